From an optimization exercise on the open Yosys and OpenROAD flow, aimed at small area; shortcuts taken in it are not production practice.
Only simulation tests tie the RTL to the original design; equivalence was not proved.
The runs stand in the order in which they began. Some may have run side by side, so a run need not build on the results above it, and the first need not be the original design.
The series may have gaps, and a smaller design here may also do less where the tests do not look.
No activity file was given, so power comes from the tool's default toggle rates.

`flow/design.v`:
```
module periph_i2cm (
    input  wire        clk,
    input  wire        rst_n,
    input  wire        cmd_we,
    input  wire        stat_we,
    input  wire        delay_we,
    input  wire [31:0] wdata,
    input  wire        sda_p,
    output reg         scl_o,
    output reg         sda_o,
    output wire [31:0] stat,
    output wire [31:0] data,
    output wire [31:0] delay_reg
);
    localparam [3:0] OP_INIT  = 4'h1;
    localparam [3:0] OP_START = 4'h2;
    localparam [3:0] OP_STOP  = 4'h3;
    localparam [3:0] OP_SENDB = 4'h4;
    localparam [3:0] OP_RECVB = 4'h5;
    localparam [3:0] OP_SACK  = 4'h6;
    localparam [3:0] OP_RACK  = 4'h7;
    localparam [3:0] OP_WSCL  = 4'h8;
    localparam [3:0] OP_WSDA  = 4'h9;
    localparam [3:0] OP_RSDA  = 4'hA;
    localparam [1:0] MU_SCL    = 2'd0;
    localparam [1:0] MU_SDA    = 2'd1;
    localparam [1:0] MU_SAMPLE = 2'd2;
    localparam [1:0] DST_RAW = 2'd0;
    localparam [1:0] DST_BIT = 2'd1;
    localparam [1:0] DST_ACK = 2'd2;
    reg        busy;
    reg [3:0]  cur_op;
    reg [7:0]  cur_arg;
    reg [4:0]  k;
    reg [15:0] dq;
    reg [15:0] wait_cnt;
    reg [7:0]  acc;
    reg        owned;
    reg [7:0]  rxdata;
    reg        sda_in;
    reg        ack;
    reg        nackf, cmderr, busyerr, seqerr;
    reg [15:0] delay;
    wire [3:0] w_op  = wdata[3:0];
    wire [7:0] w_arg = wdata[15:8];
    reg w_valid;
    always @(*) begin
        w_valid = 1'b0;
        if (wdata[31:16] == 16'd0 && wdata[7:4] == 4'd0) begin
            case (w_op)
                OP_INIT, OP_START, OP_STOP, OP_RECVB, OP_RACK, OP_RSDA:
                    w_valid = (w_arg == 8'd0);
                OP_SENDB:
                    w_valid = 1'b1;
                OP_SACK, OP_WSCL, OP_WSDA:
                    w_valid = (w_arg[7:1] == 7'd0);
                default:
                    w_valid = 1'b0;
            endcase
        end
    end
    function [4:0] num_steps(input [3:0] op);
        case (op)
            OP_INIT:  num_steps = 5'd2;
            OP_START: num_steps = 5'd4;
            OP_STOP:  num_steps = 5'd3;
            OP_SENDB: num_steps = 5'd24;
            OP_RECVB: num_steps = 5'd25;
            OP_SACK:  num_steps = 5'd3;
            OP_RACK:  num_steps = 5'd4;
            default:  num_steps = 5'd1;
        endcase
    endfunction
    reg [1:0] mu_kind;
    reg       mu_val;
    reg [1:0] mu_dst;
    reg [2:0] mu_bit;
    reg [2:0] j;
    reg [1:0] r;
    wire [4:0] k_m1     = k - 5'd1;
    wire [4:0] k_div3   = k / 5'd3;
    wire [4:0] k_mod3   = k % 5'd3;
    wire [4:0] km1_div3 = k_m1 / 5'd3;
    wire [4:0] km1_mod3 = k_m1 % 5'd3;
    always @(*) begin
        mu_kind = MU_SCL;
        mu_val  = 1'b1;
        mu_dst  = DST_RAW;
        mu_bit  = 3'd0;
        j       = 3'd0;
        r       = 2'd0;
        case (cur_op)
            OP_INIT: begin
                mu_kind = (k == 5'd0) ? MU_SCL : MU_SDA;
                mu_val  = 1'b1;
            end
            OP_START: begin
                case (k[1:0])
                    2'd0: begin mu_kind = MU_SDA; mu_val = 1'b1; end
                    2'd1: begin mu_kind = MU_SCL; mu_val = 1'b1; end
                    2'd2: begin mu_kind = MU_SDA; mu_val = 1'b0; end
                    default: begin mu_kind = MU_SCL; mu_val = 1'b0; end
                endcase
            end
            OP_STOP: begin
                case (k[1:0])
                    2'd0: begin mu_kind = MU_SDA; mu_val = 1'b0; end
                    2'd1: begin mu_kind = MU_SCL; mu_val = 1'b1; end
                    default: begin mu_kind = MU_SDA; mu_val = 1'b1; end
                endcase
            end
            OP_SENDB: begin
                j = k_div3[2:0];
                r = k_mod3[1:0];
                case (r)
                    2'd0: begin mu_kind = MU_SDA; mu_val = cur_arg[3'd7 - j]; end
                    2'd1: begin mu_kind = MU_SCL; mu_val = 1'b1; end
                    default: begin mu_kind = MU_SCL; mu_val = 1'b0; end
                endcase
            end
            OP_RECVB: begin
                if (k == 5'd0) begin
                    mu_kind = MU_SDA;
                    mu_val  = 1'b1;
                end else begin
                    j = km1_div3[2:0];
                    r = km1_mod3[1:0];
                    case (r)
                        2'd0: begin mu_kind = MU_SCL; mu_val = 1'b1; end
                        2'd1: begin mu_kind = MU_SAMPLE; mu_dst = DST_BIT; mu_bit = 3'd7 - j; end
                        default: begin mu_kind = MU_SCL; mu_val = 1'b0; end
                    endcase
                end
            end
            OP_SACK: begin
                case (k[1:0])
                    2'd0: begin mu_kind = MU_SDA; mu_val = cur_arg[0]; end
                    2'd1: begin mu_kind = MU_SCL; mu_val = 1'b1; end
                    default: begin mu_kind = MU_SCL; mu_val = 1'b0; end
                endcase
            end
            OP_RACK: begin
                case (k[1:0])
                    2'd0: begin mu_kind = MU_SDA; mu_val = 1'b1; end
                    2'd1: begin mu_kind = MU_SCL; mu_val = 1'b1; end
                    2'd2: begin mu_kind = MU_SAMPLE; mu_dst = DST_ACK; end
                    default: begin mu_kind = MU_SCL; mu_val = 1'b0; end
                endcase
            end
            OP_WSCL: begin
                mu_kind = MU_SCL;
                mu_val  = cur_arg[0];
            end
            OP_WSDA: begin
                mu_kind = MU_SDA;
                mu_val  = cur_arg[0];
            end
            default: begin
                mu_kind = MU_SAMPLE;
                mu_dst  = DST_RAW;
            end
        endcase
    end
    wire [4:0] n_steps  = num_steps(cur_op);
    wire       tick_due = busy && (wait_cnt == 16'd1);
    wire       do_step  = tick_due && (k < n_steps);
    wire       complete = tick_due && (k >= n_steps);
    wire       busy_now = busy && !complete;
    wire       sample   = sda_o & sda_p;
    always @(posedge clk) begin
        if (!rst_n) begin
            scl_o    <= 1'b1;
            sda_o    <= 1'b1;
            busy     <= 1'b0;
            cur_op   <= 4'd0;
            cur_arg  <= 8'd0;
            k        <= 5'd0;
            dq       <= 16'd1;
            wait_cnt <= 16'd0;
            acc      <= 8'd0;
            owned    <= 1'b0;
            rxdata   <= 8'd0;
            sda_in   <= 1'b0;
            ack      <= 1'b0;
            nackf    <= 1'b0;
            cmderr   <= 1'b0;
            busyerr  <= 1'b0;
            seqerr   <= 1'b0;
            delay    <= 16'd10;
        end else begin
            if (busy) begin
                wait_cnt <= wait_cnt - 16'd1;
                if (do_step) begin
                    case (mu_kind)
                        MU_SCL: scl_o <= mu_val;
                        MU_SDA: sda_o <= mu_val;
                        default: begin
                            sda_in <= sample;
                            if (mu_dst == DST_BIT) begin
                                if (sample)
                                    acc[mu_bit] <= 1'b1;
                            end else if (mu_dst == DST_ACK) begin
                                acc[0] <= sample;
                            end
                        end
                    endcase
                    k        <= k + 5'd1;
                    wait_cnt <= dq;
                end else if (complete) begin
                    case (cur_op)
                        OP_INIT:  owned <= 1'b0;
                        OP_START: owned <= 1'b1;
                        OP_STOP:  owned <= 1'b0;
                        OP_RECVB: rxdata <= acc;
                        OP_RACK: begin
                            ack <= acc[0];
                            if (acc[0])
                                nackf <= 1'b1;
                        end
                        default: ;
                    endcase
                    busy <= 1'b0;
                    k    <= 5'd0;
                end
            end
            if (cmd_we) begin
                if (busy_now) begin
                    busyerr <= 1'b1;
                end else if (!w_valid) begin
                    cmderr <= 1'b1;
                end else begin
                    cur_op   <= w_op;
                    cur_arg  <= w_arg;
                    k        <= 5'd0;
                    dq       <= (delay == 16'd0) ? 16'd1 : delay;
                    acc      <= 8'd0;
                    wait_cnt <= 16'd1;
                    busy     <= 1'b1;
                    if ((w_op == OP_STOP || w_op == OP_SENDB || w_op == OP_RECVB ||
                         w_op == OP_SACK || w_op == OP_RACK) && scl_o)
                        seqerr <= 1'b1;
                end
            end
            if (stat_we) begin
                if (wdata[8])  nackf   <= 1'b0;
                if (wdata[9])  cmderr  <= 1'b0;
                if (wdata[10]) busyerr <= 1'b0;
                if (wdata[11]) seqerr  <= 1'b0;
            end
            if (delay_we)
                delay <= wdata[15:0];
        end
    end
    assign stat      = {20'd0, seqerr, busyerr, cmderr, nackf, 2'b00,
                        owned, ack, sda_in, sda_o, scl_o, busy};
    assign data      = {24'd0, rxdata};
    assign delay_reg = {16'd0, delay};
endmodule
module periph_flc #(
    parameter [31:0] FLASH_BASE   = 32'h0800_0000,
    parameter        PAGE_BITS    = 10,           
    parameter        NUM_PAGES    = 64,
    parameter        T_ERASE_PAGE = 200,
    parameter        T_ERASE_ALL  = 1000,
    parameter        T_PROG_HALF  = 5,
    parameter        T_PROG_WORD  = 8
) (
    input  wire        clk,
    input  wire        rst_n,
    input  wire        cmd_we,
    input  wire        addr_we,
    input  wire        data_we,
    input  wire        stat_we,
    input  wire [31:0] wdata,
    input  wire        host_rd,
    input  wire [31:0] rd_addr,
    output wire [13:0] fl_raddr,
    input  wire [31:0] fl_rdata,
    output wire [13:0] fl_waddr,
    output wire        fl_we,
    output wire [3:0]  fl_wstrb,
    output wire [31:0] fl_wdata,
    output wire        fl_erase_page,
    output wire        fl_erase_all,
    output wire [31:0] rd_word,
    output wire        busy_now_o,
    output wire [31:0] addr_reg,
    output wire [31:0] data_reg,
    output wire [31:0] stat
);
    localparam [31:0] FLASH_SIZE = NUM_PAGES << PAGE_BITS;
    localparam [3:0] OP_UNLOCK = 4'h1;
    localparam [3:0] OP_LOCK   = 4'h2;
    localparam [3:0] OP_ERASEP = 4'h3;
    localparam [3:0] OP_ERASEA = 4'h4;
    localparam [3:0] OP_PROGH  = 4'h5;
    localparam [3:0] OP_PROGW  = 4'h6;
    reg        locked;
    reg        busy;
    reg [3:0]  cur_op;
    reg [31:0] cur_addr;
    reg [31:0] cur_data;
    reg        pg_fail;
    reg [15:0] remaining;
    reg [31:0] addr;
    reg [31:0] data;
    reg        eop, pgerr, lockerr, addrerr, cmderr, busyerr;
    wire [3:0]  w_op     = wdata[3:0];
    wire        w_valid  = (wdata[31:4] == 28'd0) &&
                           (w_op >= OP_UNLOCK) && (w_op <= OP_PROGW);
    wire        w_mutate = (w_op == OP_ERASEP) || (w_op == OP_ERASEA) ||
                           (w_op == OP_PROGH)  || (w_op == OP_PROGW);
    wire [31:0] offset   = addr - FLASH_BASE;
    wire        in_win   = (addr >= FLASH_BASE) && (offset < FLASH_SIZE);
    wire        page_ok  = in_win && (offset[PAGE_BITS-1:0] == {PAGE_BITS{1'b0}});
    wire        half_ok  = in_win && (addr[0] == 1'b0);
    wire        word_ok  = in_win && (addr[1:0] == 2'b00);
    reg w_addr_ok;
    always @(*) begin
        case (w_op)
            OP_ERASEP: w_addr_ok = page_ok;
            OP_PROGH:  w_addr_ok = half_ok;
            OP_PROGW:  w_addr_ok = word_ok;
            default:   w_addr_ok = 1'b1;
        endcase
    end
    reg [15:0] w_time;
    always @(*) begin
        case (w_op)
            OP_ERASEP: w_time = T_ERASE_PAGE;
            OP_ERASEA: w_time = T_ERASE_ALL;
            OP_PROGH:  w_time = T_PROG_HALF;
            default:   w_time = T_PROG_WORD;
        endcase
    end
    wire        complete = busy && (remaining == 16'd1);
    wire        busy_now = busy && !complete;
    wire [31:0] cur_off = cur_addr - FLASH_BASE;
    wire [31:0] rd_off  = host_rd ? (rd_addr - FLASH_BASE) : offset;
    assign fl_raddr      = rd_off[15:2];
    assign fl_waddr      = cur_off[15:2];
    assign fl_we         = complete && !pg_fail &&
                           (cur_op == OP_PROGH || cur_op == OP_PROGW);
    assign fl_wstrb      = (cur_op == OP_PROGW) ? 4'b1111 :
                           (cur_addr[1] ? 4'b1100 : 4'b0011);
    assign fl_wdata      = (cur_op == OP_PROGW) ? cur_data :
                           {cur_data[15:0], cur_data[15:0]};
    assign fl_erase_page = complete && (cur_op == OP_ERASEP);
    assign fl_erase_all  = complete && (cur_op == OP_ERASEA);
    reg [31:0] fwd_word;
    integer    b;
    always @(*) begin
        fwd_word = fl_rdata;
        if (fl_erase_all)
            fwd_word = 32'hFFFF_FFFF;
        if (fl_erase_page && (rd_off[15:PAGE_BITS] == cur_off[15:PAGE_BITS]))
            fwd_word = 32'hFFFF_FFFF;
        if (fl_we && (rd_off[15:2] == cur_off[15:2])) begin
            for (b = 0; b < 4; b = b + 1)
                if (fl_wstrb[b])
                    fwd_word[8*b +: 8] = fl_wdata[8*b +: 8];
        end
    end
    assign rd_word = fwd_word;
    wire        tgt_half_erased = addr[1] ? (fwd_word[31:16] == 16'hFFFF)
                                          : (fwd_word[15:0]  == 16'hFFFF);
    wire        tgt_word_erased = (fwd_word == 32'hFFFF_FFFF);
    always @(posedge clk) begin
        if (!rst_n) begin
            locked    <= 1'b1;
            busy      <= 1'b0;
            cur_op    <= 4'd0;
            cur_addr  <= 32'd0;
            cur_data  <= 32'd0;
            pg_fail   <= 1'b0;
            remaining <= 16'd0;
            addr      <= 32'd0;
            data      <= 32'd0;
            eop       <= 1'b0;
            pgerr     <= 1'b0;
            lockerr   <= 1'b0;
            addrerr   <= 1'b0;
            cmderr    <= 1'b0;
            busyerr   <= 1'b0;
        end else begin
            if (busy) begin
                remaining <= remaining - 16'd1;
                if (complete) begin
                    if (pg_fail)
                        pgerr <= 1'b1;
                    else
                        eop <= 1'b1;
                    busy <= 1'b0;
                end
            end
            if (cmd_we) begin
                if (busy_now) begin
                    busyerr <= 1'b1;
                end else if (!w_valid) begin
                    cmderr <= 1'b1;
                end else if (w_mutate && locked) begin
                    lockerr <= 1'b1;
                end else if (!w_addr_ok) begin
                    addrerr <= 1'b1;
                end else if (w_op == OP_UNLOCK) begin
                    locked <= 1'b0;
                end else if (w_op == OP_LOCK) begin
                    locked <= 1'b1;
                end else begin
                    cur_op    <= w_op;
                    cur_addr  <= addr;
                    cur_data  <= data;
                    pg_fail   <= (w_op == OP_PROGH && !tgt_half_erased) ||
                                 (w_op == OP_PROGW && !tgt_word_erased);
                    remaining <= w_time;
                    busy      <= 1'b1;
                end
            end
            if (addr_we)
                addr <= wdata;
            if (data_we)
                data <= wdata;
            if (stat_we) begin
                if (wdata[2])  eop     <= 1'b0;
                if (wdata[8])  pgerr   <= 1'b0;
                if (wdata[9])  lockerr <= 1'b0;
                if (wdata[10]) addrerr <= 1'b0;
                if (wdata[11]) cmderr  <= 1'b0;
                if (wdata[12]) busyerr <= 1'b0;
            end
        end
    end
    assign busy_now_o = busy_now;
    assign addr_reg = addr;
    assign data_reg = data;
    assign stat     = {19'd0, busyerr, cmderr, addrerr, lockerr, pgerr,
                       5'd0, eop, 1'b0, busy};
endmodule
module periph (
    input  wire        clk,
    input  wire        rst_n,
    input  wire        hreq,
    input  wire        hwrite,
    input  wire [1:0]  hsize,       
    input  wire [31:0] haddr,
    input  wire [31:0] hwdata,
    output wire        hready,
    output wire [31:0] hrdata,
    output wire [1:0]  hfault,
    output wire        scl_o,
    output wire        sda_o,
    input  wire        sda_p,
    output wire [13:0] fl_raddr,
    input  wire [31:0] fl_rdata,
    output wire [13:0] fl_waddr,
    output wire        fl_we,
    output wire [3:0]  fl_wstrb,
    output wire [31:0] fl_wdata,
    output wire        fl_erase_page,
    output wire        fl_erase_all
);
    localparam [31:0] I2CM_BASE  = 32'h4000_0000;
    localparam [31:0] FLC_BASE   = 32'h4000_0010;
    localparam [31:0] FLASH_BASE = 32'h0800_0000;
    localparam [1:0] BF_NONE  = 2'd0;
    localparam [1:0] BF_WIDTH = 2'd1;
    localparam [1:0] BF_ALIGN = 2'd2;
    localparam [1:0] BF_RO    = 2'd3;
    wire sel_i2cm  = (haddr[31:4]  == I2CM_BASE[31:4]);
    wire sel_flc   = (haddr[31:4]  == FLC_BASE[31:4]);
    wire sel_flash = (haddr[31:16] == FLASH_BASE[31:16]);
    reg [1:0] fault;
    always @(*) begin
        fault = BF_NONE;
        if (sel_flash) begin
            if (hwrite)
                fault = BF_RO;
            else if ((hsize == 2'd1 && haddr[0]) ||
                     (hsize == 2'd2 && haddr[1:0] != 2'b00))
                fault = BF_ALIGN;
        end else if (sel_i2cm || sel_flc) begin
            if (hsize != 2'd2)
                fault = BF_WIDTH;
            else if (haddr[1:0] != 2'b00)
                fault = BF_ALIGN;
        end
    end
    wire flc_busy_now;
    wire flash_rd = hreq && !hwrite && sel_flash && (fault == BF_NONE);
    assign hready = !(flash_rd && flc_busy_now);
    wire go     = hreq && hready && (fault == BF_NONE);
    wire reg_wr = go && hwrite;
    wire [1:0] reg_idx = haddr[3:2];
    wire i2cm_cmd_we   = reg_wr && sel_i2cm && (reg_idx == 2'd0);
    wire i2cm_stat_we  = reg_wr && sel_i2cm && (reg_idx == 2'd1);
    wire i2cm_delay_we = reg_wr && sel_i2cm && (reg_idx == 2'd3);
    wire flc_cmd_we    = reg_wr && sel_flc  && (reg_idx == 2'd0);
    wire flc_addr_we   = reg_wr && sel_flc  && (reg_idx == 2'd1);
    wire flc_data_we   = reg_wr && sel_flc  && (reg_idx == 2'd2);
    wire flc_stat_we   = reg_wr && sel_flc  && (reg_idx == 2'd3);
    wire [31:0] i2cm_stat, i2cm_data, i2cm_delay;
    wire [31:0] flc_addr, flc_data, flc_stat, flash_word;
    periph_i2cm u_i2cm (
        .clk       (clk),
        .rst_n     (rst_n),
        .cmd_we    (i2cm_cmd_we),
        .stat_we   (i2cm_stat_we),
        .delay_we  (i2cm_delay_we),
        .wdata     (hwdata),
        .sda_p     (sda_p),
        .scl_o     (scl_o),
        .sda_o     (sda_o),
        .stat      (i2cm_stat),
        .data      (i2cm_data),
        .delay_reg (i2cm_delay)
    );
    periph_flc #(
        .FLASH_BASE (FLASH_BASE)
    ) u_flc (
        .clk           (clk),
        .rst_n         (rst_n),
        .cmd_we        (flc_cmd_we),
        .addr_we       (flc_addr_we),
        .data_we       (flc_data_we),
        .stat_we       (flc_stat_we),
        .wdata         (hwdata),
        .host_rd       (flash_rd),
        .rd_addr       (haddr),
        .fl_raddr      (fl_raddr),
        .fl_rdata      (fl_rdata),
        .fl_waddr      (fl_waddr),
        .fl_we         (fl_we),
        .fl_wstrb      (fl_wstrb),
        .fl_wdata      (fl_wdata),
        .fl_erase_page (fl_erase_page),
        .fl_erase_all  (fl_erase_all),
        .rd_word       (flash_word),
        .busy_now_o    (flc_busy_now),
        .addr_reg      (flc_addr),
        .data_reg      (flc_data),
        .stat          (flc_stat)
    );
    reg [1:0]  fault_q;
    reg        rd_flash_q;
    reg        rd_i2cm_q;
    reg [1:0]  rd_idx_q;
    reg [1:0]  rd_size_q;
    reg [1:0]  rd_lane_q;
    reg [31:0] rd_word_q;
    always @(posedge clk) begin
        if (!rst_n) begin
            fault_q    <= BF_NONE;
            rd_flash_q <= 1'b0;
            rd_i2cm_q  <= 1'b0;
            rd_idx_q   <= 2'd0;
            rd_size_q  <= 2'd0;
            rd_lane_q  <= 2'd0;
            rd_word_q  <= 32'd0;
        end else if (hreq && hready) begin
            fault_q    <= fault;
            rd_flash_q <= sel_flash;
            rd_i2cm_q  <= sel_i2cm;
            rd_idx_q   <= reg_idx;
            rd_size_q  <= hsize;
            rd_lane_q  <= haddr[1:0];
            rd_word_q  <= flash_word;
        end
    end
    reg [31:0] reg_rdata;
    always @(*) begin
        if (rd_i2cm_q) begin
            case (rd_idx_q)
                2'd0:    reg_rdata = 32'd0;
                2'd1:    reg_rdata = i2cm_stat;
                2'd2:    reg_rdata = i2cm_data;
                default: reg_rdata = i2cm_delay;
            endcase
        end else begin
            case (rd_idx_q)
                2'd0:    reg_rdata = 32'd0;
                2'd1:    reg_rdata = flc_addr;
                2'd2:    reg_rdata = flc_data;
                default: reg_rdata = flc_stat;
            endcase
        end
    end
    reg [31:0] flash_rdata;
    always @(*) begin
        case (rd_size_q)
            2'd0:    flash_rdata = {24'd0, rd_word_q[8*rd_lane_q +: 8]};
            2'd1:    flash_rdata = {16'd0, rd_word_q[16*rd_lane_q[1] +: 16]};
            default: flash_rdata = rd_word_q;
        endcase
    end
    assign hrdata = rd_flash_q ? flash_rdata : reg_rdata;
    assign hfault = fault_q;
endmodule
```
`flow/run.sh`:
```
#!/bin/bash
# synth_recipe.tcl (not shown) runs the flow's synth.tcl, then flattens the netlist and writes it again
# the make line also repeats each setting of config.mk as NAME=value (left out here)
make -C /OpenROAD-flow-scripts/flow DESIGN_CONFIG=/design/flow/config.mk WORK_HOME=/design/flow/orfs CLKGATE_MAP_FILE= SYNTH_SCRIPT=/design/flow/synth_recipe.tcl finish
```
`flow/config.mk`:
```
export PLATFORM = sky130hd
export DESIGN_NAME = periph
export DESIGN_NICKNAME = periph
export VERILOG_FILES = /design/flow/design.v
export SDC_FILE = /design/flow/constraint.sdc
export NUM_CORES = 4
export LEC_CHECK = 0
export CAP_MARGIN = 20
export CORE_MARGIN = 2
export CORE_UTILIZATION = 40
export SLEW_MARGIN = 20
```
`flow/constraint.sdc`:
```
create_clock -name core_clock -period 10.0 [get_ports {clk}]
set_input_delay 2.0000 -clock core_clock [delete_from_list [all_inputs] [get_ports {clk}]]
set_output_delay 2.0000 -clock core_clock [all_outputs]
set_load 0.01 [all_outputs]
```
==> results.sh, run 1 <==
export IMPL_max_clock_freq_ghz=0.150
export IMPL_drc_errors=0
export IMPL_synthDistinctLibCells=102
export IMPL_synth_seq_cells=273
export IMPL_min_period_over_period_pct=66.5
export IMPL_netlist_instances=2045
export IMPL_drive_gt1_share_pct=8.19
export IMPL_hold_path_class="flip-flop to flip-flop"
export IMPL_core_area_um2=38600
export IMPL_leakagePower_nw=6.19
export IMPL_num_vias=15400
export IMPL_worst_setup_path_type="input port to primary output"
export IMPL_antenna_diode_count=0
export IMPL_final_common_cell="nand2_1"
export IMPL_slew_limit_headroom_pct=30.8
export IMPL_place_inst=2615
export IMPL_antenna_found_initial=0
export IMPL_grt_pass1_vias=14700
export IMPL_multi_input_area_um2=9200
export IMPL_clkSlewWorstSetupHoldPaths_ns=0.06
export IMPL_rsz0062_at_grt="no"
export IMPL_final_setup_viol_count=0
export IMPL_yosys_warnings=3
export IMPL_hold_viol=0
export IMPL_irDropWorstVdd_uv=131
export IMPL_p_per_area_nw_per_um2=126
export IMPL_fillers=3880
export IMPL_layout_common_cells="468 x nand2_1, 273 x dfxtp_1, 221 x a21oi_1"
export IMPL_cts_hold_buf=0
export IMPL_wirelength_mm=56.3
export IMPL_dieWidth_um=202
export IMPL_tns_ns=0
export IMPL_tritoncts="built"
export IMPL_drv_slew=0
export IMPL_cts_buffer_depth=3
export IMPL_path_max_fanout=13
export IMPL_io_pins=207
export IMPL_rows=72
export IMPL_die_area_um2=40600
export IMPL_die_h_um=202
export IMPL_grt_use_total_pct=27.0
export IMPL_grt_max_degree=89
export IMPL_io_buffers=206
export IMPL_grt_overflow_total=0
export IMPL_critPathLaunchType="input port"
export IMPL_post_cts_resized=0
export IMPL_hold_ws_ns=0.452
export IMPL_maxCapViolCount=0
export IMPL_drtAntennaViolNets=0
export IMPL_gp_congestion=0.987
export IMPL_ctsHtreeMaxLevel=1
export IMPL_ys_seq_area_share_pct=35.0
export IMPL_fin_nets=2257
export IMPL_syn_avg_cell_area_um2=7.63
export IMPL_seq_area_um2=5470
export IMPL_cts_sinks=273
export IMPL_worstSkewPairLatency_ns=0.60
export IMPL_initial_utilization_pct=40.5
export IMPL_cts_root_buffer="clkbuf_16"
export IMPL_critPathCaptureType="primary output"
export IMPL_post_cts_repair_setup_buffers=0
export IMPL_finClkSkew_ns=0.0348
export IMPL_arrival_ns=4.65
export IMPL_avgViaCountPerCell=5.79
export IMPL_required_ns=8.00
export IMPL_fin_cells=2666
export IMPL_dp_hpwl_mm=40.9
export IMPL_drt_iter0_markers=1517
export IMPL_async_reset_ff_share_pct=0
export IMPL_fin_crit_ns=6.65
export IMPL_synth_enable_flop_cells=0
export IMPL_firstDrtPassIters=6
export IMPL_tightest_slew_ns=1.04
export IMPL_syn2layout_area_growth_pct=19.3
export IMPL_synthFlopType="dfxtp_1"
export IMPL_numCtsBuffers=30
export IMPL_synth_area_um2=15600
export IMPL_synth_net_count=2173
export IMPL_outcome="timing/DRC/antenna clean"
export IMPL_grt_pass1_wl_mm=87.1
export IMPL_routedWlPerCell_um=21.1
## synthesized netlist by cell type (5+ instances only)
library cell | instances | area (um^2)
and2_1 | 6 | 37.5
dfxtp_1 | 273 | 5470
o21a_1 | 20 | 150
buf_4 | 35 | 263
a211oi_1 | 20 | 150
o221ai_1 | 11 | 96.3
a31oi_1 | 15 | 93.8
nor4_1 | 30 | 188
o21ai_1 | 8 | 40.0
nor3b_1 | 11 | 82.6
o22ai_1 | 28 | 175
a22oi_1 | 33 | 248
or2_2 | 10 | 62.6
o211ai_1 | 12 | 90.1
nand2_1 | 468 | 1760
nor3_1 | 39 | 195
or3_1 | 13 | 81.3
nand4_1 | 22 | 138
buf_2 | 15 | 75.1
mux2i_1 | 35 | 350
nand3b_1 | 10 | 75.1
and3_1 | 14 | 87.6
o21ai_0 | 80 | 400
nor2_1 | 115 | 432
mux2_2 | 40 | 450
nor2b_1 | 23 | 144
nand3_1 | 34 | 170
o31ai_1 | 5 | 37.5
or4_1 | 11 | 82.6
a21oi_2 | 11 | 96.3
o221ai_2 | 10 | 150
inv_1 | 45 | 169
xor2_1 | 14 | 123
a221oi_1 | 17 | 149
a21oi_1 | 221 | 1110
clkbuf_1 | 115 | 432
nand2b_1 | 23 | 144
ha_1 | 25 | 313
xnor2_1 | 21 | 184
## cell type report
| class | instances | share of cell area (%) |
|---|---|---|
| repair buffers | 224 | 11.8 |
| inverters | 46 | 0.954 |
| multi-input cells | 1554 | 49.4 |
| flip-flops and latches | 273 | 29.4 |
| well taps | 518 | 3.48 |
| clock buffers | 47 | 4.75 |
| clock inverters | 4 | 0.255 |
## worst max-delay path, cell delays in order
cell,delay [ns]
clkdlybuf4s50_1,0.52
nor4b_2,0.29
nand4_2,0.46
nor2_4,0.48
mux2i_1,0.34
inv_1,0.07
clkdlybuf4s50_1,0.48
## routing by layer
layer  part of all wire [%]  track usage (%)  up-vias
li1                       -                -     7390
met1                     44             37.1     7358
met2                     46             43.3      580
met3                    6.3             3.39      110
met4                    3.8             10.3        0
met5                      0                0        -
## report_power, final
part / total, W / switching, W / internal [W]
Sequential: 0.00111 / 0.0000123 / 0.00110
Combinational: 0.000157 / 0.0000925 / 0.0000649
Clock: 0.00107 / 0.000469 / 0.000604
## through the flow
stage	util, %	area (um^2)	total power (W)	worst slack, ns
final	48.3	18600	0.00234	3.35
after CTS	48.3	18600	0.00235	3.39
after global placement	45.9	17700	0.00129	3.43
after detailed placement	45.9	17700	0.00129	3.39
after floorplan	-	15600	0.00120	4.76
after global routing	48.3	18600	0.00240	3.13
## cell families after synthesis
| family | synth area share, % |
|---|---|
| XOR/XNOR | 2.07 |
| flip-flops | 35.0 |
| adder cells (fa/ha/maj) | 2.00 |
| buffers and inverters | 6.40 |
| multiplexers | 5.42 |
| AO/OA/AOI/OAI | 22.7 |
| AND/OR/NAND/NOR | 26.4 |
## worst paths after layout
path                                         from                         endpoint  slack, ns  depth (start not counted)
hold / removal    u_flc.cur_data[17]$_SDFFE_PN0P_  u_flc.cur_data[17]$_SDFFE_PN0P_       0.45                          2
setup / recovery                        haddr[27]                      fl_raddr[5]       3.35                          7
setup reg to reg           u_i2cm.k[0]$_SDFF_PN0_         u_i2cm.acc[0]$_SDFF_PN0_       3.60                         24
hold reg to reg   u_flc.cur_data[17]$_SDFFE_PN0P_  u_flc.cur_data[17]$_SDFFE_PN0P_       0.45                          2
==> run 2: changes to the inputs <==
==> flow/design.v (replaced) <==
module periph_i2cm (
    input  wire        clk,
    input  wire        rst_n,
    input  wire        cmd_we,
    input  wire        stat_we,
    input  wire        delay_we,
    input  wire [31:0] wdata,
    input  wire        sda_p,
    output reg         scl_o,
    output reg         sda_o,
    output wire [11:0] stat,
    output wire [7:0]  data,
    output wire [15:0] delay_reg
);
    localparam [4:0] S_SD   = 5'd0;    
    localparam [4:0] S_SH   = 5'd1;    
    localparam [4:0] S_SL   = 5'd2;    
    localparam [4:0] R_PRE  = 5'd3;    
    localparam [4:0] R_SH   = 5'd4;    
    localparam [4:0] R_SM   = 5'd5;    
    localparam [4:0] R_SL   = 5'd6;    
    localparam [4:0] A_PRE  = 5'd7;    
    localparam [4:0] A_SH   = 5'd8;    
    localparam [4:0] A_SM   = 5'd9;    
    localparam [4:0] A_SL   = 5'd10;   
    localparam [4:0] T_0    = 5'd11;   
    localparam [4:0] T_1    = 5'd12;   
    localparam [4:0] T_2    = 5'd13;   
    localparam [4:0] T_3    = 5'd14;   
    localparam [4:0] P_0    = 5'd15;   
    localparam [4:0] P_1    = 5'd16;   
    localparam [4:0] P_2    = 5'd17;   
    localparam [4:0] I_0    = 5'd18;   
    localparam [4:0] W_SCL  = 5'd19;   
    localparam [4:0] W_SDA  = 5'd20;   
    localparam [4:0] W_RD   = 5'd21;   
    localparam [4:0] D_NONE = 5'd24;   
    localparam [4:0] D_OWN0 = 5'd25;
    localparam [4:0] D_OWN1 = 5'd26;
    localparam [4:0] D_RX   = 5'd27;
    localparam [4:0] D_ACK  = 5'd28;
    reg        busy;
    reg [4:0]  st;
    reg [8:0]  sh;
    reg [15:0] dq;
    reg [15:0] wait_cnt;
    reg        owned;
    reg [7:0]  rxdata;
    reg        sda_in;
    reg        ack;
    reg        nackf, cmderr, busyerr, seqerr;
    reg [15:0] delay;
    wire [3:0] w_op  = wdata[3:0];
    wire [7:0] w_arg = wdata[15:8];
    wire       w_hi0 = (wdata[31:16] == 16'd0) && (wdata[7:4] == 4'd0);
    reg       w_valid;
    reg [4:0] w_st;
    reg [8:0] w_sh;
    always @(*) begin
        w_valid = 1'b0;
        w_st    = W_RD;
        w_sh    = {w_arg[0], 8'b1000_0000};
        case (w_op)
            4'd1: begin w_valid = (w_arg == 8'd0);      w_st = I_0;   end
            4'd2: begin w_valid = (w_arg == 8'd0);      w_st = T_0;   end
            4'd3: begin w_valid = (w_arg == 8'd0);      w_st = P_0;   end
            4'd4: begin w_valid = 1'b1;                 w_st = S_SD;
                        w_sh = {w_arg, 1'b1};                         end
            4'd5: begin w_valid = (w_arg == 8'd0);      w_st = R_PRE;
                        w_sh = 9'b0_0000_0001;                        end
            4'd6: begin w_valid = (w_arg[7:1] == 7'd0); w_st = S_SD;  end
            4'd7: begin w_valid = (w_arg == 8'd0);      w_st = A_PRE; end
            4'd8: begin w_valid = (w_arg[7:1] == 7'd0); w_st = W_SCL; end
            4'd9: begin w_valid = (w_arg[7:1] == 7'd0); w_st = W_SDA; end
            4'd10: begin w_valid = (w_arg == 8'd0);     w_st = W_RD;  end
            default: ;
        endcase
        w_valid = w_valid && w_hi0;
    end
    wire w_seq = (w_op == 4'd3) || (w_op == 4'd4) || (w_op == 4'd5) ||
                 (w_op == 4'd6) || (w_op == 4'd7);
    wire sample = sda_o & sda_p;
    reg       m_scl, m_sda, m_smp, m_done;
    reg       m_val;
    reg [4:0] m_next;
    always @(*) begin
        m_scl  = 1'b0;
        m_sda  = 1'b0;
        m_smp  = 1'b0;
        m_done = 1'b0;
        m_val  = 1'b0;
        m_next = D_NONE;
        case (st)
            S_SD:  begin m_sda = 1'b1; m_val = sh[8]; m_next = S_SH; end
            S_SH:  begin m_scl = 1'b1; m_val = 1'b1;  m_next = S_SL; end
            S_SL:  begin m_scl = 1'b1; m_val = 1'b0;
                         m_next = (sh[7:0] == 8'd0) ? D_NONE : S_SD; end
            R_PRE: begin m_sda = 1'b1; m_val = 1'b1;  m_next = R_SH; end
            R_SH:  begin m_scl = 1'b1; m_val = 1'b1;  m_next = R_SM; end
            R_SM:  begin m_smp = 1'b1;                m_next = R_SL; end
            R_SL:  begin m_scl = 1'b1; m_val = 1'b0;
                         m_next = sh[8] ? D_RX : R_SH; end
            A_PRE: begin m_sda = 1'b1; m_val = 1'b1;  m_next = A_SH; end
            A_SH:  begin m_scl = 1'b1; m_val = 1'b1;  m_next = A_SM; end
            A_SM:  begin m_smp = 1'b1;                m_next = A_SL; end
            A_SL:  begin m_scl = 1'b1; m_val = 1'b0;  m_next = D_ACK; end
            T_0:   begin m_sda = 1'b1; m_val = 1'b1;  m_next = T_1; end
            T_1:   begin m_scl = 1'b1; m_val = 1'b1;  m_next = T_2; end
            T_2:   begin m_sda = 1'b1; m_val = 1'b0;  m_next = T_3; end
            T_3:   begin m_scl = 1'b1; m_val = 1'b0;  m_next = D_OWN1; end
            P_0:   begin m_sda = 1'b1; m_val = 1'b0;  m_next = P_1; end
            P_1:   begin m_scl = 1'b1; m_val = 1'b1;  m_next = P_2; end
            P_2:   begin m_sda = 1'b1; m_val = 1'b1;  m_next = D_OWN0; end
            I_0:   begin m_scl = 1'b1; m_val = 1'b1;  m_next = P_2; end
            W_SCL: begin m_scl = 1'b1; m_val = sh[8]; m_next = D_NONE; end
            W_SDA: begin m_sda = 1'b1; m_val = sh[8]; m_next = D_NONE; end
            W_RD:  begin m_smp = 1'b1;                m_next = D_NONE; end
            default: m_done = 1'b1;
        endcase
    end
    wire tick     = busy && (wait_cnt[15:1] == 15'd0);
    wire do_step  = tick && !m_done;
    wire complete = tick && m_done;
    wire busy_now = busy && !complete;
    wire accept   = cmd_we && !busy_now && w_valid;
    always @(posedge clk) begin
        wait_cnt <= tick ? dq : wait_cnt - 16'd1;
        if (do_step) begin
            st <= m_next;
            if (st == S_SH)
                sh <= {sh[7:0], 1'b0};
            else if (m_smp)
                sh <= {sh[7:0], sample};
        end
        if (accept) begin
            st       <= w_st;
            sh       <= w_sh;
            dq       <= delay;
            wait_cnt <= 16'd1;
        end
    end
    always @(posedge clk) begin
        if (!rst_n) begin
            scl_o    <= 1'b1;
            sda_o    <= 1'b1;
            busy     <= 1'b0;
            owned    <= 1'b0;
            rxdata   <= 8'd0;
            sda_in   <= 1'b0;
            ack      <= 1'b0;
            nackf    <= 1'b0;
            cmderr   <= 1'b0;
            busyerr  <= 1'b0;
            seqerr   <= 1'b0;
            delay    <= 16'd10;
        end else begin
            if (do_step) begin
                if (m_scl) scl_o  <= m_val;
                if (m_sda) sda_o  <= m_val;
                if (m_smp) sda_in <= sample;
            end
            if (complete) begin
                case (st)
                    D_OWN0: owned <= 1'b0;
                    D_OWN1: owned <= 1'b1;
                    D_RX:   rxdata <= sh[7:0];
                    D_ACK: begin
                        ack <= sh[0];
                        if (sh[0])
                            nackf <= 1'b1;
                    end
                    default: ;
                endcase
                busy <= 1'b0;
            end
            if (cmd_we) begin
                if (busy_now) begin
                    busyerr <= 1'b1;
                end else if (!w_valid) begin
                    cmderr <= 1'b1;
                end else begin
                    busy <= 1'b1;
                    if (w_seq && scl_o)
                        seqerr <= 1'b1;
                end
            end
            if (stat_we) begin
                if (wdata[8])  nackf   <= 1'b0;
                if (wdata[9])  cmderr  <= 1'b0;
                if (wdata[10]) busyerr <= 1'b0;
                if (wdata[11]) seqerr  <= 1'b0;
            end
            if (delay_we)
                delay <= wdata[15:0];
        end
    end
    assign stat      = {seqerr, busyerr, cmderr, nackf, 2'b00,
                        owned, ack, sda_in, sda_o, scl_o, busy};
    assign data      = rxdata;
    assign delay_reg = delay;
endmodule
module periph_flc (
    input  wire        clk,
    input  wire        rst_n,
    input  wire        cmd_we,
    input  wire        addr_we,
    input  wire        data_we,
    input  wire        stat_we,
    input  wire [31:0] wdata,
    input  wire [15:0] rd_addr,
    output wire [13:0] fl_raddr,
    input  wire [31:0] fl_rdata,
    output wire [13:0] fl_waddr,
    output wire        fl_we,
    output wire [3:0]  fl_wstrb,
    output wire [31:0] fl_wdata,
    output wire        fl_erase_page,
    output wire        fl_erase_all,
    output wire [1:0]  rd_lane,
    output wire        busy_now_o,
    output wire [31:0] addr_reg,
    output wire [31:0] data_reg,
    output wire [12:0] stat
);
    reg        locked;
    reg        busy;
    reg        c_prog;       
    reg        c_wide;       
    reg [15:0] areg;
    reg [31:0] cur_data;
    reg [9:0]  cnt;
    reg [31:0] addr;
    reg [31:0] data;
    reg        eop, pgerr, lockerr, addrerr, cmderr, busyerr;
    localparam [9:0] CNT_END   = 10'd0;
    localparam [9:0] SEED_200  = 10'd154;
    localparam [9:0] SEED_1000 = 10'd8;
    localparam [9:0] SEED_5    = 10'd448;
    localparam [9:0] SEED_8    = 10'd568;
    wire [9:0] cnt_step = {cnt[8:0], ~(cnt[9] ^ cnt[6])};
    wire [3:0] w_op    = wdata[3:0];
    wire       w_hi0   = (wdata[31:4] == 28'd0);
    wire       w_lock  = w_hi0 && (w_op == 4'd1 || w_op == 4'd2);
    wire       w_mut   = w_hi0 && (w_op >= 4'd3 && w_op <= 4'd6);
    wire       in_win  = (addr[31:16] == 16'h0800);
    reg        w_addr_ok;
    always @(*) begin
        case (w_op[1:0])
            2'b11:   w_addr_ok = in_win && (addr[9:0] == 10'd0);    
            2'b01:   w_addr_ok = in_win && !addr[0];                
            2'b10:   w_addr_ok = in_win && (addr[1:0] == 2'b00);    
            default: w_addr_ok = 1'b1;                              
        endcase
    end
    reg [9:0] w_seed;
    always @(*) begin
        case (w_op[1:0])
            2'b11:   w_seed = SEED_200;
            2'b00:   w_seed = SEED_1000;
            2'b01:   w_seed = SEED_5;
            default: w_seed = SEED_8;
        endcase
    end
    wire complete = busy && (cnt == CNT_END);
    wire busy_now = busy && !complete;
    wire accept   = cmd_we && !busy_now && w_mut && !locked && w_addr_ok;
    assign fl_raddr = areg[15:2];
    assign fl_waddr = areg[15:2];
    wire lo_ok      = (fl_rdata[15:0]  == 16'hFFFF);
    wire hi_ok      = (fl_rdata[31:16] == 16'hFFFF);
    wire tgt_ok     = (lo_ok || (!c_wide &&  areg[1])) &&
                      (hi_ok || (!c_wide && !areg[1]));
    wire pg_fail    = c_prog && !tgt_ok;
    assign fl_we         = complete && c_prog && !pg_fail;
    assign fl_erase_page = complete && !c_prog && !c_wide;
    assign fl_erase_all  = complete && !c_prog && c_wide;
    assign fl_wstrb      = {{2{c_wide | areg[1]}}, {2{c_wide | !areg[1]}}};
    assign fl_wdata      = cur_data;
    assign rd_lane       = areg[1:0];
    always @(posedge clk) begin
        cnt <= accept ? w_seed : cnt_step;
        if (!busy_now) begin
            areg <= accept ? addr[15:0] : rd_addr;
        end
        if (accept) begin
            c_prog   <= w_op[2] && (w_op[1:0] != 2'b00);
            c_wide   <= w_op[2] && !w_op[0];
            cur_data <= {(w_op[1] ? data[31:16] : data[15:0]), data[15:0]};
        end
    end
    always @(posedge clk) begin
        if (!rst_n) begin
            locked    <= 1'b1;
            busy      <= 1'b0;
            addr      <= 32'd0;
            data      <= 32'd0;
            eop       <= 1'b0;
            pgerr     <= 1'b0;
            lockerr   <= 1'b0;
            addrerr   <= 1'b0;
            cmderr    <= 1'b0;
            busyerr   <= 1'b0;
        end else begin
            if (complete) begin
                if (pg_fail)
                    pgerr <= 1'b1;
                else
                    eop <= 1'b1;
                busy <= 1'b0;
            end
            if (cmd_we) begin
                if (busy_now)
                    busyerr <= 1'b1;
                else if (!w_lock && !w_mut)
                    cmderr <= 1'b1;
                else if (w_mut && locked)
                    lockerr <= 1'b1;
                else if (w_mut && !w_addr_ok)
                    addrerr <= 1'b1;
                else if (w_lock)
                    locked <= !w_op[0];
                else
                    busy <= 1'b1;
            end
            if (addr_we)
                addr <= wdata;
            if (data_we)
                data <= wdata;
            if (stat_we) begin
                if (wdata[2])  eop     <= 1'b0;
                if (wdata[8])  pgerr   <= 1'b0;
                if (wdata[9])  lockerr <= 1'b0;
                if (wdata[10]) addrerr <= 1'b0;
                if (wdata[11]) cmderr  <= 1'b0;
                if (wdata[12]) busyerr <= 1'b0;
            end
        end
    end
    assign busy_now_o = busy_now;
    assign addr_reg   = addr;
    assign data_reg   = data;
    assign stat       = {busyerr, cmderr, addrerr, lockerr, pgerr,
                         5'd0, eop, 1'b0, busy};
endmodule
module periph (
    input  wire        clk,
    input  wire        rst_n,
    input  wire        hreq,
    input  wire        hwrite,
    input  wire [1:0]  hsize,       
    input  wire [31:0] haddr,
    input  wire [31:0] hwdata,
    output wire        hready,
    output wire [31:0] hrdata,
    output wire [1:0]  hfault,
    output wire        scl_o,
    output wire        sda_o,
    input  wire        sda_p,
    output wire [13:0] fl_raddr,
    input  wire [31:0] fl_rdata,
    output wire [13:0] fl_waddr,
    output wire        fl_we,
    output wire [3:0]  fl_wstrb,
    output wire [31:0] fl_wdata,
    output wire        fl_erase_page,
    output wire        fl_erase_all
);
    wire sel_flash = haddr[27];
    wire sel_flc   = haddr[4];
    wire a_mis     = haddr[1] | haddr[0];
    wire f_align = (hsize[0] & haddr[0]) | (hsize[1] & a_mis);
    wire [1:0] fault = sel_flash ? {hwrite | f_align, hwrite}
                                 : {hsize[1] & a_mis, ~hsize[1]};
    wire flt = fault[1] | fault[0];
    wire flc_busy_now;
    wire flash_rd = sel_flash & ~hwrite & ~f_align;
    assign hready = ~(flash_rd & flc_busy_now);
    wire reg_wr = hreq & hwrite & ~sel_flash & ~flt;
    wire [1:0] reg_idx = haddr[3:2];
    wire i2cm_cmd_we   = reg_wr & ~sel_flc & (reg_idx == 2'd0);
    wire i2cm_stat_we  = reg_wr & ~sel_flc & (reg_idx == 2'd1);
    wire i2cm_delay_we = reg_wr & ~sel_flc & (reg_idx == 2'd3);
    wire flc_cmd_we    = reg_wr &  sel_flc & (reg_idx == 2'd0);
    wire flc_addr_we   = reg_wr &  sel_flc & (reg_idx == 2'd1);
    wire flc_data_we   = reg_wr &  sel_flc & (reg_idx == 2'd2);
    wire flc_stat_we   = reg_wr &  sel_flc & (reg_idx == 2'd3);
    wire [11:0] i2cm_stat;
    wire [7:0]  i2cm_data;
    wire [15:0] i2cm_delay;
    wire [31:0] flc_addr, flc_data;
    wire [12:0] flc_stat;
    wire [1:0]  rd_lane;
    periph_i2cm u_i2cm (
        .clk       (clk),
        .rst_n     (rst_n),
        .cmd_we    (i2cm_cmd_we),
        .stat_we   (i2cm_stat_we),
        .delay_we  (i2cm_delay_we),
        .wdata     (hwdata),
        .sda_p     (sda_p),
        .scl_o     (scl_o),
        .sda_o     (sda_o),
        .stat      (i2cm_stat),
        .data      (i2cm_data),
        .delay_reg (i2cm_delay)
    );
    periph_flc u_flc (
        .clk           (clk),
        .rst_n         (rst_n),
        .cmd_we        (flc_cmd_we),
        .addr_we       (flc_addr_we),
        .data_we       (flc_data_we),
        .stat_we       (flc_stat_we),
        .wdata         (hwdata),
        .rd_addr       (haddr[15:0]),
        .fl_raddr      (fl_raddr),
        .fl_rdata      (fl_rdata),
        .fl_waddr      (fl_waddr),
        .fl_we         (fl_we),
        .fl_wstrb      (fl_wstrb),
        .fl_wdata      (fl_wdata),
        .fl_erase_page (fl_erase_page),
        .fl_erase_all  (fl_erase_all),
        .rd_lane       (rd_lane),
        .busy_now_o    (flc_busy_now),
        .addr_reg      (flc_addr),
        .data_reg      (flc_data),
        .stat          (flc_stat)
    );
    reg [1:0] fault_q;
    reg       rd_flash_q;
    reg       rd_flc_q;
    reg [1:0] rd_sel_q;      
    always @(posedge clk) begin
        fault_q    <= fault;
        rd_flash_q <= sel_flash;
        rd_flc_q   <= sel_flc;
        rd_sel_q   <= sel_flash ? hsize : reg_idx;
    end
    reg [31:0] reg_rdata;
    always @(*) begin
        if (!rd_flc_q) begin
            case (rd_sel_q)
                2'd0:    reg_rdata = 32'd0;
                2'd1:    reg_rdata = {20'd0, i2cm_stat};
                2'd2:    reg_rdata = {24'd0, i2cm_data};
                default: reg_rdata = {16'd0, i2cm_delay};
            endcase
        end else begin
            case (rd_sel_q)
                2'd0:    reg_rdata = 32'd0;
                2'd1:    reg_rdata = flc_addr;
                2'd2:    reg_rdata = flc_data;
                default: reg_rdata = {19'd0, flc_stat};
            endcase
        end
    end
    reg [31:0] flash_rdata;
    always @(*) begin
        case (rd_sel_q)
            2'd0:    flash_rdata = {24'd0, fl_rdata[8*rd_lane +: 8]};
            2'd1:    flash_rdata = {16'd0, fl_rdata[16*rd_lane[1] +: 16]};
            default: flash_rdata = fl_rdata;
        endcase
    end
    assign hrdata = rd_flash_q ? flash_rdata : reg_rdata;
    assign hfault = fault_q;
endmodule
==> run 2 against run 1 <==
Net effect: clock skew decreased by 0.023 ns; largest power group unchanged; first-iteration DRC count decreased by 39%; sequential cell count decreased by 55; critical path type unchanged; largest cell class is now flip-flops and latches; register-to-register slack improved by 3.4 ns; fmax increased by 3.9%; highest routed layer unchanged; sequential power decreased by 16%; still clean; hold slack improved by 0.0022 ns; non-clock buffer count decreased by 19.
==> results.sh, run 2 <==
export IMPL_numCtsBuffers=24
export IMPL_yosys_warnings=3
export IMPL_hold_path_class="flip-flop to flip-flop"
export IMPL_grt_overflow_total=0
export IMPL_drt_iter0_markers=927
export IMPL_post_cts_repair_setup_buffers=0
export IMPL_wirelength_mm=37.2
export IMPL_synthTopCellsByArea="dfxtp_1 26%, edfxtp_1 22%, nand2_1 7.0%, a21oi_1 4.8%, mux2_2 4.1%"
export IMPL_drc_errors=0
export IMPL_grt_max_degree=99
export IMPL_gp_congestion=0.900
export IMPL_required_ns=8.00
export IMPL_cts_root_buffer="clkbuf_16"
export IMPL_yosys_area_top_type="dfxtp_1"
export IMPL_synth_seq_cells=218
export IMPL_layout_common_cells="199 x nand2_1, 191 x clkdlybuf4s50_1, 138 x dfxtp_1"
export IMPL_leakagePower_nw=4.82
export IMPL_grt_use_total_pct=25.5
export IMPL_antenna_diode_count=0
export IMPL_hold_viol=0
export IMPL_yosysMostFrequentCell="nand2_1"
export IMPL_rrSetupSlack_ns=7.04
export IMPL_path_max_fanout=4
export IMPL_fin_crit_ns=6.40
export IMPL_core_area_um2=26700
export IMPL_worstSkewPairLatency_ns=0.52
export IMPL_p_per_area_nw_per_um2=147
export IMPL_synthDistinctLibCells=71
export IMPL_io_pins=207
export IMPL_drv_slew=0
export IMPL_avgViaCountPerCell=5.82
export IMPL_grt_pass1_vias=9080
export IMPL_worst_slack_ns=3.60
export IMPL_tightest_slew_ns=1.03
export IMPL_async_reset_ff_share_pct=0
export IMPL_worst_setup_path_type="input port to primary output"
export IMPL_grt_pass1_wl_mm=55.6
export IMPL_critPathCaptureType="primary output"
export IMPL_num_vias=9625
export IMPL_cts_buffer_depth=3
export IMPL_routedWlPerCell_um=22.5
export IMPL_antenna_found_initial=1
export IMPL_syn2layout_area_growth_pct=26.3
export IMPL_io_buffers=191
export IMPL_drtAntennaViolNets=0
export IMPL_slew_limit_headroom_pct=31.5
export IMPL_final_setup_viol_count=0
export IMPL_cts_hold_buf=0
export IMPL_final_common_cell="nand2_1"
export IMPL_outcome="timing/DRC/antenna clean"
export IMPL_dp_hpwl_mm=26.3
export IMPL_rsz0062_at_grt="no"
export IMPL_arrival_ns=4.40
export IMPL_rows=60
export IMPL_initial_utilization_pct=40.3
export IMPL_tritoncts="built"
export IMPL_die_area_um2=28300
export IMPL_dpl_worst_slack_ns=3.61
export IMPL_synth_enable_flop_cells=80
export IMPL_critPathLaunchType="input port"
export IMPL_tns_ns=0
export IMPL_synth_net_count=1272
export IMPL_drive_gt1_share_pct=9.44
export IMPL_fin_nets=1408
export IMPL_finClkSkew_ns=0.0117
export IMPL_synth_top_area_share_pct=25.6
export IMPL_max_clock_freq_ghz=0.156
export IMPL_cts_sinks=218
export IMPL_clkSlewWorstSetupHoldPaths_ns=0.06
export IMPL_synthTopCellsByCount="200 x nand2_1, 138 x dfxtp_1, 104 x a21oi_1, 88 x nor2_1, 80 x edfxtp_1"
export IMPL_synthFlopType="dfxtp_1"
export IMPL_irDropWorstVdd_uv=107
export IMPL_maxCapViolCount=0
export IMPL_netlist_instances=1160
export IMPL_firstDrtPassIters=7
export IMPL_ys_seq_area_share_pct=47.9
export IMPL_die_h_um=168
export IMPL_post_cts_resized=0
export IMPL_ctsHtreeMaxLevel=1
export IMPL_dieWidth_um=168
export IMPL_syn_avg_cell_area_um2=9.30
export IMPL_min_period_over_period_pct=64.0
export IMPL_synth_area_um2=10800
run 2: cell count changes after synthesis, moves of 27 or more:
cell      before  now
nand2_1      468  200
dfxtp_1      273  138
a21oi_1      221  104
edfxtp_1       0   80
clkbuf_1     115   63
nor2_1       115   88
run 2: final timing paths:
path,startpoint,to,cells past startpoint
min reg2reg,u_i2cm.delay[11]$_SDFFE_PN0P_,u_i2cm.dq[11]$_DFFE_PP_,0
min,u_i2cm.delay[11]$_SDFFE_PN0P_,u_i2cm.dq[11]$_DFFE_PP_,0
max reg2reg,u_i2cm.wait_cnt[4]$_SDFF_PP0_,u_i2cm.st[1]$_DFFE_PP_,6
max,fl_rdata[31],fl_we,7
run 2: final cells by class:
cell class              instances  area [um^2]
well taps                     341          427
fillers                      2490        13100
multi-input cells             824         5090
clock buffers                  36          768
flip-flops and latches        218         5160
repair buffers                205         2040
inverters                      23         86.3
clock inverters                 8         37.5
run 2: where the power goes:
| group | leakage, nW | switching, W | total (W) | internal (W) |
|---|---|---|---|---|
| Combinational | 2.59 | 0.000102 | 0.000189 | 0.0000874 |
| Clock | 0.400 | 0.000359 | 0.000888 | 0.000528 |
| Sequential | 1.83 | 0.00000975 | 0.000930 | 0.000920 |
run 2: worst max-delay path, cell delays in order:
cell and delay (ns):
clkdlybuf4s50_1 0.56, nand4_1 0.11, or4_1 0.56, a21oi_1 0.14, a21oi_1 0.15, nor2_1 0.29, clkdlybuf4s50_1 0.59
run 2: layer usage:
layer / vias to the layer above / global-route usage (%) / routed length, um / part of all wire (%)
li1: 4458 / - / - / -
met1: 4661 / 37.3 / 16700 / 45
met2: 442 / 40.4 / 16700 / 45
met3: 64 / 2.89 / 2740 / 7.4
met4: 0 / 6.56 / 1030 / 2.8
met5: - / 0 / 0 / 0
run 2: logic make-up after synthesis:
family	synth area share, %
AOI/OAI and AO/OA	17.1
xor gates and xnor gates	1.30
adders and majority gates	1.04
buffers and inverters	5.08
DFF	47.9
muxes	9.67
and+or+nand+nor	17.9
run 2: through the flow:
step	hold WS, ns	instance area (um^2)	util [%]	cells	power [W]
after floorplan	0.424	10800	-	1160	0.00103
after global placement	0.434	12800	47.8	1610	0.00113
after detailed placement	0.443	12800	47.8	1610	0.00113
after CTS	0.455	13600	50.8	1654	0.00201
after global routing	0.476	13600	50.9	1655	0.00206
final	0.455	13600	50.9	1655	0.00201
==> run 3: changes to the inputs <==
==> flow/flow/run.sh (new file) <==
#!/bin/bash
# Layout flow: the standard layout (standard synthesis unchanged), with
# smaller port buffers and a clock tree built from smaller buffers.
set -euo pipefail
cd "$(dirname "$0")/.."
# one buffer per port, as the standard flow places, but the smallest one
export BUFFER_PORTS_ARGS="-buffer_cell sky130_fd_sc_hd__buf_1"
# clock tree: smaller buffers, larger sink clusters, no dummy loads
export CTS_ARGS="-sink_clustering_enable -repair_clock_nets -dont_use_dummy_load -buf_list sky130_fd_sc_hd__clkbuf_8 -sink_clustering_size 20 -sink_clustering_max_diameter 60"
bash standard.sh > standard_flow.log 2>&1
==> flow/standard.sh (new file) <==
#!/bin/bash
# synth_recipe.tcl (not shown) runs the flow's synth.tcl, then flattens the netlist and writes it again
# the make line also repeats each setting of config.mk as NAME=value (left out here)
make -C /OpenROAD-flow-scripts/flow DESIGN_CONFIG=/design/flow/config.mk WORK_HOME=/design/flow/orfs CLKGATE_MAP_FILE= SYNTH_SCRIPT=/design/flow/synth_recipe.tcl "${@:-finish}"
removed: flow/run.sh
==> run 3 against run 2 <==
Net effect: sequential power barely moved; global-route usage decreased by 1.3 points; critical path depth unchanged; utilization is 6.5 points lower; count of clock-buffer cells in the layout down 15; setup slack gained 0.71 ns; register-to-register slack worse by 0.23 ns; synthesized cell count unchanged; routed wire length down 4.7%; cell count decreased by 1.5%; largest cell class unchanged; highest routed layer unchanged.
==> results.sh, run 3 <==
export IMPL_outcome="timing/DRC/antenna clean"
export IMPL_synthDistinctLibCells=71
export IMPL_routedWlPerCell_um=21.7
export IMPL_p_total_w=0.00155
export IMPL_post_cts_repair_setup_buffers=0
export IMPL_synth_enable_flop_cells=80
export IMPL_drc_errors=0
export IMPL_yosys_area_top_type="dfxtp_1"
export IMPL_arrival_ns=3.68
export IMPL_place_inst=1610
export IMPL_synth_seq_cells=218
export IMPL_swShare_pct=25.8
export IMPL_synth_comb_area_leader="simple AND/OR/NAND/NOR gates"
export IMPL_synthTopCellsByCount="200 x nand2_1, 138 x dfxtp_1, 104 x a21oi_1, 88 x nor2_1, 80 x edfxtp_1"
export IMPL_syn_avg_cell_area_um2=9.30
export IMPL_hold_viol=0
export IMPL_antenna_diode_count=0
export IMPL_cts_root_buffer="clkbuf_8"
export IMPL_p_per_area_nw_per_um2=131
export IMPL_rows=60
export IMPL_use_met2_pct=37.7
export IMPL_num_vias=9504
export IMPL_cts_sinks=218
export IMPL_syn2layout_area_growth_pct=10.1
export IMPL_fin_crit_ns=5.68
export IMPL_combPwrFrac_pct=9.3
export IMPL_tightest_slew_ns=1.13
export IMPL_async_reset_ff_share_pct=0
export IMPL_seq_area_um2=5160
export IMPL_use_met1_pct=35.9
export IMPL_yosysMostFrequentCell="nand2_1"
export IMPL_max_clock_freq_ghz=0.176
export IMPL_wirelength_mm=35.4
export IMPL_worst_slack_ns=4.32
export IMPL_io_buffers=191
export IMPL_dpl_worst_slack_ns=4.34
export IMPL_cts_buffer_depth=3
export IMPL_critPathCaptureType="primary output"
export IMPL_firstDrtPassIters=5
export IMPL_ctsHtreeMaxLevel=1
export IMPL_clkSlewWorstSetupHoldPaths_ns=0.11
export IMPL_fin_nets=1404
export IMPL_cts_hold_buf=0
export IMPL_worstSkewPairLatency_ns=0.57
export IMPL_synth_compound_area_share_pct=17.1
export IMPL_worst_setup_path_type="input port to primary output"
export IMPL_drv_slew=0
export IMPL_grt_use_total_pct=24.3
export IMPL_slew_limit_headroom_pct=24.9
export IMPL_required_ns=8.00
export IMPL_yosys_warnings=3
export IMPL_irDropWorstVdd_uv=88.7
export IMPL_finClkSkew_ns=0.0533
export IMPL_drive_gt1_share_pct=8.22
export IMPL_post_cts_resized=0
export IMPL_grtUsageMet3_pct=3.27
export IMPL_ys_seq_area_share_pct=47.9
export IMPL_tritoncts="built"
export IMPL_synth_top_area_share_pct=25.6
export IMPL_synthTopCellsByArea="dfxtp_1 26%, edfxtp_1 22%, nand2_1 7.0%, a21oi_1 4.8%, mux2_2 4.1%"
export IMPL_dieWidth_um=168
export IMPL_seqPwrFrac_pct=59.8
export IMPL_drt_iter0_markers=1167
export IMPL_initial_utilization_pct=40.3
export IMPL_synth_simple_area_share_pct=17.9
export IMPL_busiest_layer="met2"
export IMPL_path_max_fanout=4
export IMPL_intPower_w=0.00115
export IMPL_synthFlopType="dfxtp_1"
export IMPL_switchingPower_w=0.000401
export IMPL_final_common_cell="nand2_1"
export IMPL_grt_pass1_wl_mm=52.6
export IMPL_synthAdderAreaFrac_pct=1.04
export IMPL_numCtsBuffers=21
export IMPL_fillers=2697
export IMPL_io_pins=207
export IMPL_synth_net_count=1272
export IMPL_dp_hpwl_mm=25.4
export IMPL_die_area_um2=28300
export IMPL_netlist_instances=1160
export IMPL_tns_ns=0
export IMPL_grt_overflow_total=0
export IMPL_final_setup_viol_count=0
export IMPL_grt_max_degree=99
export IMPL_hold_path_class="flip-flop to flip-flop"
export IMPL_multi_input_area_um2=5090
export IMPL_layout_common_cells="199 x nand2_1, 191 x buf_1, 138 x dfxtp_1"
export IMPL_fin_cells=1631
export IMPL_leakagePower_nw=4.03
export IMPL_drtAntennaViolNets=0
export IMPL_hold_ws_ns=0.454
export IMPL_maxCapViolCount=0
export IMPL_min_period_over_period_pct=56.8
export IMPL_antenna_found_initial=0
export IMPL_synthXorXnorAreaFrac_pct=1.30
export IMPL_rsz0062_at_grt="no"
export IMPL_die_h_um=168
export IMPL_gp_congestion=0.930
export IMPL_clockPowerShare_pct=30.9
export IMPL_avgViaCountPerCell=5.83
export IMPL_critPathLaunchType="input port"
export IMPL_synth_area_um2=10800
export IMPL_core_area_um2=26700
export IMPL_muxShareOfSynthArea_pct=9.67
export IMPL_grt_pass1_vias=8670
[run 3: cell count changes in the layout (fill, tap and decap cells not counted), moves of 2 or more]
cell | before | now
buf_1 | 0 | 191
clkbuf_1 | 2 | 0
clkbuf_16 | 26 | 0
clkbuf_8 | 8 | 21
clkdlybuf4s50_1 | 191 | 0
clkinv_1 | 7 | 2
clkinv_2 | 2 | 0
[run 3: path summary, 6_finish.rpt]
| kind | depth (start not counted) | slack (ns) | startpoint | to |
|---|---|---|---|---|
| max | 7 | 4.32 | fl_rdata[31] | fl_we |
| min | 0 | 0.45 | u_i2cm.delay[12]$_SDFFE_PN0P_ | u_i2cm.dq[12]$_DFFE_PP_ |
| max reg2reg | 5 | 6.81 | u_i2cm.wait_cnt[2]$_SDFF_PP0_ | u_i2cm.sh[7]$_DFFE_PP_ |
| min reg2reg | 0 | 0.45 | u_i2cm.delay[12]$_SDFFE_PN0P_ | u_i2cm.dq[12]$_DFFE_PP_ |
[run 3: area by class of cell]
class                      count  share of cell area, %
tap                          341                   3.59
clock buffer                  21                   2.43
sequential                   218                   43.5
inverter                      23                  0.727
multi-input combinational    824                   42.9
timing repair buffer         204                   6.86
[run 3: power groups by stage]
stage	Clock [W]	Sequential, W	Combinational, W
after floorplan	0	0.000945	0.0000830
after global placement	0	0.000949	0.000141
after detailed placement	0	0.000948	0.000141
after CTS	0.000488	0.000929	0.000142
after global routing	0.000520	0.000930	0.000154
final	0.000480	0.000929	0.000144
[run 3: worst max-delay path, stage by stage]
cell and delay [ns]:
buf_1 0.24, nand4_1 0.12, or4_1 0.58, a21oi_1 0.14
a21oi_1 0.13, nor2_1 0.28, buf_1 0.19
[run 3: through the flow]
step / instance area [um^2] / utilization (%)
after global placement: 11600 / 43.3
after detailed placement: 11600 / 43.3
after CTS: 11900 / 44.4
after floorplan: 10800 / -
final: 11900 / 44.4
after global routing: 11900 / 44.4
[run 3: per-layer routing]
| layer | routed length (um) | up-vias |
|---|---|---|
| li1 | - | 4422 |
| met4 | 923 | 0 |
| met5 | 0 | - |
| met3 | 3130 | 63 |
| met1 | 15700 | 4542 |
| met2 | 15700 | 477 |
[run 3: kinds of logic after synthesis]
| family | Yosys count |
|---|---|
| mux | 93 |
| fa+ha+maj | 9 |
| flops | 218 |
| simple gates | 413 |
| xor+xnor | 16 |
| buf+inv | 118 |
| compound gates | 293 |
==> run 4: changes to the inputs <==
==> flow/flow/run.sh (replaced) <==
#!/bin/bash
# Layout flow: the standard layout (standard synthesis unchanged), with
# smaller port buffers and a clock tree built from smaller buffers.
set -euo pipefail
cd "$(dirname "$0")/.."
# one buffer per port, as the standard flow places, but the smallest one
export BUFFER_PORTS_ARGS="-buffer_cell sky130_fd_sc_hd__buf_1"
# clock tree: smaller buffers, larger sink clusters, no dummy loads
export CTS_ARGS="-sink_clustering_enable -repair_clock_nets -dont_use_dummy_load -buf_list sky130_fd_sc_hd__clkbuf_4 -sink_clustering_size 10 -sink_clustering_max_diameter 40"
bash standard.sh > standard_flow.log 2>&1
==> run 4 against run 3 <==
Net effect: still clean; die area unchanged; sequential power barely moved; via count rose by 1.3%; sequential share of layout area increased by 0.087 points; cell count is 0.92% higher; total power fell by 1.4%; global-route usage is 0.25 points higher; routed wire length increased by 0.53%; critical path depth stayed put; non-clock buffer count did not move; critical path type unchanged; largest cell class unchanged.
==> results.sh, run 4 <==
export IMPL_outcome="timing/DRC/antenna clean"
export IMPL_dp_hpwl_mm=25.4
export IMPL_rrSetupSlack_ns=6.74
export IMPL_required_ns=8.00
export IMPL_finClkSkew_ns=0.0562
export IMPL_firstDrtPassIters=6
export IMPL_top_layer_used="met4"
export IMPL_cts_buffer_depth=3
export IMPL_io_buffers=191
export IMPL_die_area_um2=28300
export IMPL_worstRegToRegCells=5
export IMPL_avgViaCountPerCell=5.85
export IMPL_antenna_found_initial=1
export IMPL_hold_path_endpoint="u_i2cm.dq[4]$_DFFE_PP_"
export IMPL_r2r_start="u_i2cm.wait_cnt[4]$_SDFF_PP0_"
export IMPL_hold_path_class="flip-flop to flip-flop"
export IMPL_synth_enable_flop_cells=80
export IMPL_numCtsBuffers=35
export IMPL_worst_setup_path_type="input port to primary output"
export IMPL_hold_path_depth=0
export IMPL_ys_seq_area_share_pct=47.9
export IMPL_tns_ns=0
export IMPL_clkSlewWorstSetupHoldPaths_ns=0.11
export IMPL_async_reset_ff_share_pct=0
export IMPL_seqPwrFrac_pct=60.7
export IMPL_wl_met2_mm=15.7
export IMPL_final_setup_viol_count=0
export IMPL_slew_limit_headroom_pct=24.0
export IMPL_grt_pass1_vias=8772
export IMPL_rows=60
export IMPL_wirelength_mm=35.6
export IMPL_post_cts_resized=0
export IMPL_switchingPower_w=0.000406
export IMPL_ctsHtreeMaxLevel=2
export IMPL_clockPowerShare_pct=29.9
export IMPL_synth_compound_area_share_pct=17.1
export IMPL_fin_crit_ns=5.70
export IMPL_synthTopCellsByArea="dfxtp_1 26%, edfxtp_1 22%, nand2_1 7.0%, a21oi_1 4.8%, mux2_2 4.1%"
export IMPL_drtAntennaViolNets=0
export IMPL_cts_root_buffer="clkbuf_4"
export IMPL_synth_seq_cells=218
export IMPL_tightest_slew_ns=1.14
export IMPL_drt_met1_wl_mm=15.7
export IMPL_netlist_instances=1160
export IMPL_p_total_w=0.00153
export IMPL_synthFlopType="dfxtp_1"
export IMPL_p_per_area_nw_per_um2=129
export IMPL_fin_nets=1418
export IMPL_worstSkewPairLatency_ns=0.64
export IMPL_synthDistinctLibCells=71
export IMPL_grt_max_degree=99
export IMPL_seq_area_um2=5160
export IMPL_die_h_um=168
export IMPL_irDropWorstVdd_uv=72.9
export IMPL_fillers=2694
export IMPL_gp_congestion=0.930
export IMPL_grt_pass1_wl_mm=52.8
export IMPL_grt_overflow_total=0
export IMPL_tritoncts="built"
export IMPL_synth_net_count=1272
export IMPL_dpl_worst_slack_ns=4.34
export IMPL_combPwrFrac_pct=9.4
export IMPL_dieWidth_um=168
export IMPL_r2r_end="u_i2cm.sh[4]$_DFFE_PP_"
export IMPL_hold_viol=0
export IMPL_drive_gt1_share_pct=9.20
export IMPL_yosysMostFrequentCell="nand2_1"
export IMPL_drc_errors=0
export IMPL_core_area_um2=26700
export IMPL_synth_comb_area_leader="simple AND/OR/NAND/NOR gates"
export IMPL_drv_slew=0
export IMPL_io_pins=207
export IMPL_path_max_fanout=4
export IMPL_cts_hold_buf=0
export IMPL_rsz0062_at_grt="no"
export IMPL_multi_input_area_um2=5090
export IMPL_muxShareOfSynthArea_pct=9.67
export IMPL_synthAdderAreaFrac_pct=1.04
export IMPL_synthTopCellsByCount="200 x nand2_1, 138 x dfxtp_1, 104 x a21oi_1, 88 x nor2_1, 80 x edfxtp_1"
export IMPL_routedWlPerCell_um=21.6
export IMPL_synth_top_area_share_pct=25.6
export IMPL_maxCapViolCount=0
export IMPL_yosys_area_top_type="dfxtp_1"
export IMPL_cts_sinks=218
export IMPL_final_util_pct=44.3
export IMPL_min_from="u_i2cm.delay[4]$_SDFFE_PN0P_"
export IMPL_post_cts_repair_setup_buffers=0
export IMPL_max_clock_freq_ghz=0.175
export IMPL_yosys_warnings=3
export IMPL_final_common_cell="nand2_1"
export IMPL_min_period_over_period_pct=57.0
export IMPL_layout_common_cells="199 x nand2_1, 191 x buf_1, 138 x dfxtp_1"
export IMPL_worst_slack_ns=4.30
export IMPL_num_vias=9623
export IMPL_syn2layout_area_growth_pct=9.87
export IMPL_critPathCaptureType="primary output"
export IMPL_syn_avg_cell_area_um2=9.30
export IMPL_grt_use_total_pct=24.5
export IMPL_drt_iter0_markers=1219
export IMPL_swShare_pct=26.5
export IMPL_dr_wl_met3_mm=3.36
export IMPL_synth_simple_area_share_pct=17.9
export IMPL_arrival_ns=3.70
export IMPL_initial_utilization_pct=40.3
export IMPL_critPathLaunchType="input port"
export IMPL_synth_area_um2=10800
export IMPL_intPower_w=0.00113
export IMPL_synthXorXnorAreaFrac_pct=1.30
export IMPL_leakagePower_nw=4.04
## run 4: cell counts after synthesis
No cell type changed its count.
## run 4: metrics by stage
stage / area (um^2) / hold WS [ns] / instances
after global placement: 11600 / 0.436 / 1610
after CTS: 11800 / 0.447 / 1645
final: 11800 / 0.451 / 1646
after floorplan: 10800 / 0.424 / 1160
after global routing: 11800 / 0.465 / 1646
after detailed placement: 11600 / 0.446 / 1610
## run 4: final cells by class
cell class	instances	share of cell area [%]
flip-flops and latches	218	43.6
multi-input cells	824	43.0
repair buffers	204	6.88
well taps	341	3.60
clock buffers	35	2.22
inverters	23	0.729
diodes	1	0.0211
## run 4: worst max path at each step
stage / startpoint / endpoint
2_1_floorplan: hwdata[1] / u_flc.c_prog$_DFFE_PN_
3_3_place_gp: fl_rdata[31] / fl_we
3_5_place_dp: fl_rdata[31] / fl_we
4_1_cts: fl_rdata[31] / fl_we
5_1_grt: fl_rdata[31] / fl_we
6_report: fl_rdata[31] / fl_we
## run 4: worst max-delay path, stage by stage
cell and delay (ns):
buf_1 0.24, nand4_1 0.13, or4_1 0.59, a21oi_1 0.14, a21oi_1 0.14, nor2_1 0.27
buf_1 0.19
## run 4: logic make-up (layout without fill, tap and decap cells)
| group | after synthesis | count (layout) |
|---|---|---|
| compound gates | 293 | 293 |
| buf+inv | 118 | 262 |
| other cells | 0 | 1 |
| mux | 93 | 93 |
| simple gates | 413 | 413 |
| flops | 218 | 218 |
| xor+xnor | 16 | 16 |
| fa+ha+maj | 9 | 9 |
## run 4: power by group through the flow
stage	clock, W	sequential (W)	combinational, W
floorplan	0	0.000945	0.0000830
global placement	0	0.000949	0.000141
detailed placement	0	0.000948	0.000141
CTS	0.000467	0.000928	0.000142
global route	0.000504	0.000930	0.000154
finish	0.000458	0.000929	0.000144
## run 4: metal layers
layer	track usage, %	up-vias
met2	38.0	531
li1	-	4462
met3	3.34	63
met1	35.9	4567
met5	0	-
met4	6.86	0
==> run 5: changes to the inputs <==
--- a/flow/design.v
+++ b/flow/design.v
@@ -136,7 +136,7 @@
             st       <= w_st;
             sh       <= w_sh;
             dq       <= delay;
-            wait_cnt <= 16'd1;
+            wait_cnt <= 16'd0;
         end
     end
     always @(posedge clk) begin
==> flow/flow/run.sh (replaced) <==
#!/bin/bash
# Layout flow: the standard layout on the standard synthesis, with
#  - the combinational logic of that synthesis re-mapped by ABC for area
#    (flip-flops untouched, same cells and names),
#  - the smallest buffer on every port,
#  - a clock tree of smaller buffers.
set -euo pipefail
cd "$(dirname "$0")/.."
W=$(pwd)
RES=$W/orfs/results/sky130hd/periph/base
LIB=$FLOW_HOME/platforms/sky130hd/lib/sky130_fd_sc_hd__tt_025C_1v80.lib
YOSYS=$(command -v yosys || echo $FLOW_HOME/../tools/install/yosys/bin/yosys)

export BUFFER_PORTS_ARGS="-buffer_cell sky130_fd_sc_hd__buf_1"
export CTS_ARGS="-sink_clustering_enable -repair_clock_nets -dont_use_dummy_load -buf_list sky130_fd_sc_hd__clkbuf_4 -sink_clustering_size 10 -sink_clustering_max_diameter 40"

bash standard.sh synth > flow_synth.log 2>&1

cp $RES/1_2_yosys.v $W/flow/std_1_2_yosys.v.txt
sed -e "s|LIBFILE|$LIB|g" -e "s|NETLIST|$W/flow/std_1_2_yosys.v.txt|" \
    -e "s|ABCSCRIPT|$W/flow/area.abc|" -e "s|OUTFILE|$W/flow/remap.v|" \
    flow/remap.ys > flow/remap_run.ys
(cd flow && $YOSYS -s remap_run.ys) > flow_remap.log 2>&1
cp flow/remap.v $RES/1_2_yosys.v
rm -f $RES/1_synth.odb $RES/1_synth.sdc

bash standard.sh > flow_layout.log 2>&1
==> flow/flow/area.abc (new file) <==
strash
dch -f
map -a
mfs2
strash
dch -f
map -a
topo
==> flow/flow/remap.ys (new file) <==
# Re-map the combinational logic of the standard synthesis for area. The
# flip-flops (and tie cells) stay as they are, under their own names.
read_liberty -ignore_miss_func LIBFILE
read_verilog -defer NETLIST
hierarchy -top periph
setattr -mod -set keep_hierarchy 1 sky130_fd_sc_hd__dfxtp_1 sky130_fd_sc_hd__edfxtp_1 sky130_fd_sc_hd__conb_1
flatten
opt_clean
tee -o pre_stat.txt stat -liberty LIBFILE
abc -liberty LIBFILE -dont_use *lpflow* -dont_use *probe* -script ABCSCRIPT
opt_clean -purge
hilomap -singleton -hicell sky130_fd_sc_hd__conb_1 HI -locell sky130_fd_sc_hd__conb_1 LO
insbuf -buf sky130_fd_sc_hd__buf_1 A X
splitnets
rename -hide w:*.*
opt_clean -purge
select -assert-none periph/t:$*
tee -o post_stat.txt stat -liberty LIBFILE
select periph
write_verilog -selected -noattr -noexpr -nohex -nodec OUTFILE
==> run 5 against run 4 <==
Net effect: still clean on timing, DRC and antenna; sequential power is essentially flat; fmax shrank 14%; via count shrank 0.49%; clock skew fell by 0.011 ns; register-to-register slack lost 0.45 ns; combinational power about the same; cell count up 2.8%; synthesized cell count up 0.43%; routed wire length increased by 1.6%; die area fell by 9.8%; clock power shrank 5.7%; utilization is 2.5 points higher; critical endpoint is now hrdata[6].
==> results.sh, run 5 <==
export IMPL_outcome="timing/DRC/antenna clean"
export IMPL_num_vias=9576
export IMPL_final_setup_viol_count=0
export IMPL_p_per_area_nw_per_um2=136
export IMPL_fin_nets=1477
export IMPL_firstDrtPassIters=6
export IMPL_grt_use_total_pct=27.5
export IMPL_yosys_warnings=3
export IMPL_worst_setup_path_type="flip-flop to primary output"
export IMPL_worstRegToRegCells=11
export IMPL_rsz0062_at_grt="no"
export IMPL_ctsHtreeMaxLevel=1
export IMPL_drv_slew=0
export IMPL_final_common_cell="buf_1"
export IMPL_critPathLaunchType="flip-flop"
export IMPL_grt_overflow_total=0
export IMPL_hold_ws_ns=0.434
export IMPL_combPwrFrac_pct=9.5
export IMPL_io_pins=207
export IMPL_clkSlewWorstSetupHoldPaths_ns=0.11
export IMPL_drc_errors=0
export IMPL_leakagePower_nw=3.69
export IMPL_routedWlPerCell_um=21.4
export IMPL_grt_pass1_vias=8768
export IMPL_post_cts_repair_setup_buffers=0
export IMPL_hold_viol=0
export IMPL_r2r_end="u_flc.cur_data[13]$_DFFE_PN_"
export IMPL_core_area_um2=23600
export IMPL_max_clock_freq_ghz=0.151
export IMPL_drive_gt1_share_pct=4.15
export IMPL_numCtsBuffers=31
export IMPL_arrival_ns=4.63
export IMPL_irDropWorstVdd_uv=76.4
export IMPL_tritoncts="built"
export IMPL_drt_iter0_markers=1022
export IMPL_layout_common_cells="190 x buf_1, 151 x nor2_1, 151 x o21ai_0"
export IMPL_grt_pass1_wl_mm=53.9
export IMPL_syn2layout_area_growth_pct=14.1
export IMPL_tightest_slew_ns=1.00
export IMPL_avgViaCountPerCell=5.66
export IMPL_clockPowerShare_pct=28.8
export IMPL_seqPwrFrac_pct=61.7
export IMPL_cts_buffer_depth=3
export IMPL_syn_avg_cell_area_um2=8.32
export IMPL_top_layer_used="met4"
export IMPL_initial_utilization_pct=41.1
export IMPL_maxCapViolCount=0
export IMPL_p_total_w=0.00150
export IMPL_swShare_pct=26.7
export IMPL_rows=56
export IMPL_dp_hpwl_mm=26.8
export IMPL_min_from="u_flc.cnt[1]$_DFF_P_"
export IMPL_fillers=2436
export IMPL_finClkSkew_ns=0.0450
export IMPL_io_buffers=191
export IMPL_cts_root_buffer="clkbuf_4"
export IMPL_hold_path_depth=2
export IMPL_post_cts_resized=0
export IMPL_drtAntennaViolNets=0
export IMPL_die_area_um2=25500
export IMPL_synth_net_count=1268
export IMPL_drt_met1_wl_mm=15.6
export IMPL_switchingPower_w=0.000401
export IMPL_cts_hold_buf=0
export IMPL_antenna_found_initial=1
export IMPL_netlist_instances=1165
export IMPL_gp_congestion=0.940
export IMPL_grt_max_degree=80
export IMPL_cts_sinks=218
export IMPL_rrSetupSlack_ns=6.29
export IMPL_tns_ns=0
export IMPL_min_period_over_period_pct=66.3
export IMPL_path_max_fanout=18
export IMPL_synth_area_um2=9700
export IMPL_dieWidth_um=160
export IMPL_dr_wl_met3_mm=3.34
export IMPL_intPower_w=0.00110
export IMPL_wl_met2_mm=16.0
export IMPL_worstSkewPairLatency_ns=0.70
export IMPL_die_h_um=160
export IMPL_hold_path_endpoint="u_flc.cnt[2]$_SDFF_PN0_"
export IMPL_fin_crit_ns=6.63
export IMPL_r2r_start="u_flc.busy$_SDFF_PN0_"
export IMPL_critPathCaptureType="primary output"
export IMPL_required_ns=8.00
export IMPL_hold_path_class="flip-flop to flip-flop"
export IMPL_slew_limit_headroom_pct=32.7
export IMPL_wirelength_mm=36.2
run 5: worst max path at each step:
stage / start / to / cells after the start
finish: rd_sel_q[1]$_DFF_P_ / hrdata[6] / 8
global route: rd_sel_q[1]$_DFF_P_ / hrdata[15] / 8
CTS: rd_sel_q[1]$_DFF_P_ / hrdata[6] / 8
detailed placement: fl_rdata[26] / fl_we / 7
global placement: fl_rdata[26] / fl_we / 7
floorplan: haddr[0] / u_flc.data[19]$_SDFFE_PN0P_ / 8
run 5: cell type report:
class	instances	area [um^2]	area share, %
flip-flops and latches	218	5160	46.7
multi-input cells	778	3910	35.4
repair buffers	206	831	7.51
inverters	139	522	4.72
well taps	319	399	3.61
clock buffers	31	233	2.10
diodes	1	2.50	0.0226
run 5: worst max-delay path: stages, from the launching register on:
cell,delay [ns]
dfxtp_1,0.31
buf_4,0.25
clkinv_1,0.44
nor2_1,0.76
clkinv_1,0.25
nor2_1,0.63
clkinv_1,0.64
o2111ai_1,0.48
buf_1,0.20
run 5: per-layer routing:
layer	vias to the layer above	global-route usage (%)
met1	4404	38.8
met2	528	43.2
li1	4568	-
met3	76	4.75
met4	0	8.80
met5	-	0
run 5: through the flow:
stage / cells / utilization [%] / setup slack, ns / area, um^2
final: 1692 / 46.9 / 3.37 / 11100
after global routing: 1692 / 46.9 / 3.10 / 11100
after CTS: 1691 / 46.9 / 3.40 / 11100
after detailed placement: 1660 / 45.9 / 3.94 / 10800
after global placement: 1660 / 45.9 / 3.92 / 10800
after floorplan: 1165 / - / 4.13 / 9700
run 5: power groups by stage:
stage	Clock [W]	Sequential [W]	Combinational (W)
3_5_place_dp	0	0.000946	0.000139
2_1_floorplan	0	0.000945	0.0000658
5_1_grt	0.000472	0.000927	0.000152
6_report	0.000432	0.000926	0.000143
3_3_place_gp	0	0.000946	0.000139
4_1_cts	0.000437	0.000926	0.000139
==> run 6: changes to the inputs <==
--- a/flow/design.v
+++ b/flow/design.v
@@ -437,32 +437,32 @@
         rd_flc_q   <= sel_flc;
         rd_sel_q   <= sel_flash ? hsize : reg_idx;
     end
-    reg [31:0] reg_rdata;
-    always @(*) begin
-        if (!rd_flc_q) begin
-            case (rd_sel_q)
-                2'd0:    reg_rdata = 32'd0;
-                2'd1:    reg_rdata = {20'd0, i2cm_stat};
-                2'd2:    reg_rdata = {24'd0, i2cm_data};
-                default: reg_rdata = {16'd0, i2cm_delay};
-            endcase
-        end else begin
-            case (rd_sel_q)
-                2'd0:    reg_rdata = 32'd0;
-                2'd1:    reg_rdata = flc_addr;
-                2'd2:    reg_rdata = flc_data;
-                default: reg_rdata = {19'd0, flc_stat};
-            endcase
-        end
-    end
-    reg [31:0] flash_rdata;
-    always @(*) begin
-        case (rd_sel_q)
-            2'd0:    flash_rdata = {24'd0, fl_rdata[8*rd_lane +: 8]};
-            2'd1:    flash_rdata = {16'd0, fl_rdata[16*rd_lane[1] +: 16]};
-            default: flash_rdata = fl_rdata;
-        endcase
-    end
-    assign hrdata = rd_flash_q ? flash_rdata : reg_rdata;
+    wire        r_fl   = rd_flash_q;
+    wire        r_i2c  = !rd_flash_q && !rd_flc_q;
+    wire        r_flc  = !rd_flash_q &&  rd_flc_q;
+    wire        s_i2st = r_i2c && rd_sel_q == 2'd1;
+    wire        s_i2dt = r_i2c && rd_sel_q == 2'd2;
+    wire        s_i2dl = r_i2c && rd_sel_q == 2'd3;
+    wire        s_addr = r_flc && rd_sel_q == 2'd1;
+    wire        s_data = r_flc && rd_sel_q == 2'd2;
+    wire        s_fst  = r_flc && rd_sel_q == 2'd3;
+    wire        s_l0   = r_fl && rd_lane == 2'd0;
+    wire        s_l1   = r_fl && rd_lane == 2'd1;
+    wire        s_l2   = r_fl && rd_lane == 2'd2;
+    wire        s_l3   = r_fl && rd_lane == 2'd3;
+    wire        s_hlo  = r_fl && rd_sel_q != 2'd0 && !rd_lane[1];
+    wire        s_hhi  = r_fl && rd_sel_q != 2'd0 &&  rd_lane[1];
+    wire        s_w    = r_fl && rd_sel_q[1];
+    wire [31:0] regs_rd = ({32{s_addr}} & flc_addr) |
+                          ({32{s_data}} & flc_data) |
+                          ({32{s_fst}}  & {19'd0, flc_stat}) |
+                          ({32{s_i2st}} & {20'd0, i2cm_stat}) |
+                          ({32{s_i2dt}} & {24'd0, i2cm_data}) |
+                          ({32{s_i2dl}} & {16'd0, i2cm_delay});
+    wire [31:0] fl_rd = {({16{s_w}} & fl_rdata[31:16]),
+                            ({8{s_hlo}} & fl_rdata[15:8])  | ({8{s_hhi}} & fl_rdata[31:24]),
+                            ({8{s_l0}}  & fl_rdata[7:0])   | ({8{s_l1}}  & fl_rdata[15:8]) |
+                            ({8{s_l2}}  & fl_rdata[23:16]) | ({8{s_l3}}  & fl_rdata[31:24])};
+    assign hrdata = regs_rd | fl_rd;
     assign hfault = fault_q;
 endmodule
--- a/flow/flow/run.sh
+++ b/flow/flow/run.sh
@@ -17,11 +17,24 @@
 bash standard.sh synth > flow_synth.log 2>&1
 
 cp $RES/1_2_yosys.v $W/flow/std_1_2_yosys.v.txt
-sed -e "s|LIBFILE|$LIB|g" -e "s|NETLIST|$W/flow/std_1_2_yosys.v.txt|" \
-    -e "s|ABCSCRIPT|$W/flow/area.abc|" -e "s|OUTFILE|$W/flow/remap.v|" \
-    flow/remap.ys > flow/remap_run.ys
-(cd flow && $YOSYS -s remap_run.ys) > flow_remap.log 2>&1
-cp flow/remap.v $RES/1_2_yosys.v
+# several ABC scripts; keep the smallest netlist
+best=""; best_area=""
+for abc in flow/abc_*.abc; do
+  n=$(basename $abc .abc)
+  mkdir -p flow/$n
+  sed -e "s|LIBFILE|$LIB|g" -e "s|NETLIST|$W/flow/std_1_2_yosys.v.txt|" \
+      -e "s|ABCSCRIPT|$W/$abc|" -e "s|OUTFILE|$W/flow/$n/remap.v|" \
+      flow/remap.ys > flow/$n/remap_run.ys
+  if (cd flow/$n && $YOSYS -s remap_run.ys) > flow_remap_$n.log 2>&1; then
+    a=$(grep "Chip area for module" flow/$n/post_stat.txt | grep -v sky130 | head -1 | awk '{print $NF}')
+    echo "$n $a" >> flow_remap_areas.log
+    if [[ -n "$a" ]] && { [[ -z "$best_area" ]] || python3 -c "import sys; sys.exit(0 if $a < $best_area else 1)"; }; then
+      best=$n; best_area=$a
+    fi
+  fi
+done
+echo "best $best $best_area" >> flow_remap_areas.log
+cp flow/$best/remap.v $RES/1_2_yosys.v
 rm -f $RES/1_synth.odb $RES/1_synth.sdc
 
 bash standard.sh > flow_layout.log 2>&1
==> flow/flow/abc_a2.abc (new file) <==
strash
dch -f
map -a
mfs2
strash
dch -f
map -a
topo
==> flow/flow/abc_a3.abc (new file) <==
strash
dch -f
map -a
mfs2
strash
dch -f
map -a
mfs2
strash
dch -f
map -a
topo
==> flow/flow/abc_a4.abc (new file) <==
strash
dch -f
map -a
mfs2
strash
dch -f
map -a
mfs2
strash
dch -f
map -a
mfs2
strash
dch -f
map -a
topo
==> flow/flow/abc_a6.abc (new file) <==
strash
dch -f
map -a
mfs2
strash
dch -f
map -a
mfs2
strash
dch -f
map -a
mfs2
strash
dch -f
map -a
mfs2
strash
dch -f
map -a
mfs2
strash
dch -f
map -a
topo
==> flow/flow/abc_d4.abc (new file) <==
strash
dc2
strash
dch -f
map -a
mfs2
strash
dch -f
map -a
mfs2
strash
dch -f
map -a
mfs2
strash
dch -f
map -a
topo
==> flow/flow/abc_d6.abc (new file) <==
strash
dc2
strash
dch -f
map -a
mfs2
strash
dch -f
map -a
mfs2
strash
dch -f
map -a
mfs2
strash
dch -f
map -a
mfs2
strash
dch -f
map -a
mfs2
strash
dch -f
map -a
topo
removed: flow/flow/area.abc
==> run 6 against run 5 <==
Net effect: register-to-register slack improved by 0.05 ns; utilization fell by 0.23 points; non-clock buffer count unchanged; critical endpoint is now fl_we; largest cell class unchanged; largest power group unchanged.
==> results.sh, run 6 <==
export IMPL_outcome="timing/DRC/antenna clean"
export IMPL_min_period_over_period_pct=56.5
export IMPL_r2r_start="u_flc.cnt[8]$_DFF_P_"
export IMPL_max_clock_freq_ghz=0.177
export IMPL_rows=56
export IMPL_yosys_warnings=3
export IMPL_p_per_area_nw_per_um2=139
export IMPL_numCtsBuffers=36
export IMPL_drv_slew=0
export IMPL_path_max_fanout=4
export IMPL_synth_net_count=1235
export IMPL_die_area_um2=24900
export IMPL_fin_nets=1449
export IMPL_num_vias=9292
export IMPL_final_common_cell="nor2_1"
export IMPL_leakagePower_nw=3.75
export IMPL_hold_path_endpoint="u_flc.cnt[5]$_DFF_P_"
export IMPL_grt_max_degree=86
export IMPL_cts_hold_buf=0
export IMPL_hold_path_depth=2
export IMPL_initial_utilization_pct=40.5
export IMPL_critPathCaptureType="primary output"
export IMPL_antenna_found_initial=1
export IMPL_drt_iter0_markers=933
export IMPL_hold_viol=0
export IMPL_drive_gt1_share_pct=4.69
export IMPL_cts_buffer_depth=3
export IMPL_clkSlewWorstSetupHoldPaths_ns=0.07
export IMPL_synth_area_um2=9460
export IMPL_io_pins=207
export IMPL_ctsHtreeMaxLevel=2
export IMPL_wirelength_mm=34.5
export IMPL_syn_avg_cell_area_um2=8.36
export IMPL_die_h_um=158
export IMPL_fin_cells=1664
export IMPL_tightest_slew_ns=0.838
export IMPL_io_buffers=191
export IMPL_dp_hpwl_mm=25.3
export IMPL_finClkSkew_ns=0.0956
export IMPL_worst_setup_path_type="input port to primary output"
export IMPL_post_cts_repair_setup_buffers=0
export IMPL_tritoncts="built"
export IMPL_drc_errors=0
export IMPL_gp_congestion=0.963
export IMPL_arrival_ns=3.65
export IMPL_post_cts_resized=0
export IMPL_maxCapViolCount=0
export IMPL_rrSetupSlack_ns=6.34
export IMPL_fin_crit_ns=5.65
export IMPL_hold_path_class="flip-flop to flip-flop"
export IMPL_avgViaCountPerCell=5.58
export IMPL_drtAntennaViolNets=0
export IMPL_layout_common_cells="207 x nor2_1, 190 x buf_1, 144 x o21ai_0"
export IMPL_final_setup_viol_count=0
export IMPL_cts_root_buffer="clkbuf_4"
export IMPL_tns_ns=0
export IMPL_grt_pass1_vias=8475
export IMPL_slew_limit_headroom_pct=43.8
export IMPL_critPathLaunchType="input port"
export IMPL_worstSkewPairLatency_ns=0.66
export IMPL_required_ns=8.00
export IMPL_core_area_um2=23300
export IMPL_grt_use_total_pct=27.6
export IMPL_irDropWorstVdd_uv=89.5
export IMPL_grt_pass1_wl_mm=50.9
export IMPL_netlist_instances=1132
export IMPL_worstRegToRegCells=11
export IMPL_cts_sinks=218
export IMPL_routedWlPerCell_um=20.8
export IMPL_r2r_end="u_flc.areg[3]$_DFFE_PN_"
export IMPL_place_inst=1627
export IMPL_grt_overflow_total=0
export IMPL_syn2layout_area_growth_pct=15.0
export IMPL_min_from="u_flc.cnt[4]$_DFF_P_"
export IMPL_rsz0062_at_grt="no"
export IMPL_firstDrtPassIters=5
export IMPL_dieWidth_um=158
## run 6: how the worst max path moves through the flow
stage | from | end | slack [ns] | cells after the start
after floorplan | hsize[1] | u_flc.areg[7]$_DFFE_PN_ | 3.77 | 10
after global placement | fl_rdata[26] | fl_we | 4.34 | 8
after detailed placement | fl_rdata[26] | fl_we | 4.38 | 8
after CTS | fl_rdata[26] | fl_we | 4.38 | 8
after global routing | fl_rdata[26] | fl_we | 4.32 | 8
final | fl_rdata[26] | fl_we | 4.35 | 8
## run 6: power breakdown
group	internal, W	switching (W)	leakage [nW]	total (W)
Clock	0.000166	0.000301	0.166	0.000467
Combinational	0.0000310	0.0000864	1.72	0.000117
Sequential	0.000919	0.00000459	1.87	0.000924
Total	0.00112	0.000392	3.75	0.00151
## run 6: cell type report
class	count	area (um^2)
inverters	102	383
flip-flops and latches	218	5160
fillers	2372	12500
multi-input cells	782	3830
diodes	1	2.50
clock buffers	36	270
well taps	319	399
repair buffers	206	831
## run 6: critical path, cell delays in order
cell      delay (ns)
buf_1           0.32
nand4_1         0.19
nor4_1          0.38
o21ai_0         0.27
clkinv_1        0.09
nand2_1         0.08
nor2_1          0.15
buf_1           0.17
## run 6: through the flow
stage	total power (W)	hold slack, ns	instance area, um^2	util [%]	setup WS (ns)
floorplan	0.000993	0.404	9460	-	3.77
global placement	0.00106	0.415	10600	45.5	4.34
detailed placement	0.00106	0.423	10600	45.5	4.38
CTS	0.00151	0.435	10900	46.6	4.38
global route	0.00156	0.458	10900	46.6	4.32
finish	0.00151	0.429	10900	46.6	4.35
## run 6: routing by layer
layer / vias to the layer above / global-route usage (%) / routed length [um]
met3: 86 / 6.35 / 3680
met2: 562 / 41.8 / 15100
met5: - / 0 / 0
met4: 0 / 11.9 / 1420
li1: 4415 / - / -
met1: 4229 / 37.7 / 14400
==> run 7: changes to the inputs <==
==> flow/flow/abc_a2.abc (replaced) <==
strash
dch -f
amap
mfs2
strash
dch -f
amap
mfs2
strash
dch -f
amap
topo
==> flow/flow/abc_a3.abc (replaced) <==
strash
dch -f
amap
mfs2
strash
dch -f
amap
mfs2
strash
dch -f
amap
mfs2
strash
dch -f
amap
topo
==> flow/flow/abc_a5.abc (new file) <==
strash
dch -f
amap
mfs2
strash
dch -f
amap
mfs2
strash
dch -f
amap
mfs2
strash
dch -f
amap
mfs2
strash
dch -f
amap
mfs2
strash
dch -f
amap
topo
==> flow/flow/abc_a6.abc (replaced) <==
strash
dch -f
amap
mfs2
strash
dch -f
amap
mfs2
strash
dch -f
amap
mfs2
strash
dch -f
amap
mfs2
strash
dch -f
amap
mfs2
strash
dch -f
amap
mfs2
strash
dch -f
amap
topo
==> flow/flow/abc_ad3.abc (new file) <==
strash
dc2
strash
dch -f
amap
mfs2
strash
dch -f
amap
mfs2
strash
dch -f
amap
mfs2
strash
dch -f
amap
topo
==> flow/flow/abc_an4.abc (new file) <==
strash
dch
amap
mfs2
strash
dch
amap
mfs2
strash
dch
amap
mfs2
strash
dch
amap
mfs2
strash
dch -f
amap
topo
==> flow/flow/abc_m6.abc (new file) <==
strash
dch -f
map -a
mfs2
strash
dch -f
map -a
mfs2
strash
dch -f
map -a
mfs2
strash
dch -f
map -a
mfs2
strash
dch -f
map -a
mfs2
strash
dch -f
map -a
topo
==> flow/flow/abc_ma3.abc (new file) <==
strash
dch -f
map -a
mfs2
strash
dch -f
map -a
mfs2
strash
dch -f
map -a
mfs2
strash
dch -f
amap
topo
==> flow/flow/abc_md6.abc (new file) <==
strash
dc2
strash
dch -f
map -a
mfs2
strash
dch -f
map -a
mfs2
strash
dch -f
map -a
mfs2
strash
dch -f
map -a
mfs2
strash
dch -f
map -a
mfs2
strash
dch -f
map -a
topo
removed: flow/flow/abc_a4.abc
removed: flow/flow/abc_d4.abc
removed: flow/flow/abc_d6.abc
==> run 7 against run 6 <==
Net effect: still clean; routed wire length decreased by 1.6%; setup slack gained 0.054 ns; clock skew is 0.058 ns lower; total power shrank 1.9%; highest routed layer unchanged.
==> results.sh, run 7 <==
export IMPL_path_max_fanout=3
export IMPL_hold_path_depth=2
export IMPL_hold_ws_ns=0.432
export IMPL_layout_common_cells="191 x buf_1, 180 x nor2_1, 138 x dfxtp_1"
export IMPL_rrSetupSlack_ns=5.94
export IMPL_grt_use_total_pct=27.2
export IMPL_arrival_ns=3.59
export IMPL_drv_slew=0
export IMPL_io_buffers=191
export IMPL_finClkSkew_ns=0.0371
export IMPL_tns_ns=0
export IMPL_fin_nets=1308
export IMPL_worstSkewPairLatency_ns=0.70
export IMPL_path_common_cell="buf_1"
export IMPL_antenna_found_initial=1
export IMPL_hold_path_class="flip-flop to flip-flop"
export IMPL_slew_limit_headroom_pct=26.5
export IMPL_grt_overflow_total=0
export IMPL_dp_hpwl_mm=24.9
export IMPL_leakagePower_nw=3.51
export IMPL_worstRegToRegCells=10
export IMPL_post_cts_repair_setup_buffers=0
export IMPL_grt_pass1_vias=8392
export IMPL_required_ns=8.00
export IMPL_rsz0062_at_grt="no"
export IMPL_max_clock_freq_ghz=0.179
export IMPL_num_vias=8957
export IMPL_synth_area_um2=9280
export IMPL_swShare_pct=25.9
export IMPL_intPower_w=0.00110
export IMPL_switchingPower_w=0.000383
export IMPL_tritoncts="built"
export IMPL_maxCapViolCount=0
export IMPL_grt_pass1_wl_mm=50.3
export IMPL_worst_setup_path_type="input port to primary output"
export IMPL_critPathCaptureType="primary output"
export IMPL_r2r_start="u_i2cm.wait_cnt[14]$_SDFF_PP0_"
export IMPL_tightest_slew_ns=1.10
export IMPL_drc_errors=0
export IMPL_hold_viol=0
export IMPL_netlist_instances=993
export IMPL_cts_sinks=218
export IMPL_firstDrtPassIters=6
export IMPL_seq_area_um2=5160
export IMPL_rows=55
export IMPL_outcome="timing/DRC/antenna clean"
export IMPL_r2r_end="u_i2cm.sh[7]$_DFFE_PP_"
export IMPL_min_period_over_period_pct=55.9
export IMPL_irDropWorstVdd_uv=90.4
export IMPL_multi_input_area_um2=3620
export IMPL_crit_chain="buf_1 -> clkinv_1 -> nor3_1 -> nand4_1 -> nor4_1 -> o22ai_1 -> nor2_1 -> buf_1"
export IMPL_final_setup_viol_count=0
export IMPL_p_per_area_nw_per_um2=138
export IMPL_cp_top_family="simple AND/OR/NAND/NOR gates"
export IMPL_drtAntennaViolNets=0
export IMPL_slowest_delay_ns=0.32
export IMPL_dieWidth_um=156
export IMPL_syn2layout_area_growth_pct=15.5
export IMPL_fillers=2317
export IMPL_post_cts_resized=0
export IMPL_drt_iter0_markers=875
export IMPL_seqPwrFrac_pct=62.5
export IMPL_synth_net_count=1096
export IMPL_combPwrFrac_pct=8.4
export IMPL_wirelength_mm=34.0
export IMPL_cp_num_buf_inv=3
export IMPL_gp_congestion=0.924
export IMPL_min_from="u_flc.cnt[1]$_DFF_P_"
export IMPL_ctsHtreeMaxLevel=1
export IMPL_yosys_warnings=3
export IMPL_clkSlewWorstSetupHoldPaths_ns=0.10
export IMPL_cts_buffer_depth=3
export IMPL_critPathSlowestCell="nor2_1"
export IMPL_die_h_um=156
export IMPL_avgViaCountPerCell=6.02
export IMPL_die_area_um2=24400
export IMPL_fin_crit_ns=5.59
export IMPL_grt_max_degree=96
export IMPL_syn_avg_cell_area_um2=9.35
export IMPL_io_pins=207
export IMPL_core_area_um2=22700
export IMPL_numCtsBuffers=31
export IMPL_final_common_cell="buf_1"
export IMPL_initial_utilization_pct=40.9
export IMPL_cts_hold_buf=0
export IMPL_cts_root_buffer="clkbuf_4"
export IMPL_critPathLaunchType="input port"
export IMPL_clockPowerShare_pct=29.1
export IMPL_hold_path_endpoint="u_flc.cnt[2]$_SDFF_PN0_"
export IMPL_drive_gt1_share_pct=4.90
export IMPL_routedWlPerCell_um=22.8
==> run 7: worst register-to-register path: stages, from the launching register on <==
cell	delay, ns
dfxtp_1	0.34
or4_1	0.52
nor3_1	0.19
nand4_1	0.17
o31ai_1	0.57
nand2_1	0.27
a2111oi_4	0.27
buf_4	0.39
clkinv_1	0.45
or3_1	0.49
o22a_1	0.18
==> run 7: final cells by class <==
class	count	area share (%)
sequential	218	48.2
inverter	120	4.20
clock buffer	31	2.17
timing repair buffer	209	8.32
multi-input combinational	625	33.8
tap	285	3.33
antenna	1	0.0233
==> run 7: routing by layer <==
| layer | up-vias | global-route usage (%) | wire (um) |
|---|---|---|---|
| met4 | 0 | 12.0 | 1500 |
| met3 | 81 | 4.57 | 3030 |
| met1 | 4266 | 37.0 | 13800 |
| met5 | - | 0 | 0 |
| li1 | 4149 | - | - |
| met2 | 461 | 42.6 | 15600 |
==> run 7: how the worst max path moves through the flow <==
stage	start	end	slack, ns	cells after the start
2_1_floorplan	haddr[27]	u_flc.cnt[3]$_DFF_P_	1.17	10
3_3_place_gp	fl_rdata[26]	fl_we	4.47	8
3_5_place_dp	haddr[27]	u_flc.cnt[3]$_DFF_P_	4.40	11
4_1_cts	fl_rdata[26]	fl_we	4.47	8
5_1_grt	fl_rdata[26]	fl_we	4.31	8
6_report	fl_rdata[26]	fl_we	4.41	8
==> run 7: through the flow <==
stage	std cells	instance area (um^2)	util (%)	setup WS [ns]	total power, W
global placement	1455	10400	45.9	4.47	0.00107
floorplan	993	9290	-	1.17	0.00100
CTS	1488	10700	47.2	4.47	0.00149
finish	1489	10700	47.2	4.41	0.00148
global route	1489	10700	47.2	4.31	0.00153
detailed placement	1457	10500	46.1	4.40	0.00107
==> run 7: power by group through the flow <==
| stage | sequential [W] | clock [W] | combinational, W |
|---|---|---|---|
| finish | 0.000925 | 0.000430 | 0.000124 |
| global route | 0.000926 | 0.000469 | 0.000131 |
| CTS | 0.000925 | 0.000439 | 0.000121 |
| detailed placement | 0.000945 | 0 | 0.000121 |
| global placement | 0.000945 | 0 | 0.000121 |
| floorplan | 0.000944 | 0 | 0.0000580 |
==> run 8: changes to the inputs <==
--- a/flow/flow/run.sh
+++ b/flow/flow/run.sh
@@ -3,7 +3,8 @@
 #  - the combinational logic of that synthesis re-mapped by ABC for area
 #    (flip-flops untouched, same cells and names),
 #  - the smallest buffer on every port,
-#  - a clock tree of smaller buffers.
+#  - a clock tree of smaller buffers,
+#  - no cells above x4 drive for the layout's repairs.
 set -euo pipefail
 cd "$(dirname "$0")/.."
 W=$(pwd)
@@ -37,4 +38,8 @@
 cp flow/$best/remap.v $RES/1_2_yosys.v
 rm -f $RES/1_synth.odb $RES/1_synth.sdc
 
-bash standard.sh > flow_layout.log 2>&1
+# the layout's repairs may not pick cells larger than the x4 buffer; the
+# list also holds the platform's own don't-use cells, since a make
+# command-line setting replaces the platform's list
+DONT_USE="$(tr '\n' ' ' < flow/no_big_cells.txt)"
+bash standard.sh "DONT_USE_CELLS=$DONT_USE" finish > flow_layout.log 2>&1
==> flow/flow/no_big_cells.txt (new file) <==
sky130_fd_sc_hd__a2111o_4
sky130_fd_sc_hd__a2111oi_4
sky130_fd_sc_hd__a211o_4
sky130_fd_sc_hd__a211oi_4
sky130_fd_sc_hd__a21bo_4
sky130_fd_sc_hd__a21boi_4
sky130_fd_sc_hd__a21o_4
sky130_fd_sc_hd__a21oi_4
sky130_fd_sc_hd__a221o_4
sky130_fd_sc_hd__a221oi_4
sky130_fd_sc_hd__a22o_4
sky130_fd_sc_hd__a22oi_4
sky130_fd_sc_hd__a2bb2o_4
sky130_fd_sc_hd__a2bb2oi_4
sky130_fd_sc_hd__a311o_4
sky130_fd_sc_hd__a311oi_4
sky130_fd_sc_hd__a31o_4
sky130_fd_sc_hd__a31oi_4
sky130_fd_sc_hd__a32o_4
sky130_fd_sc_hd__a32oi_4
sky130_fd_sc_hd__a41o_4
sky130_fd_sc_hd__a41oi_4
sky130_fd_sc_hd__and2_4
sky130_fd_sc_hd__and2b_4
sky130_fd_sc_hd__and3_4
sky130_fd_sc_hd__and3b_4
sky130_fd_sc_hd__and4_4
sky130_fd_sc_hd__and4b_4
sky130_fd_sc_hd__and4bb_4
sky130_fd_sc_hd__buf_12
sky130_fd_sc_hd__buf_16
sky130_fd_sc_hd__buf_6
sky130_fd_sc_hd__buf_8
sky130_fd_sc_hd__bufbuf_16
sky130_fd_sc_hd__bufbuf_8
sky130_fd_sc_hd__bufinv_16
sky130_fd_sc_hd__bufinv_8
sky130_fd_sc_hd__clkbuf_16
sky130_fd_sc_hd__clkinv_16
sky130_fd_sc_hd__clkinv_4
sky130_fd_sc_hd__clkinv_8
sky130_fd_sc_hd__clkinvlp_4
sky130_fd_sc_hd__dfrtp_4
sky130_fd_sc_hd__dfstp_4
sky130_fd_sc_hd__dfxtp_4
sky130_fd_sc_hd__dlclkp_4
sky130_fd_sc_hd__dlrtn_4
sky130_fd_sc_hd__dlrtp_4
sky130_fd_sc_hd__dlxtn_4
sky130_fd_sc_hd__ebufn_4
sky130_fd_sc_hd__ebufn_8
sky130_fd_sc_hd__einvn_4
sky130_fd_sc_hd__einvn_8
sky130_fd_sc_hd__einvp_4
sky130_fd_sc_hd__einvp_8
sky130_fd_sc_hd__fa_4
sky130_fd_sc_hd__ha_4
sky130_fd_sc_hd__inv_12
sky130_fd_sc_hd__inv_16
sky130_fd_sc_hd__inv_4
sky130_fd_sc_hd__inv_6
sky130_fd_sc_hd__inv_8
sky130_fd_sc_hd__lpflow_bleeder_1
sky130_fd_sc_hd__lpflow_clkbufkapwr_1
sky130_fd_sc_hd__lpflow_clkbufkapwr_16
sky130_fd_sc_hd__lpflow_clkbufkapwr_2
sky130_fd_sc_hd__lpflow_clkbufkapwr_4
sky130_fd_sc_hd__lpflow_clkbufkapwr_8
sky130_fd_sc_hd__lpflow_clkinvkapwr_1
sky130_fd_sc_hd__lpflow_clkinvkapwr_16
sky130_fd_sc_hd__lpflow_clkinvkapwr_2
sky130_fd_sc_hd__lpflow_clkinvkapwr_4
sky130_fd_sc_hd__lpflow_clkinvkapwr_8
sky130_fd_sc_hd__lpflow_decapkapwr_12
sky130_fd_sc_hd__lpflow_decapkapwr_3
sky130_fd_sc_hd__lpflow_decapkapwr_4
sky130_fd_sc_hd__lpflow_decapkapwr_6
sky130_fd_sc_hd__lpflow_decapkapwr_8
sky130_fd_sc_hd__lpflow_inputiso0n_1
sky130_fd_sc_hd__lpflow_inputiso0p_1
sky130_fd_sc_hd__lpflow_inputiso1n_1
sky130_fd_sc_hd__lpflow_inputiso1p_1
sky130_fd_sc_hd__lpflow_inputisolatch_1
sky130_fd_sc_hd__lpflow_isobufsrc_1
sky130_fd_sc_hd__lpflow_isobufsrc_16
sky130_fd_sc_hd__lpflow_isobufsrc_2
sky130_fd_sc_hd__lpflow_isobufsrc_4
sky130_fd_sc_hd__lpflow_isobufsrc_8
sky130_fd_sc_hd__lpflow_isobufsrckapwr_16
sky130_fd_sc_hd__lpflow_lsbuf_lh_hl_isowell_tap_1
sky130_fd_sc_hd__lpflow_lsbuf_lh_hl_isowell_tap_2
sky130_fd_sc_hd__lpflow_lsbuf_lh_hl_isowell_tap_4
sky130_fd_sc_hd__lpflow_lsbuf_lh_isowell_4
sky130_fd_sc_hd__lpflow_lsbuf_lh_isowell_tap_1
sky130_fd_sc_hd__lpflow_lsbuf_lh_isowell_tap_2
sky130_fd_sc_hd__lpflow_lsbuf_lh_isowell_tap_4
sky130_fd_sc_hd__maj3_4
sky130_fd_sc_hd__mux2_4
sky130_fd_sc_hd__mux2_8
sky130_fd_sc_hd__mux2i_4
sky130_fd_sc_hd__mux4_4
sky130_fd_sc_hd__nand2_4
sky130_fd_sc_hd__nand2_8
sky130_fd_sc_hd__nand2b_4
sky130_fd_sc_hd__nand3_4
sky130_fd_sc_hd__nand3b_4
sky130_fd_sc_hd__nand4_4
sky130_fd_sc_hd__nand4b_4
sky130_fd_sc_hd__nand4bb_4
sky130_fd_sc_hd__nor2_4
sky130_fd_sc_hd__nor2_8
sky130_fd_sc_hd__nor2b_4
sky130_fd_sc_hd__nor3_4
sky130_fd_sc_hd__nor3b_4
sky130_fd_sc_hd__nor4_4
sky130_fd_sc_hd__nor4b_4
sky130_fd_sc_hd__nor4bb_4
sky130_fd_sc_hd__o2111a_4
sky130_fd_sc_hd__o2111ai_4
sky130_fd_sc_hd__o211a_4
sky130_fd_sc_hd__o211ai_4
sky130_fd_sc_hd__o21a_4
sky130_fd_sc_hd__o21ai_4
sky130_fd_sc_hd__o21ba_4
sky130_fd_sc_hd__o21bai_4
sky130_fd_sc_hd__o221a_4
sky130_fd_sc_hd__o221ai_4
sky130_fd_sc_hd__o22a_4
sky130_fd_sc_hd__o22ai_4
sky130_fd_sc_hd__o2bb2a_4
sky130_fd_sc_hd__o2bb2ai_4
sky130_fd_sc_hd__o311a_4
sky130_fd_sc_hd__o311ai_4
sky130_fd_sc_hd__o31a_4
sky130_fd_sc_hd__o31ai_4
sky130_fd_sc_hd__o32a_4
sky130_fd_sc_hd__o32ai_4
sky130_fd_sc_hd__o41a_4
sky130_fd_sc_hd__o41ai_4
sky130_fd_sc_hd__or2_4
sky130_fd_sc_hd__or2b_4
sky130_fd_sc_hd__or3_4
sky130_fd_sc_hd__or3b_4
sky130_fd_sc_hd__or4_4
sky130_fd_sc_hd__or4b_4
sky130_fd_sc_hd__or4bb_4
sky130_fd_sc_hd__probe_p_8
sky130_fd_sc_hd__probec_p_8
sky130_fd_sc_hd__sdfrtp_4
sky130_fd_sc_hd__sdfstp_4
sky130_fd_sc_hd__sdfxtp_4
sky130_fd_sc_hd__sdlclkp_4
sky130_fd_sc_hd__sedfxtp_4
sky130_fd_sc_hd__xnor2_4
sky130_fd_sc_hd__xnor3_4
sky130_fd_sc_hd__xor2_4
sky130_fd_sc_hd__xor3_4
==> run 8 against run 7 <==
Net effect: fmax about the same; register-to-register slack worse by 0.70 ns; non-clock buffer count unchanged; cell area down 0.86%; clock power up 7.4%; hold slack worse by 0.0027 ns; first-iteration DRC count up 46%; global-route usage up 0.56 points; utilization down 0.41 points; synthesized area unchanged; sequential power about the same; via count up 1.0%; largest cell class unchanged; highest routed layer unchanged.
==> results.sh, run 8 <==
export IMPL_outcome="timing/DRC/antenna clean"
export IMPL_num_vias=9050
export IMPL_slew_limit_headroom_pct=26.5
export IMPL_worst_setup_path_type="flip-flop to primary output"
export IMPL_dieWidth_um=156
export IMPL_tns_ns=0
export IMPL_firstDrtPassIters=6
export IMPL_drv_slew=0
export IMPL_syn2layout_area_growth_pct=14.5
export IMPL_grt_pass1_vias=8476
export IMPL_dr_wl_met3_mm=3.33
export IMPL_critPathCaptureType="primary output"
export IMPL_finClkSkew_ns=0.123
export IMPL_cts_sinks=218
export IMPL_finalInstanceArea_um2=10600
export IMPL_die_h_um=156
export IMPL_tritoncts="built"
export IMPL_p_per_area_nw_per_um2=142
export IMPL_yosys_warnings=3
export IMPL_drive_gt1_share_pct=4.47
export IMPL_synth_area_um2=9280
export IMPL_die_area_um2=24400
export IMPL_routedWlPerCell_um=22.8
export IMPL_grt_overflow_total=0
export IMPL_path_max_fanout=18
export IMPL_syn_avg_cell_area_um2=9.35
export IMPL_final_setup_viol_count=0
export IMPL_wl_met2_mm=15.2
export IMPL_arrival_ns=3.59
export IMPL_critPathLaunchType="flip-flop"
export IMPL_top_layer_used="met4"
export IMPL_rrSetupSlack_ns=5.24
export IMPL_netlist_instances=993
export IMPL_cts_hold_buf=0
export IMPL_place_area_um2=10400
export IMPL_clkSlewWorstSetupHoldPaths_ns=0.07
export IMPL_tightest_slew_ns=1.09
export IMPL_seq_area_um2=5160
export IMPL_post_cts_resized=0
export IMPL_cp_top_family="buffers and inverters"
export IMPL_cts_root_buffer="clkbuf_4"
export IMPL_cp_num_buf_inv=4
export IMPL_core_area_um2=22700
export IMPL_hold_path_class="flip-flop to flip-flop"
export IMPL_avgViaCountPerCell=6.06
export IMPL_dp_hpwl_mm=25.1
export IMPL_ctsHtreeMaxLevel=2
export IMPL_io_buffers=191
export IMPL_hold_viol=0
export IMPL_leakagePower_nw=3.47
export IMPL_synth_net_count=1096
export IMPL_io_pins=207
export IMPL_numCtsBuffers=35
export IMPL_final_common_cell="buf_1"
export IMPL_path_common_cell="buf_1"
export IMPL_rows=55
export IMPL_max_clock_freq_ghz=0.179
export IMPL_gp_congestion=0.960
export IMPL_layout_common_cells="200 x buf_1, 180 x nor2_1, 138 x dfxtp_1"
export IMPL_post_cts_repair_setup_buffers=0
export IMPL_drt_iter0_markers=1278
export IMPL_rsz0062_at_grt="no"
export IMPL_wirelength_mm=34.1
export IMPL_fin_nets=1312
export IMPL_maxCapViolCount=0
export IMPL_grt_max_degree=70
export IMPL_grt_use_total_pct=27.7
export IMPL_antenna_found_initial=1
export IMPL_min_period_over_period_pct=55.9
export IMPL_multi_input_area_um2=3590
export IMPL_critPathSlowestCell="buf_1"
export IMPL_worstSkewPairLatency_ns=0.67
export IMPL_drt_met1_wl_mm=13.9
export IMPL_cts_buffer_depth=3
export IMPL_irDropWorstVdd_uv=80.2
export IMPL_grt_pass1_wl_mm=50.9
export IMPL_crit_chain="clkinv_1 -> nand2_1 -> nor3_2 -> buf_2 -> buf_1 -> a22o_1 -> a2111oi_0 -> o221ai_1 -> buf_1"
export IMPL_required_ns=8.00
export IMPL_initial_utilization_pct=40.9
export IMPL_fin_crit_ns=5.59
export IMPL_slowest_delay_ns=0.77
export IMPL_drc_errors=0
export IMPL_drtAntennaViolNets=0
export IMPL_fillers=2289
[run 8: worst paths after layout]
kind | end | depth (start not counted) | startpoint
worst max-delay path | hrdata[4] | 9 | rd_flash_q$_DFF_P_
worst max register to register | u_i2cm.sh[7]$_DFFE_PP_ | 10 | u_i2cm.wait_cnt[14]$_SDFF_PP0_
worst min-delay path | u_flc.cnt[2]$_SDFF_PN0_ | 2 | u_flc.cnt[1]$_DFF_P_
worst min register to register | u_flc.cnt[2]$_SDFF_PN0_ | 2 | u_flc.cnt[1]$_DFF_P_
[run 8: tightest hold or removal path, cell delays in order, from the launching register on]
cell and delay [ns]:
dfxtp_1 0.31, clkinv_1 0.05, nor2_1 0.04
[run 8: layer usage]
metal  GRT usage (%)  vias to the layer above
met5               0                        -
met4            13.9                        0
met3            5.43                      103
met2            41.6                      542
met1            38.2                     4250
li1                -                     4155
[run 8: layout make-up]
| type | count | area share (%) |
|---|---|---|
| repair buffers | 209 | 7.53 |
| diodes | 1 | 0.0235 |
| well taps | 285 | 3.35 |
| multi-input cells | 625 | 33.8 |
| flip-flops and latches | 218 | 48.6 |
| clock buffers | 35 | 2.47 |
| inverters | 120 | 4.24 |
[run 8: metrics by stage]
| step | setup slack, ns | hold WS (ns) | total power (W) | cells | util, % |
|---|---|---|---|---|---|
| after floorplan | 1.17 | 0.403 | 0.00100 | 993 | - |
| after global placement | 4.02 | 0.421 | 0.00107 | 1456 | 45.6 |
| after detailed placement | 3.93 | 0.418 | 0.00106 | 1456 | 45.6 |
| after CTS | 4.38 | 0.429 | 0.00152 | 1491 | 46.8 |
| after global routing | 4.24 | 0.463 | 0.00156 | 1493 | 46.8 |
| final | 4.41 | 0.430 | 0.00151 | 1493 | 46.8 |
[run 8: power by group]
part / internal, W / total [W] / switching [W]
logic: 0.0000339 / 0.000122 / 0.0000883
clock network: 0.000161 / 0.000462 / 0.000300
registers: 0.000920 / 0.000926 / 0.00000510
==> run 9: changes to the inputs <==
==> flow/flow/abc_a3.abc (replaced) <==
strash
dch -f
amap 
mfs2
strash
dch -f
amap 
mfs2
strash
dch -f
amap 
mfs2
strash
dch -f
amap 
topo
==> flow/flow/abc_f20_3.abc (new file) <==
strash
dch -f
amap -F 20
mfs2
strash
dch -f
amap -F 20
mfs2
strash
dch -f
amap -F 20
mfs2
strash
dch -f
amap -F 20
topo
==> flow/flow/abc_f2_3.abc (new file) <==
strash
dch -f
amap -F 2
mfs2
strash
dch -f
amap -F 2
mfs2
strash
dch -f
amap -F 2
mfs2
strash
dch -f
amap -F 2
topo
==> flow/flow/abc_f4_3.abc (new file) <==
strash
dch -f
amap -F 4
mfs2
strash
dch -f
amap -F 4
mfs2
strash
dch -f
amap -F 4
mfs2
strash
dch -f
amap -F 4
topo
==> flow/flow/abc_f4_5.abc (new file) <==
strash
dch -f
amap -F 4
mfs2
strash
dch -f
amap -F 4
mfs2
strash
dch -f
amap -F 4
mfs2
strash
dch -f
amap -F 4
mfs2
strash
dch -f
amap -F 4
mfs2
strash
dch -f
amap -F 4
topo
==> flow/flow/abc_f4_6.abc (new file) <==
strash
dch -f
amap -F 4
mfs2
strash
dch -f
amap -F 4
mfs2
strash
dch -f
amap -F 4
mfs2
strash
dch -f
amap -F 4
mfs2
strash
dch -f
amap -F 4
mfs2
strash
dch -f
amap -F 4
mfs2
strash
dch -f
amap -F 4
topo
==> flow/flow/abc_f6_3.abc (new file) <==
strash
dch -f
amap -F 6
mfs2
strash
dch -f
amap -F 6
mfs2
strash
dch -f
amap -F 6
mfs2
strash
dch -f
amap -F 6
topo
==> flow/flow/abc_f6_6.abc (new file) <==
strash
dch -f
amap -F 6
mfs2
strash
dch -f
amap -F 6
mfs2
strash
dch -f
amap -F 6
mfs2
strash
dch -f
amap -F 6
mfs2
strash
dch -f
amap -F 6
mfs2
strash
dch -f
amap -F 6
mfs2
strash
dch -f
amap -F 6
topo
==> flow/flow/abc_f8_3.abc (new file) <==
strash
dch -f
amap -F 8
mfs2
strash
dch -f
amap -F 8
mfs2
strash
dch -f
amap -F 8
mfs2
strash
dch -f
amap -F 8
topo
removed: flow/flow/abc_a2.abc
removed: flow/flow/abc_a5.abc
removed: flow/flow/abc_a6.abc
removed: flow/flow/abc_ad3.abc
removed: flow/flow/abc_an4.abc
removed: flow/flow/abc_m6.abc
removed: flow/flow/abc_ma3.abc
removed: flow/flow/abc_md6.abc
==> run 9 against run 8 <==
Net effect: still clean; sequential cell count is the same; cell count decreased by 2.7%; cell area down 1.5%; clock power down 2%; total power fell by 0.56%; synthesized area decreased by 1.6%; critical path type is now input port to primary output; largest power group unchanged.
==> results.sh, run 9 <==
export IMPL_combPwrFrac_pct=8.0
export IMPL_tns_ns=0
export IMPL_numCtsBuffers=35
export IMPL_hold_path_class="flip-flop to flip-flop"
export IMPL_gp_congestion=0.937
export IMPL_cts_hold_buf=0
export IMPL_worst_setup_path_type="input port to primary output"
export IMPL_rsz0062_at_grt="no"
export IMPL_seqPwrFrac_pct=61.8
export IMPL_layout_common_cells="202 x buf_1, 143 x nor2_1, 138 x dfxtp_1"
export IMPL_clockPowerShare_pct=30.2
export IMPL_finClkSkew_ns=0.117
export IMPL_final_common_cell="buf_1"
export IMPL_initial_utilization_pct=40.6
export IMPL_firstDrtPassIters=9
export IMPL_grt_pass1_vias=8264
export IMPL_leakagePower_nw=3.44
export IMPL_synth_area_um2=9130
export IMPL_grt_max_degree=62
export IMPL_die_area_um2=24000
export IMPL_p_per_area_nw_per_um2=143
export IMPL_critPathLaunchType="input port"
export IMPL_post_cts_resized=0
export IMPL_tritoncts="built"
export IMPL_synth_net_count=1056
export IMPL_min_period_over_period_pct=59.2
export IMPL_syn2layout_area_growth_pct=14.6
export IMPL_slew_limit_headroom_pct=24.2
export IMPL_core_area_um2=22500
export IMPL_p_total_w=0.00150
export IMPL_cts_buffer_depth=3
export IMPL_final_setup_viol_count=0
export IMPL_arrival_ns=3.92
export IMPL_switchingPower_w=0.000384
export IMPL_fillers=2213
export IMPL_post_cts_repair_setup_buffers=0
export IMPL_drc_errors=0
export IMPL_max_clock_freq_ghz=0.169
export IMPL_syn_avg_cell_area_um2=9.58
export IMPL_tightest_slew_ns=1.13
export IMPL_drtAntennaViolNets=0
export IMPL_ctsHtreeMaxLevel=2
export IMPL_worst_slack_ns=4.08
export IMPL_worstSkewPairLatency_ns=0.66
export IMPL_outcome="timing/DRC/antenna clean"
export IMPL_grt_use_total_pct=27.7
export IMPL_dp_hpwl_mm=24.6
export IMPL_grt_pass1_wl_mm=50.5
export IMPL_required_ns=8.00
export IMPL_swShare_pct=25.6
export IMPL_hold_viol=0
export IMPL_cts_root_buffer="clkbuf_4"
export IMPL_drt_met1_wl_mm=13.7
export IMPL_critPathCaptureType="primary output"
export IMPL_maxCapViolCount=0
export IMPL_io_buffers=191
export IMPL_top_layer_used="met4"
export IMPL_dieWidth_um=155
export IMPL_fin_crit_ns=5.92
export IMPL_antenna_found_initial=1
export IMPL_dpl_worst_slack_ns=4.29
export IMPL_rows=55
export IMPL_cts_sinks=218
export IMPL_netlist_instances=953
export IMPL_die_h_um=155
export IMPL_dr_wl_met3_mm=3.46
export IMPL_fin_nets=1271
export IMPL_wl_met2_mm=15.2
export IMPL_avgViaCountPerCell=6.15
export IMPL_drive_gt1_share_pct=4.20
export IMPL_path_max_fanout=4
export IMPL_drv_slew=0
export IMPL_routedWlPerCell_um=23.2
export IMPL_drt_iter0_markers=1192
export IMPL_wirelength_mm=33.7
export IMPL_grt_overflow_total=0
export IMPL_io_pins=207
export IMPL_num_vias=8924
export IMPL_irDropWorstVdd_uv=94.8
export IMPL_clkSlewWorstSetupHoldPaths_ns=0.10
export IMPL_intPower_w=0.00112
export IMPL_yosys_warnings=3
[run 9: power by group through the flow]
stage / sequential [W] / clock [W] / combinational, W
CTS: 0.000927 / 0.000463 / 0.000117
detailed placement: 0.000947 / 0 / 0.000117
finish: 0.000927 / 0.000453 / 0.000120
global placement: 0.000947 / 0 / 0.000117
floorplan: 0.000945 / 0 / 0.0000565
global route: 0.000928 / 0.000497 / 0.000129
[run 9: path summary, 6_finish.rpt]
kind | startpoint | end | slack, ns | depth (start not counted)
max | fl_rdata[26] | fl_we | 4.08 | 6
min | u_flc.cnt[8]$_DFF_P_ | u_flc.cnt[9]$_DFF_P_ | 0.43 | 2
max reg2reg | u_i2cm.wait_cnt[5]$_SDFF_PP0_ | u_i2cm.rxdata[4]$_SDFFE_PN0P_ | 5.45 | 12
min reg2reg | u_flc.cnt[8]$_DFF_P_ | u_flc.cnt[9]$_DFF_P_ | 0.43 | 2
[run 9: cell type report]
type | instances | area [um^2] | share of cell area [%]
Antenna cell | 1 | 2.50 | 0.0239
Clock buffer | 35 | 263 | 2.51
Inverter | 98 | 369 | 3.53
Multi-Input combinational cell | 607 | 3510 | 33.5
Sequential cell | 218 | 5160 | 49.4
Tap cell | 285 | 357 | 3.41
Timing Repair Buffer | 208 | 800 | 7.64
[run 9: worst max-delay path, stage by stage]
cell	delay (ns)
buf_1	0.33
nand4_1	0.14
nor4_1	0.82
o22ai_1	0.18
nor2_1	0.26
buf_1	0.18
[run 9: per-stage QoR]
stage	area [um^2]	hold WS (ns)	cells	util [%]
2_1_floorplan	9130	0.403	953	-
3_3_place_gp	10200	0.423	1415	45.3
3_5_place_dp	10200	0.425	1415	45.3
4_1_cts	10400	0.440	1450	46.4
5_1_grt	10500	0.451	1452	46.5
6_report	10500	0.431	1452	46.5
[run 9: metal layers]
layer | track usage [%] | vias to the layer above
met3 | 6.18 | 91
met4 | 10.3 | 0
li1 | - | 4061
met2 | 43.8 | 538
met5 | 0 | -
met1 | 37.4 | 4234
==> run 10: changes to the inputs <==
--- a/flow/flow/run.sh
+++ b/flow/flow/run.sh
@@ -13,7 +13,7 @@
 YOSYS=$(command -v yosys || echo $FLOW_HOME/../tools/install/yosys/bin/yosys)
 
 export BUFFER_PORTS_ARGS="-buffer_cell sky130_fd_sc_hd__buf_1"
-export CTS_ARGS="-sink_clustering_enable -repair_clock_nets -dont_use_dummy_load -buf_list sky130_fd_sc_hd__clkbuf_4 -sink_clustering_size 10 -sink_clustering_max_diameter 40"
+export CTS_ARGS="-sink_clustering_enable -repair_clock_nets -dont_use_dummy_load -buf_list sky130_fd_sc_hd__clkbuf_4 -sink_clustering_size 9 -sink_clustering_max_diameter 50"
 
 bash standard.sh synth > flow_synth.log 2>&1
 
==> flow/flow/abc_g10_6.abc (new file) <==
strash
dch -f
amap -F 10
mfs2
strash
dch -f
amap -F 10
mfs2
strash
dch -f
amap -F 10
mfs2
strash
dch -f
amap -F 10
mfs2
strash
dch -f
amap -F 10
mfs2
strash
dch -f
amap -F 10
mfs2
strash
dch -f
amap -F 10
topo
==> flow/flow/abc_g3_6.abc (new file) <==
strash
dch -f
amap -F 3
mfs2
strash
dch -f
amap -F 3
mfs2
strash
dch -f
amap -F 3
mfs2
strash
dch -f
amap -F 3
mfs2
strash
dch -f
amap -F 3
mfs2
strash
dch -f
amap -F 3
mfs2
strash
dch -f
amap -F 3
topo
==> run 10 against run 9 <==
Net effect: still clean; combinational power about the same; synthesized area down 0.32%; routed wire length down 1.3%; critical path depth unchanged; synthesized cell count down 0.63%; die area down 0.31%; clock skew down 0.073 ns; sequential share of layout area up 0.14 points.
==> results.sh, run 10 <==
export IMPL_io_buffers=191
export IMPL_drv_slew=0
export IMPL_tns_ns=0
export IMPL_place_inst=1411
export IMPL_ctsHtreeMaxLevel=1
export IMPL_critPathLaunchType="input port"
export IMPL_fin_crit_ns=5.69
export IMPL_netlist_instances=947
export IMPL_grt_pass1_vias=8128
export IMPL_post_cts_resized=0
export IMPL_finClkSkew_ns=0.0441
export IMPL_final_setup_viol_count=0
export IMPL_drt_iter0_markers=1191
export IMPL_grt_max_degree=63
export IMPL_outcome="timing/DRC/antenna clean"
export IMPL_synth_net_count=1050
export IMPL_syn2layout_area_growth_pct=14.7
export IMPL_initial_utilization_pct=40.4
export IMPL_dieWidth_um=155
export IMPL_grt_use_total_pct=26.8
export IMPL_worst_setup_path_type="input port to primary output"
export IMPL_hold_path_class="flip-flop to flip-flop"
export IMPL_routedWlPerCell_um=23.0
export IMPL_path_max_fanout=4
export IMPL_critPathCaptureType="primary output"
export IMPL_cts_root_buffer="clkbuf_4"
export IMPL_leakagePower_nw=3.40
export IMPL_cts_sinks=218
export IMPL_avgViaCountPerCell=6.19
export IMPL_maxCapViolCount=0
export IMPL_tritoncts="built"
export IMPL_core_area_um2=22500
export IMPL_antenna_found_initial=1
export IMPL_hold_viol=0
export IMPL_slew_limit_headroom_pct=27.1
export IMPL_num_vias=8944
export IMPL_synth_area_um2=9100
export IMPL_fin_cells=1444
export IMPL_finalInstanceArea_um2=10400
export IMPL_gp_congestion=0.961
export IMPL_dp_hpwl_mm=24.1
export IMPL_die_h_um=155
export IMPL_irDropWorstVdd_uv=82.9
export IMPL_fillers=2205
export IMPL_grt_overflow_total=0
export IMPL_grt_pass1_wl_mm=49.2
export IMPL_numCtsBuffers=29
export IMPL_layout_common_cells="202 x buf_1, 152 x nor2_1, 138 x dfxtp_1"
export IMPL_firstDrtPassIters=8
export IMPL_p_per_area_nw_per_um2=141
export IMPL_max_clock_freq_ghz=0.176
export IMPL_rows=55
export IMPL_place_area_um2=10200
export IMPL_fin_nets=1263
export IMPL_min_period_over_period_pct=56.9
export IMPL_die_area_um2=24000
export IMPL_drtAntennaViolNets=0
export IMPL_cts_buffer_depth=3
export IMPL_tightest_slew_ns=1.09
export IMPL_drc_errors=0
export IMPL_worstSkewPairLatency_ns=0.69
export IMPL_required_ns=8.00
export IMPL_rsz0062_at_grt="no"
export IMPL_clkSlewWorstSetupHoldPaths_ns=0.10
export IMPL_drive_gt1_share_pct=4.06
export IMPL_cts_hold_buf=0
export IMPL_post_cts_repair_setup_buffers=0
export IMPL_wirelength_mm=33.2
export IMPL_final_common_cell="buf_1"
export IMPL_arrival_ns=3.69
export IMPL_io_pins=207
export IMPL_yosys_warnings=3
export IMPL_syn_avg_cell_area_um2=9.61
## run 10: where the power goes
group	switching, W	internal (W)	total, W
registers	0.00000425	0.000920	0.000925
clock network	0.000291	0.000133	0.000423
logic	0.0000852	0.0000334	0.000119
## run 10: area by class of cell
cell class,count,area [um^2],area share [%]
clock buffers,29,218,2.09
multi-input cells,603,3490,33.5
repair buffers,212,840,8.05
inverters,96,360,3.45
diodes,1,2.50,0.0240
flip-flops and latches,218,5160,49.5
well taps,285,357,3.42
## run 10: worst paths after layout
check | to | start | slack (ns) | cells past startpoint
min reg2reg | u_flc.cnt[2]$_SDFF_PN0_ | u_flc.cnt[1]$_DFF_P_ | 0.43 | 2
min | u_flc.cnt[2]$_SDFF_PN0_ | u_flc.cnt[1]$_DFF_P_ | 0.43 | 2
max reg2reg | u_i2cm.sh[4]$_DFFE_PP_ | u_i2cm.st[1]$_DFFE_PP_ | 6.51 | 8
max | fl_we | fl_rdata[29] | 4.31 | 6
## run 10: routing by layer
metal	global-route usage [%]	wire length, um
met1	36.8	13500
met2	42.2	14800
met3	4.54	3370
met4	10.8	1560
met5	0	0
## run 10: worst max-delay path, stage by stage
cell and delay, ns:
buf_1 0.36, nand4_1 0.14, nor4_1 0.63, o22ai_1 0.23
nor2b_1 0.16, buf_1 0.16
## run 10: through the flow
stage / power [W] / worst slack [ns] / util, % / hold slack, ns
floorplan: 0.000999 / 0.421 / - / 0.403
global placement: 0.00106 / 4.06 / 45.2 / 0.419
detailed placement: 0.00106 / 3.97 / 45.2 / 0.421
CTS: 0.00147 / 4.33 / 46.2 / 0.436
global route: 0.00151 / 4.25 / 46.4 / 0.439
finish: 0.00147 / 4.31 / 46.4 / 0.433
==> run 11: changes to the inputs <==
--- a/flow/design.v
+++ b/flow/design.v
@@ -228,15 +228,14 @@
     reg        c_wide;       
     reg [15:0] areg;
     reg [31:0] cur_data;
-    reg [9:0]  cnt;
+    reg [2:0]  pcnt;
     reg [31:0] addr;
     reg [31:0] data;
     reg        eop, pgerr, lockerr, addrerr, cmderr, busyerr;
     localparam [9:0] CNT_END   = 10'd0;
     localparam [9:0] SEED_200  = 10'd154;
     localparam [9:0] SEED_1000 = 10'd8;
-    localparam [9:0] SEED_5    = 10'd448;
-    localparam [9:0] SEED_8    = 10'd568;
+    wire [9:0] cnt      = cur_data[9:0];
     wire [9:0] cnt_step = {cnt[8:0], ~(cnt[9] ^ cnt[6])};
     wire [3:0] w_op    = wdata[3:0];
     wire       w_hi0   = (wdata[31:4] == 28'd0);
@@ -252,16 +251,8 @@
             default: w_addr_ok = 1'b1;                              
         endcase
     end
-    reg [9:0] w_seed;
-    always @(*) begin
-        case (w_op[1:0])
-            2'b11:   w_seed = SEED_200;
-            2'b00:   w_seed = SEED_1000;
-            2'b01:   w_seed = SEED_5;
-            default: w_seed = SEED_8;
-        endcase
-    end
-    wire complete = busy && (cnt == CNT_END);
+    wire [9:0] w_seed = w_op[0] ? SEED_200 : SEED_1000;    
+    wire complete = busy && (c_prog ? (pcnt == 3'd0) : (cnt == CNT_END));
     wire busy_now = busy && !complete;
     wire accept   = cmd_we && !busy_now && w_mut && !locked && w_addr_ok;
     assign fl_raddr = areg[15:2];
@@ -278,14 +269,17 @@
     assign fl_wdata      = cur_data;
     assign rd_lane       = areg[1:0];
     always @(posedge clk) begin
-        cnt <= accept ? w_seed : cnt_step;
+        pcnt <= accept ? {1'b1, w_op[1], w_op[1]} : pcnt - 3'd1;
         if (!busy_now) begin
             areg <= accept ? addr[15:0] : rd_addr;
         end
         if (accept) begin
             c_prog   <= w_op[2] && (w_op[1:0] != 2'b00);
             c_wide   <= w_op[2] && !w_op[0];
-            cur_data <= {(w_op[1] ? data[31:16] : data[15:0]), data[15:0]};
+            cur_data <= {(w_op[1] ? data[31:16] : data[15:0]), data[15:10],
+                         (w_op[2] && (w_op[1:0] != 2'b00)) ? data[9:0] : w_seed};
+        end else if (!c_prog) begin
+            cur_data[9:0] <= cnt_step;
         end
     end
     always @(posedge clk) begin
==> run 11 against run 10 <==
Net effect: still clean on timing, DRC and antenna; clock power fell by 3%; register-to-register slack worse by 0.86 ns; sequential share of layout area down 1.1 points; critical endpoint is now u_flc.cur_data[3]$_DFFE_PP_.
==> results.sh, run 11 <==
export IMPL_outcome="timing/DRC/antenna clean"
export IMPL_io_buffers=191
export IMPL_cts_root_buffer="clkbuf_4"
export IMPL_final_setup_viol_count=0
export IMPL_cts_buffer_depth=3
export IMPL_fin_crit_ns=6.04
export IMPL_worstSkewPairLatency_ns=0.67
export IMPL_gp_congestion=0.950
export IMPL_busiest_layer="met2"
export IMPL_irDropWorstVdd_uv=66.2
export IMPL_post_cts_repair_setup_buffers=0
export IMPL_tightest_slew_ns=1.18
export IMPL_max_clock_freq_ghz=0.166
export IMPL_dieWidth_um=155
export IMPL_rsz0062_at_grt="no"
export IMPL_final_common_cell="buf_1"
export IMPL_clkSlewWorstSetupHoldPaths_ns=0.10
export IMPL_hold_path_class="flip-flop to flip-flop"
export IMPL_rows=55
export IMPL_syn2layout_area_growth_pct=13.9
export IMPL_r2r_start="u_flc.cur_data[8]$_DFFE_PP_"
export IMPL_yosys_warnings=3
export IMPL_endpoint="u_flc.cur_data[3]$_DFFE_PP_"
export IMPL_r2r_end="u_flc.cur_data[3]$_DFFE_PP_"
export IMPL_drive_gt1_share_pct=3.85
export IMPL_cts_hold_buf=0
export IMPL_synth_area_um2=9120
export IMPL_avgViaCountPerCell=6.21
export IMPL_finClkSkew_ns=0.0381
export IMPL_critPathLaunchType="input port"
export IMPL_worstRegToRegCells=11
export IMPL_startpoint="hwdata[1]"
export IMPL_drtAntennaViolNets=0
export IMPL_fin_cells=1455
export IMPL_wirelength_mm=34.5
export IMPL_drc_errors=0
export IMPL_initial_utilization_pct=40.5
export IMPL_grt_pass1_wl_mm=50.5
export IMPL_required_ns=10.44
export IMPL_leakagePower_nw=3.39
export IMPL_syn_avg_cell_area_um2=9.37
export IMPL_slew_limit_headroom_pct=20.7
export IMPL_tns_ns=0
export IMPL_grt_overflow_total=0
export IMPL_core_area_um2=22500
export IMPL_place_area_um2=10100
export IMPL_p_total_w=0.00143
export IMPL_die_h_um=155
export IMPL_ctsHtreeMaxLevel=1
export IMPL_critPathCaptureType="flip-flop"
export IMPL_fin_nets=1274
export IMPL_min_period_over_period_pct=60.4
export IMPL_arrival_ns=6.47
export IMPL_grt_max_degree=47
export IMPL_tritoncts="built"
export IMPL_hold_viol=0
export IMPL_dp_hpwl_mm=25.4
export IMPL_layout_common_cells="200 x buf_1, 147 x nor2_1, 131 x dfxtp_1"
export IMPL_cts_sinks=211
export IMPL_drt_iter0_markers=1205
export IMPL_routedWlPerCell_um=23.7
export IMPL_rrSetupSlack_ns=5.65
export IMPL_synth_net_count=1076
export IMPL_use_met2_pct=42.0
export IMPL_num_vias=9029
export IMPL_use_met1_pct=39.0
export IMPL_grtUsageMet3_pct=6.99
export IMPL_worst_setup_path_type="input port to flip-flop"
export IMPL_maxCapViolCount=0
export IMPL_place_inst=1424
export IMPL_p_per_area_nw_per_um2=138
export IMPL_io_pins=207
export IMPL_antenna_found_initial=3
export IMPL_netlist_instances=973
export IMPL_firstDrtPassIters=10
export IMPL_post_cts_resized=0
export IMPL_grt_use_total_pct=27.9
export IMPL_die_area_um2=24000
export IMPL_finalInstanceArea_um2=10400
export IMPL_path_max_fanout=21
export IMPL_drv_slew=0
export IMPL_numCtsBuffers=28
export IMPL_grt_pass1_vias=8196
==> run 11: cell count changes in the layout (fill, tap and decap cells not counted), sizes merged, moves of 7 or more <==
cell,delta
nor3,+7
clkinv,+11
a22oi,-14
o221ai,+7
nand2,+9
o22ai,+9
dfxtp,-7
o221a,+8
==> run 11: critical path: stages <==
cell,delay [ns]
buf_1,0.51
clkinv_1,0.80
nor2_1,0.56
o21ai_0,0.19
a21oi_1,0.35
nand4_1,0.16
nor3_2,0.45
buf_1,0.75
nand2_1,0.41
o22a_1,0.27
==> run 11: layout make-up <==
class / instances / area [um^2]
Inverter: 107 / 402
Fill cell: 2271 / 12100
Multi-Input combinational cell: 615 / 3580
Timing Repair Buffer: 208 / 808
Clock buffer: 28 / 210
Antenna cell: 1 / 2.50
Tap cell: 285 / 357
Sequential cell: 211 / 5020
==> run 11: metrics by stage <==
step / hold WS, ns / util (%) / worst slack (ns)
after CTS: 0.427 / 46.0 / 4.11
after global routing: 0.427 / 46.1 / 3.63
after detailed placement: 0.426 / 45.0 / 3.42
after global placement: 0.428 / 45.0 / 3.51
after floorplan: 0.416 / - / 3.35
final: 0.434 / 46.1 / 3.96
==> run 11: worst min path at each step <==
stage / start / to / slack [ns] / cells past startpoint
final: u_i2cm.delay[13]$_SDFFE_PN0P_ / u_i2cm.dq[13]$_DFFE_PP_ / 0.43 / 0
after global routing: u_i2cm.delay[13]$_SDFFE_PN0P_ / u_i2cm.dq[13]$_DFFE_PP_ / 0.43 / 0
after CTS: u_i2cm.delay[13]$_SDFFE_PN0P_ / u_i2cm.dq[13]$_DFFE_PP_ / 0.43 / 0
after detailed placement: u_i2cm.delay[14]$_SDFFE_PN0P_ / u_i2cm.dq[14]$_DFFE_PP_ / 0.43 / 0
after global placement: u_flc.data[13]$_SDFFE_PN0P_ / u_flc.cur_data[13]$_DFFE_PN_ / 0.43 / 0
after floorplan: u_flc.data[13]$_SDFFE_PN0P_ / u_flc.cur_data[13]$_DFFE_PN_ / 0.42 / 0
==> run 11: where the power goes <==
| part | switching (W) | internal (W) |
|---|---|---|
| Combinational | 0.0000891 | 0.0000322 |
| Clock | 0.000283 | 0.000128 |
| Sequential | 0.00000472 | 0.000892 |
| Total | 0.000377 | 0.00105 |
==> run 11: routing by layer <==
layer	wire (um)	part of all wire (%)
met1	14600	42
met3	3900	11
met5	0	0
met2	14800	43
met4	1260	3.6

## port drivers added, routing unchanged
No port has a modelled driver above. Below, the same layouts with a new extraction and two added sets of constraints. Step 1 (the two cells are an assumption about what drives the block):
set clk [get_ports {clk}]
set_driving_cell -lib_cell sky130_fd_sc_hd__clkbuf_16 $clk
set_driving_cell -lib_cell sky130_fd_sc_hd__buf_2 [delete_from_list [all_inputs] $clk]
Step 2 moves the port delays by t, midway between the first and last clock arrival at a register: inputs arrive t later, outputs are due t later. That takes back most of the time a late clock gives input paths. Slacks: ideal / step 1 / step 2; pairs: ideal / step 1.
run	shift t [ns]	setup slack, ns	slew at the worst register clock pin (ns)
run 1	0.639	3.354 / 3.331 / 3.331	0.07 / 0.07
run 2	0.562	3.604 / 3.577 / 3.577	0.06 / 0.06
run 3	0.581	4.315 / 4.293 / 4.293	0.12 / 0.12
run 4	0.653	4.301 / 4.278 / 4.278	0.11 / 0.11
run 5	0.718	3.373 / 3.329 / 3.789	0.11 / 0.11
run 6	0.662	4.352 / 4.324 / 4.324	0.11 / 0.11
run 7	0.722	4.406 / 4.381 / 4.366	0.10 / 0.10
run 8	0.654	4.405 / 4.359 / 3.902	0.11 / 0.11
run 9	0.645	4.083 / 4.055 / 4.055	0.11 / 0.11
run 10	0.714	4.314 / 4.290 / 3.912	0.11 / 0.11
run 11	0.702	3.962 / 3.979 / 3.278	0.11 / 0.11
After both steps setup and hold are still met in every run listed. For run 11, which loses most, drivers alone change the setup slack by +0.017 ns; drivers and shift together by -0.684 ns.
